This design comes from an exercise in tuning for small area, a short achievable clock period and few clock cycles per item on the open sky130 flow, not from production work.
Only simulation tests tie the RTL to the original design; equivalence was not proved.
Runs are listed by start time; runs that overlapped did not see each other's results, and the first one shown may already differ from the original design.
Some runs may be left out. An edit can pass the tests and still lose a function that they never use.

--- flow/design.v ---
module aurora_xu (
    input  wire        clk,
    input  wire        rst,           
    input  wire        req_valid,
    output wire        req_ready,
    input  wire [7:0]  req_op,
    input  wire [31:0] req_a,         
    input  wire [31:0] req_b,         
    output reg         rsp_valid,
    output reg  [31:0] rsp_result,
    output reg         rsp_wr,        
    output reg         rsp_flags_we,  
    output reg  [3:0]  rsp_flags,     
    output reg         rsp_fault,     
    output reg         rsp_illegal    
);
    localparam [7:0] OP_ADD  = 8'h01, OP_SUB  = 8'h02, OP_MUL  = 8'h03, OP_DIV  = 8'h04,
                     OP_MOD  = 8'h05, OP_AND  = 8'h06, OP_OR   = 8'h07, OP_XOR  = 8'h08,
                     OP_CMP  = 8'h09, OP_TEST = 8'h0A, OP_SLT  = 8'h0B, OP_SLE  = 8'h0C,
                     OP_SEQ  = 8'h0D, OP_SNE  = 8'h0E, OP_MOVE = 8'h11,
                     OP_FADD = 8'h50, OP_FSUB = 8'h51, OP_FMUL = 8'h52, OP_FDIV = 8'h53,
                     OP_FCMP = 8'h54, OP_FCVT = 8'h55, OP_ICVT = 8'h56, OP_FMOV = 8'h57,
                     OP_VADD = 8'h60, OP_VSUB = 8'h61, OP_VMUL = 8'h62, OP_VDOT = 8'h63;
    localparam [1:0] S_IDLE = 2'd0, S_IDIV = 2'd1, S_FDIV = 2'd2;
    reg  [1:0] state;
    assign req_ready = (state == S_IDLE);
    wire accept = req_valid && req_ready;
    wire [31:0] alu_result;
    wire        alu_wr, alu_flags_we;
    wire [3:0]  alu_flags;
    xu_alu u_alu (
        .op(req_op), .a(req_a), .b(req_b),
        .result(alu_result), .wr(alu_wr), .flags_we(alu_flags_we), .flags(alu_flags)
    );
    wire [31:0] fadd_res, fmul_res, fcvt_res, icvt_res;
    wire [3:0]  fcmp_flags;
    xu_fpu u_fpu (
        .a(req_a), .b(req_b), .sub(req_op == OP_FSUB),
        .add_res(fadd_res), .mul_res(fmul_res), .cvt_res(fcvt_res),
        .icvt_res(icvt_res), .cmp_flags(fcmp_flags)
    );
    wire       fa_nan  = (req_a[30:23] == 8'hFF) && (req_a[22:0] != 0);
    wire       fb_nan  = (req_b[30:23] == 8'hFF) && (req_b[22:0] != 0);
    wire       fa_inf  = (req_a[30:0] == 31'h7F800000);
    wire       fb_inf  = (req_b[30:0] == 31'h7F800000);
    wire       fa_zero = (req_a[30:0] == 0);
    wire       fb_zero = (req_b[30:0] == 0);
    wire       fq_sign = req_a[31] ^ req_b[31];
    wire       fdiv_special = fa_nan | fb_nan | fa_inf | fb_inf | fa_zero | fb_zero;
    reg [31:0] fdiv_special_res;
    always @* begin
        if (fa_nan || fb_nan || (fa_inf && fb_inf) || (fa_zero && fb_zero))
            fdiv_special_res = 32'h7FC00000;
        else if (fa_inf || fb_zero)
            fdiv_special_res = {fq_sign, 8'hFF, 23'd0};
        else
            fdiv_special_res = {fq_sign, 31'd0};
    end
    reg  [31:0] div_rem, div_quo, div_den;
    reg         div_is_mod;
    reg  [5:0]  count;
    wire [33:0] div_trial = {1'b0, div_rem, div_quo[31]} - {2'b0, div_den};
    wire        div_ge    = !div_trial[33];
    wire [31:0] div_rem_n = div_ge ? div_trial[31:0] : {div_rem[30:0], div_quo[31]};
    wire [31:0] div_quo_n = {div_quo[30:0], div_ge};
    wire [31:0] div_out   = div_is_mod ? div_rem_n : div_quo_n;
    reg  [23:0] fna, fnb;
    reg  [4:0]  lza, lzb;
    integer     i;
    always @* begin
        lza = 5'd0;
        lzb = 5'd0;
        for (i = 0; i < 24; i = i + 1) begin
            if ({req_a[30:23] != 0, req_a[22:0]} >> i != 0) lza = 5'd23 - i[4:0];
            if ({req_b[30:23] != 0, req_b[22:0]} >> i != 0) lzb = 5'd23 - i[4:0];
        end
        fna = {req_a[30:23] != 0, req_a[22:0]} << lza;
        fnb = {req_b[30:23] != 0, req_b[22:0]} << lzb;
    end
    wire signed [11:0] fexp_in =
        $signed({4'd0, (req_a[30:23] == 0) ? 8'd1 : req_a[30:23]}) - $signed({7'd0, lza})
      - $signed({4'd0, (req_b[30:23] == 0) ? 8'd1 : req_b[30:23]}) + $signed({7'd0, lzb})
      + 12'sd127;
    reg  [24:0] fd_rem;
    reg  [23:0] fd_den;
    reg  [27:0] fd_quo;
    reg         fd_sign;
    reg  signed [11:0] fd_exp;
    wire [25:0] fd_trial = {1'b0, fd_rem} - {2'b0, fd_den};
    wire        fd_ge    = !fd_trial[25];
    wire [24:0] fd_rem_n = fd_ge ? {fd_trial[23:0], 1'b0} : {fd_rem[23:0], 1'b0};
    wire [27:0] fd_quo_n = {fd_quo[26:0], fd_ge};
    wire        fd_rem_nz = fd_ge ? (fd_trial[24:0] != 0) : (fd_rem != 0);
    wire [31:0] fdiv_res;
    xu_fp_round u_round_div (
        .sign  (fd_sign),
        .exp   (fd_quo_n[27] ? fd_exp : fd_exp - 12'sd1),
        .mant  (fd_quo_n[27] ? fd_quo_n[27:1] : fd_quo_n[26:0]),
        .sticky(fd_quo_n[27] ? (fd_quo_n[0] | fd_rem_nz) : fd_rem_nz),
        .bits  (fdiv_res)
    );
    always @(posedge clk) begin
        if (rst) begin
            state       <= S_IDLE;
            rsp_valid   <= 1'b0;
            count       <= 6'd0;
        end else begin
            rsp_valid <= 1'b0;
            case (state)
                S_IDLE: if (accept) begin
                    rsp_result   <= 32'd0;
                    rsp_wr       <= 1'b0;
                    rsp_flags_we <= 1'b0;
                    rsp_flags    <= 4'd0;
                    rsp_fault    <= 1'b0;
                    rsp_illegal  <= 1'b0;
                    case (req_op)
                        OP_DIV, OP_MOD: begin
                            if (req_b == 32'd0) begin
                                rsp_valid <= 1'b1;
                                rsp_wr    <= 1'b1;
                                rsp_fault <= 1'b1;
                            end else begin
                                div_rem    <= 32'd0;
                                div_quo    <= req_a;
                                div_den    <= req_b;
                                div_is_mod <= (req_op == OP_MOD);
                                count      <= 6'd31;
                                state      <= S_IDIV;
                            end
                        end
                        OP_FDIV: begin
                            if (fdiv_special) begin
                                rsp_valid  <= 1'b1;
                                rsp_wr     <= 1'b1;
                                rsp_result <= fdiv_special_res;
                            end else begin
                                fd_rem  <= {1'b0, fna};
                                fd_den  <= fnb;
                                fd_quo  <= 28'd0;
                                fd_sign <= fq_sign;
                                fd_exp  <= fexp_in;
                                count   <= 6'd27;
                                state   <= S_FDIV;
                            end
                        end
                        OP_FADD, OP_FSUB: begin
                            rsp_valid <= 1'b1; rsp_wr <= 1'b1; rsp_result <= fadd_res;
                        end
                        OP_FMUL: begin
                            rsp_valid <= 1'b1; rsp_wr <= 1'b1; rsp_result <= fmul_res;
                        end
                        OP_FCVT: begin
                            rsp_valid <= 1'b1; rsp_wr <= 1'b1; rsp_result <= fcvt_res;
                        end
                        OP_ICVT: begin
                            rsp_valid <= 1'b1; rsp_wr <= 1'b1; rsp_result <= icvt_res;
                        end
                        OP_FMOV: begin
                            rsp_valid <= 1'b1; rsp_wr <= 1'b1; rsp_result <= req_a;
                        end
                        OP_FCMP: begin
                            rsp_valid <= 1'b1; rsp_flags_we <= 1'b1; rsp_flags <= fcmp_flags;
                        end
                        default: begin
                            rsp_valid    <= 1'b1;
                            rsp_result   <= alu_result;
                            rsp_wr       <= alu_wr;
                            rsp_flags_we <= alu_flags_we;
                            rsp_flags    <= alu_flags;
                            rsp_illegal  <= !alu_wr && !alu_flags_we;
                        end
                    endcase
                end
                S_IDIV: begin
                    div_rem <= div_rem_n;
                    div_quo <= div_quo_n;
                    count   <= count - 6'd1;
                    if (count == 6'd0) begin
                        state        <= S_IDLE;
                        rsp_valid    <= 1'b1;
                        rsp_result   <= div_out;
                        rsp_wr       <= 1'b1;
                        rsp_flags_we <= 1'b1;
                        rsp_flags    <= {div_out == 32'd0, div_out[31], 2'b00};
                        rsp_fault    <= 1'b0;
                        rsp_illegal  <= 1'b0;
                    end
                end
                S_FDIV: begin
                    fd_rem <= fd_rem_n;
                    fd_quo <= fd_quo_n;
                    count  <= count - 6'd1;
                    if (count == 6'd0) begin
                        state        <= S_IDLE;
                        rsp_valid    <= 1'b1;
                        rsp_result   <= fdiv_res;
                        rsp_wr       <= 1'b1;
                        rsp_flags_we <= 1'b0;
                        rsp_flags    <= 4'd0;
                        rsp_fault    <= 1'b0;
                        rsp_illegal  <= 1'b0;
                    end
                end
                default: state <= S_IDLE;
            endcase
        end
    end
endmodule
module xu_alu (
    input  wire [7:0]  op,
    input  wire [31:0] a,
    input  wire [31:0] b,
    output reg  [31:0] result,
    output reg         wr,
    output reg         flags_we,
    output reg  [3:0]  flags        
);
    localparam [7:0] OP_ADD  = 8'h01, OP_SUB  = 8'h02, OP_MUL  = 8'h03, OP_DIV  = 8'h04,
                     OP_MOD  = 8'h05, OP_AND  = 8'h06, OP_OR   = 8'h07, OP_XOR  = 8'h08,
                     OP_CMP  = 8'h09, OP_TEST = 8'h0A, OP_SLT  = 8'h0B, OP_SLE  = 8'h0C,
                     OP_SEQ  = 8'h0D, OP_SNE  = 8'h0E, OP_MOVE = 8'h11,
                     OP_FADD = 8'h50, OP_FSUB = 8'h51, OP_FMUL = 8'h52, OP_FDIV = 8'h53,
                     OP_FCMP = 8'h54, OP_FCVT = 8'h55, OP_ICVT = 8'h56, OP_FMOV = 8'h57,
                     OP_VADD = 8'h60, OP_VSUB = 8'h61, OP_VMUL = 8'h62, OP_VDOT = 8'h63;
    wire [32:0] add_full = {1'b0, a} + {1'b0, b};
    wire [31:0] diff     = a - b;
    wire [63:0] prod     = a * b;
    wire        borrow   = a < b;
    wire        slt      = $signed(a) < $signed(b);
    wire        add_v    = (a[31] ^ add_full[31]) & (b[31] ^ add_full[31]);
    wire        sub_v    = (a[31] ^ b[31]) & (a[31] ^ diff[31]);
    reg  [31:0] vadd, vsub, vmul;
    reg  [31:0] vdot;
    integer     i;
    always @* begin
        vdot = 32'd0;
        for (i = 0; i < 4; i = i + 1) begin
            vadd[8*i +: 8] = a[8*i +: 8] + b[8*i +: 8];
            vsub[8*i +: 8] = a[8*i +: 8] - b[8*i +: 8];
            vmul[8*i +: 8] = a[8*i +: 8] * b[8*i +: 8];
            vdot = vdot + a[8*i +: 8] * b[8*i +: 8];
        end
    end
    reg c, v;
    always @* begin
        result   = 32'd0;
        wr       = 1'b1;
        flags_we = 1'b0;
        c        = 1'b0;
        v        = 1'b0;
        case (op)
            OP_ADD:  begin result = add_full[31:0]; flags_we = 1'b1; c = add_full[32]; v = add_v; end
            OP_SUB:  begin result = diff;  flags_we = 1'b1; c = borrow; v = sub_v; end
            OP_MUL:  begin result = prod[31:0]; flags_we = 1'b1; c = (prod[63:32] != 0); end
            OP_AND:  begin result = a & b; flags_we = 1'b1; end
            OP_OR:   begin result = a | b; flags_we = 1'b1; end
            OP_XOR:  begin result = a ^ b; flags_we = 1'b1; end
            OP_CMP:  begin result = diff;  flags_we = 1'b1; c = borrow; v = sub_v; wr = 1'b0; end
            OP_TEST: begin result = a & b; flags_we = 1'b1; wr = 1'b0; end
            OP_SLT:  result = {31'd0, slt};
            OP_SLE:  result = {31'd0, slt | (a == b)};
            OP_SEQ:  result = {31'd0, a == b};
            OP_SNE:  result = {31'd0, a != b};
            OP_MOVE: result = a;
            OP_VADD: result = vadd;
            OP_VSUB: result = vsub;
            OP_VMUL: result = vmul;
            OP_VDOT: result = vdot;
            default: wr = 1'b0;
        endcase
        flags = {result == 32'd0, result[31], c, v};
    end
endmodule
module xu_fpu (
    input  wire [31:0] a,
    input  wire [31:0] b,
    input  wire        sub,         
    output reg  [31:0] add_res,
    output reg  [31:0] mul_res,
    output wire [31:0] cvt_res,     
    output reg  [31:0] icvt_res,    
    output reg  [3:0]  cmp_flags    
);
    localparam [31:0] QNAN = 32'h7FC00000;
    wire       sa = a[31];
    wire       sb = b[31] ^ sub;
    wire [7:0] ea = a[30:23];
    wire [7:0] eb = b[30:23];
    wire [22:0] fa = a[22:0];
    wire [22:0] fb = b[22:0];
    wire a_nan  = (ea == 8'hFF) && (fa != 0);
    wire b_nan  = (eb == 8'hFF) && (fb != 0);
    wire a_inf  = (ea == 8'hFF) && (fa == 0);
    wire b_inf  = (eb == 8'hFF) && (fb == 0);
    wire a_zero = (a[30:0] == 0);
    wire b_zero = (b[30:0] == 0);
    wire [23:0] ma = {ea != 0, fa};
    wire [23:0] mb = {eb != 0, fb};
    wire [7:0]  xa = (ea == 0) ? 8'd1 : ea;    
    wire [7:0]  xb = (eb == 0) ? 8'd1 : eb;
    reg        big_s, sml_s;
    reg [7:0]  big_x, sml_x;
    reg [23:0] big_m, sml_m;
    reg [7:0]  d;
    reg [50:0] xal, yal;
    reg        ysticky;
    reg [51:0] sum;
    reg [6:0]  lz_add;
    reg [51:0] nsum;
    reg signed [11:0] add_exp;
    reg        add_sign;
    integer    i;
    wire [31:0] add_rounded;
    always @* begin
        if (a[30:0] >= b[30:0]) begin
            big_s = sa; big_x = xa; big_m = ma;
            sml_s = sb; sml_x = xb; sml_m = mb;
        end else begin
            big_s = sb; big_x = xb; big_m = mb;
            sml_s = sa; sml_x = xa; sml_m = ma;
        end
        d   = big_x - sml_x;
        xal = {big_m, 27'd0};
        if (d > 8'd50) begin
            yal     = 51'd0;
            ysticky = (sml_m != 0);
        end else begin
            yal     = {sml_m, 27'd0} >> d;
            ysticky = |({sml_m, 27'd0} & ~({51{1'b1}} << d));
        end
        if (big_s != sml_s)
            sum = {1'b0, xal} - {1'b0, yal} - {51'd0, ysticky};
        else
            sum = {1'b0, xal} + {1'b0, yal} + {51'd0, ysticky};
        lz_add = 7'd52;
        for (i = 0; i < 52; i = i + 1)
            if (sum[i]) lz_add = 7'd51 - i[6:0];
        nsum     = sum << lz_add;
        add_exp  = $signed({4'd0, big_x}) + 12'sd1 - $signed({5'd0, lz_add});
        add_sign = (sum == 0) ? (sa & sb) : big_s;
    end
    xu_fp_round u_round_add (
        .sign(add_sign), .exp(add_exp), .mant(nsum[51:25]), .sticky(|nsum[24:0]),
        .bits(add_rounded)
    );
    always @* begin
        if (a_nan || b_nan || (a_inf && b_inf && (sa != sb)))
            add_res = QNAN;
        else if (a_inf)
            add_res = {sa, 8'hFF, 23'd0};
        else if (b_inf)
            add_res = {sb, 8'hFF, 23'd0};
        else
            add_res = add_rounded;
    end
    reg [47:0] prod;
    reg [5:0]  lz_mul;
    reg [47:0] nprod;
    reg signed [11:0] mul_exp;
    wire       mul_sign = a[31] ^ b[31];
    wire [31:0] mul_rounded;
    always @* begin
        prod = ma * mb;
        lz_mul = 6'd48;
        for (i = 0; i < 48; i = i + 1)
            if (prod[i]) lz_mul = 6'd47 - i[5:0];
        nprod   = prod << lz_mul;
        mul_exp = $signed({4'd0, xa}) + $signed({4'd0, xb}) - 12'sd126 - $signed({6'd0, lz_mul});
    end
    xu_fp_round u_round_mul (
        .sign(mul_sign), .exp(mul_exp), .mant(nprod[47:21]), .sticky(|nprod[20:0]),
        .bits(mul_rounded)
    );
    always @* begin
        if (a_nan || b_nan || (a_inf && b_zero) || (a_zero && b_inf))
            mul_res = QNAN;
        else if (a_inf || b_inf)
            mul_res = {mul_sign, 8'hFF, 23'd0};
        else if (a_zero || b_zero)
            mul_res = {mul_sign, 31'd0};
        else
            mul_res = mul_rounded;
    end
    reg lt;
    always @* begin
        if (a_zero && b_zero)
            lt = 1'b0;
        else if (a[31] != b[31])
            lt = a[31];
        else if (!a[31])
            lt = a[30:0] < b[30:0];
        else
            lt = a[30:0] > b[30:0];
        if (a_nan || b_nan)
            cmp_flags = 4'b0010;
        else
            cmp_flags = {(a == b) || (a_zero && b_zero), lt, 2'b00};
    end
    reg [31:0] mag;
    reg [5:0]  lz_cvt;
    reg [31:0] nmag;
    reg signed [11:0] cvt_exp;
    always @* begin
        mag = a[31] ? (~a + 32'd1) : a;
        lz_cvt = 6'd32;
        for (i = 0; i < 32; i = i + 1)
            if (mag[i]) lz_cvt = 6'd31 - i[5:0];
        nmag    = mag << lz_cvt;
        cvt_exp = 12'sd158 - $signed({6'd0, lz_cvt});
    end
    xu_fp_round u_round_cvt (
        .sign(a[31]), .exp(cvt_exp), .mant(nmag[31:5]), .sticky(|nmag[4:0]),
        .bits(cvt_res)
    );
    reg [31:0] imag;
    always @* begin
        imag = 32'd0;
        if (ea >= 8'd150)
            imag = {8'd0, ma} << (ea - 8'd150);
        else if (ea >= 8'd127)
            imag = {8'd0, ma} >> (8'd150 - ea);
        if (a_nan || ea >= 8'd158)
            icvt_res = 32'h80000000;           
        else if (ea < 8'd127)
            icvt_res = 32'd0;                  
        else
            icvt_res = a[31] ? (~imag + 32'd1) : imag;
    end
endmodule
module xu_fp_round (
    input  wire               sign,
    input  wire signed [11:0] exp,
    input  wire [26:0]        mant,
    input  wire               sticky,
    output reg  [31:0]        bits
);
    reg        [11:0] shamt;
    reg        [26:0] m;
    reg               st;
    reg signed [11:0] e;
    reg        [24:0] rnd;
    reg               up;
    reg        [31:0] pk;
    always @* begin
        shamt = 12'd0;
        m  = mant;
        st = sticky;
        e  = exp;
        if (e < 1) begin
            shamt = 12'sd1 - e;
            if (shamt > 12'd27) begin
                st = st | (|m);
                m  = 27'd0;
            end else begin
                st = st | (|(m & ~({27{1'b1}} << shamt[4:0])));
                m  = m >> shamt[4:0];
            end
            e = 12'sd1;
        end
        up  = m[2] & (m[1] | m[0] | st | m[3]);
        rnd = {1'b0, m[26:3]} + {24'd0, up};
        pk = {1'b0, e[7:0] - 8'd1, 23'd0} + {7'd0, rnd};
        if (mant == 27'd0 && !sticky)
            bits = {sign, 31'd0};
        else if (e > 12'sd254 || (e == 12'sd254 && rnd[24]))
            bits = {sign, 8'hFF, 23'd0};
        else
            bits = {sign, pk[30:0]};
    end
endmodule
--- flow/run.sh ---
#!/bin/bash
# synth_recipe.tcl (not shown) runs the flow's synth.tcl, then flattens the netlist and writes it again
# the make line also repeats each setting of config.mk as NAME=value (left out here)
make -C /OpenROAD-flow-scripts/flow DESIGN_CONFIG=/design/flow/config.mk WORK_HOME=/design/flow/orfs CLKGATE_MAP_FILE= SYNTH_SCRIPT=/design/flow/synth_recipe.tcl finish
--- flow/config.mk ---
export PLATFORM = sky130hd
export DESIGN_NAME = aurora_xu
export DESIGN_NICKNAME = aurora_xu
export VERILOG_FILES = /design/flow/design.v
export SDC_FILE = /design/flow/constraint.sdc
export NUM_CORES = 4
export LEC_CHECK = 0
export CAP_MARGIN = 20
export CORE_MARGIN = 2
export CORE_UTILIZATION = 30
export PLACE_DENSITY = 0.4
export SLEW_MARGIN = 20
--- flow/constraint.sdc ---
create_clock -name core_clock -period 24.0 [get_ports {clk}]
set_input_delay 4.8000 -clock core_clock [delete_from_list [all_inputs] [get_ports {clk}]]
set_output_delay 4.8000 -clock core_clock [all_outputs]
set_load 0.01 [all_outputs]
==> impl_metrics.toml, run 1 <==
[run_status]
status = "timing/DRC/antenna clean"

[sta]
hold_slack_ps = 503
slew_viol_final = 0
fmax_mhz = 43.2
finalSetupTns_ps = 0
tightestPinTransition_ps = 1250
relSlewSlack_pct = 16.1
period_minus_slack_ps = 23170
finalCritPeriodShare_pct = 96.5
setup_viol = 0
hold_viol_final = 0
skew_ps = 22.2

[clocking]
clkSinkCount = 235
cts_tree = "built"
cts-buffers-inserted = 34
clk_pin_slew_worst_paths_ps = 60
htreeDepth = 2
hold_buffers = 0
clk_latency_ps = 580
clock_path_buffers = 3
cts_root_buffer = "clkbuf_16"

[grt]
track_usage_pct = 33.6
grt_pass1_wl_um = 946000
grt_overflow_total = 0
grt_pass1_vias = 116000
grt_max_degree = 80
antenna_found_initial = 96

[synth]
yosys.area.top_type = "fa_1"
synth_enable_flop_cells = 226
synth.top_cells.by_area = "fa_1, ha_1, inv_1, edfxtp_1, nor2_1"
syn-num-nets = 17800
ys_seq_area_share_pct = 5.92
netlist_area_um2 = 118000
synthArstFlopShare_pct = 0
synth_cells = 15200
ys_warn_count = 4
yosys.area.top_type_share_pct = 26.2
yosysUniqueCellTypes = 142
ys.flop_type = "edfxtp_1"
avgSynthCellArea_um2 = 7.75
yosys_register_bits = 235

[route]
num_vias = 118000
drc = 0
drt_wl_total_um = 684000
drt_iter0_drc = 14600
detail_route.wl_per_cell_um = 33.7
vias_per_cell = 5.82
ant_nets = 0
dr.pass1.iters = 8

[floorplan]
num_io_pins = 117
start_util_pct = 30.2
rows = 229
die-area_um2 = 397000
core_area_um2 = 390000
die_w_um = 630
die_h_um = 630

[placement]
place.gp.congestion = 1.05
post-dp-hpwl_um = 555000
io_buffers = 116

[layout]
final_common_cell = "inv_1"
fillCellCount = 42400
layout-drive-gt1-share_pct = 7.57
mostFrequentLayoutCells = "inv_1, nor2_1, fa_1"
area_growth_pct = 8.48
seqCellArea_um2 = 6970
final_nets = 17600
multiInputGateArea_um2 = 99000
fin_util_pct = 32.7

[critical_path]
crit_type = "input port to flip-flop"
critPathMostFrequentCell = "a21oi_1"
crit_fanout = 49
cp_top_family = "compound AO/OA/AOI/OAI gates"
required_ps = 24290
cp_num_buf_inv = 9
r2r_slack_ps = 12680
cp-start-kind = "input port"
worst_path_largest_cell_delay_ps = 840
slowest_stage = "clkdlybuf4s50_1"
end_kind = "flip-flop"
cp.arrival_ps = 23460

[worst_hold_path]
hp-class = "flip-flop to flip-flop"

[run]
drv_cap = 0
routing by layer:
metal | track usage [%] | vias to the layer above | wire length [µm]
met5 | 0 | - | 221
met3 | 6.22 | 1124 | 56700
met1 | 45.5 | 59800 | 293000
met2 | 51.5 | 5894 | 294000
li1 | - | 51300 | -
met4 | 16.1 | 32 | 39500
cell families after synthesis:
family	count (synthesis)	share of synthesized area [%]
xor gates and xnor gates	546	4.07
AOI/OAI and AO/OA	3482	19.6
muxes	544	5.50
DFF	235	5.92
and+or+nand+nor	4687	18.0
other	1	0.00319
adders and majority gates	2517	36.6
buffers and inverters	3174	10.3
flip-flops by register name, indices dropped and copies added (netlist names):
| name | count |
|---|---|
| state | 2 |
| rsp_flags | 4 |
| rsp_valid | 1 |
| rsp_fault | 1 |
| fd_sign | 1 |
| div_is_mod | 1 |
| fd_den | 24 |
| div_rem | 32 |
| count | 6 |
| rsp_result | 32 |
| fd_quo | 27 |
| rsp_wr | 1 |
| rsp_flags_we | 1 |
| div_den | 32 |
| div_quo | 32 |
| rsp_illegal | 1 |
| fd_rem | 25 |
| fd_exp | 12 |
area by class of cell:
| cell class | count | share of cell area, % |
|---|---|---|
| sequential | 235 | 5.46 |
| clock buffer | 41 | 0.712 |
| tap | 5197 | 5.10 |
| antenna | 50 | 0.0981 |
| multi-input combinational | 11800 | 77.6 |
| timing repair buffer | 668 | 4.01 |
| inverter | 2329 | 6.86 |
| clock inverter | 19 | 0.151 |
path summary, 6_finish.rpt:
kind / from / endpoint / depth (start not counted)
worst max register to register: fd_exp[0] / rsp_result[30] / 36
worst max-delay path: req_b[3] / rsp_result[27] / 72
worst min-delay path: count[0] / count[0] / 1
worst min register to register: count[0] / count[0] / 1
metrics by stage:
stage | cell area (µm²) | worst slack (ps) | std cells
floorplan | 118000 | 537 | 15200
global placement | 126000 | -55.2 | 20200
detailed placement | 126000 | 80.1 | 20200
CTS | 127000 | 612 | 20300
global route | 128000 | -32.9 | 20300
finish | 128000 | 830 | 20300
what timing repair did:
item	4_1_cts	5_1_grt
setup buffers	0	2
setup endpoints to repair	0	27
gates resized for setup	0	14
cell usage after synthesis (73+ instances only):
library cell and n:
xnor2_1 382, mux2_2 74, o22ai_1 122, edfxtp_1 226
nand4_1 101, a31oi_1 119, mux2i_1 393, nand2b_1 99
nor4_1 121, clkbuf_1 609, fa_1 1538, a221oi_1 80
ha_1 977, a21oi_1 866, o221ai_1 73, o211ai_1 185
and3_1 86, o21ai_0 741, xor2_1 163, buf_1 172
a211oi_1 161, inv_1 2287, mux4_2 74, o21bai_1 109
nor2_1 1764, or3_1 89, nand3_1 287, a21o_1 168
nand2_1 1376, and2_1 90, nor3_1 351, o31ai_1 88
Testbench counts, summed over its fixed seeds: cycles 49,564, items 16,000.
Power of run 1 is left out: the tool's default activity adds up to more than one toggle a clock period on the data nets, which glitch-free logic cannot reach.
## Run 2: large edit since run 1, in outline
flow/design.v: 471 -> 2597 lines; modules unchanged: 0
  aurora_xu: edited, 209 -> 363 lines
  xu_alu: edited, 65 -> 55 lines
  xu_mul: new, 29 lines
  xu_mul_tree: new, 1978 lines, shown in part
  xu_fpu: edited, 156 -> 130 lines
  xu_fp_round: edited, 41 -> 42 lines
==> module aurora_xu as of run 2 <==
module aurora_xu (
    input  wire        clk,
    input  wire        rst,           
    input  wire        req_valid,
    output wire        req_ready,
    input  wire [7:0]  req_op,
    input  wire [31:0] req_a,         
    input  wire [31:0] req_b,         
    output reg         rsp_valid,
    output reg  [31:0] rsp_result,
    output reg         rsp_wr,        
    output reg         rsp_flags_we,  
    output reg  [3:0]  rsp_flags,     
    output reg         rsp_fault,     
    output reg         rsp_illegal    
);
    localparam [7:0] OP_ADD  = 8'h01, OP_SUB  = 8'h02, OP_MUL  = 8'h03, OP_DIV  = 8'h04,
                     OP_MOD  = 8'h05, OP_AND  = 8'h06, OP_OR   = 8'h07, OP_XOR  = 8'h08,
                     OP_CMP  = 8'h09, OP_TEST = 8'h0A, OP_SLT  = 8'h0B, OP_SLE  = 8'h0C,
                     OP_SEQ  = 8'h0D, OP_SNE  = 8'h0E, OP_MOVE = 8'h11,
                     OP_FADD = 8'h50, OP_FSUB = 8'h51, OP_FMUL = 8'h52, OP_FDIV = 8'h53,
                     OP_FCMP = 8'h54, OP_FCVT = 8'h55, OP_ICVT = 8'h56, OP_FMOV = 8'h57,
                     OP_VADD = 8'h60, OP_VSUB = 8'h61, OP_VMUL = 8'h62, OP_VDOT = 8'h63;
    reg        i_v;
    reg  [7:0] i_op;
    reg [31:0] i_a, i_b;
    reg        x_last;             
    reg  [1:0] xc;                 
    reg  [4:0] ka, kb;             
    reg [47:0] p0;                 
    reg [15:0] v00;                
    reg [31:0] dv_r;               
    reg [33:0] dv_d;               
    reg [31:0] dv_q;               
    reg  [3:0] dv_n;               
    reg        dv_z, dv_t;         
    reg        f_v;
    reg        f_fp;               
    reg        f_slow;             
    reg [31:0] f_res;              
    reg        f_sign, f_zsign, f_st;
    reg signed [9:0] f_e;
    reg        f_wr, f_fwe, f_zn, f_fault, f_ill;
    reg  [3:0] f_fl;               
    wire fin_take = !f_v || !f_slow;
    wire ex_fire  = i_v && x_last && fin_take;
    assign req_ready = !i_v || ex_fire;
    wire accept   = req_valid && req_ready;
    wire req_multi = (req_op == OP_MUL) || (req_op == OP_VMUL) || (req_op == OP_VDOT) ||
                     (req_op == OP_DIV) || (req_op == OP_MOD) ||
                     (req_op == OP_FMUL) || (req_op == OP_FDIV);
    wire is_mul  = (i_op == OP_MUL);
    wire is_vmul = (i_op == OP_VMUL);
    wire is_vdot = (i_op == OP_VDOT);
    wire is_div  = (i_op == OP_DIV) || (i_op == OP_MOD);
    wire is_mod  = (i_op == OP_MOD);
    wire is_fmul = (i_op == OP_FMUL);
    wire is_fdiv = (i_op == OP_FDIV);
    wire is_fadd = (i_op == OP_FADD) || (i_op == OP_FSUB);
    wire is_fcmp = (i_op == OP_FCMP);
    wire is_fcvt = (i_op == OP_FCVT);
    wire is_icvt = (i_op == OP_ICVT);
    wire is_simd = is_vmul || is_vdot;
    wire [31:0] alu_res;
    wire        alu_wr, alu_fwe, alu_c, alu_v;
    xu_alu u_alu (
        .op(i_op), .a(i_a), .b(i_b),
        .result(alu_res), .wr(alu_wr), .flags_we(alu_fwe), .c(alu_c), .v(alu_v)
    );
    wire        add_spec, add_zsign, add_sign, add_slow;
    wire [31:0] add_spec_res, mul_spec_res, div_spec_res, icvt_res;
    wire [27:0] add_sum, cvt_m;
    wire [7:0]  add_e, cvt_e;
    wire        mul_spec, div_spec, cvt_zero, cvt_st;
    wire [3:0]  cmp_flags;
    xu_fpu u_fpu (
        .a(i_a), .b(i_b), .sub(i_op[0]),
        .add_spec(add_spec), .add_spec_res(add_spec_res), .add_sum(add_sum), .add_e(add_e),
        .add_sign(add_sign), .add_zsign(add_zsign), .add_slow(add_slow),
        .mul_spec(mul_spec), .mul_spec_res(mul_spec_res),
        .div_spec(div_spec), .div_spec_res(div_spec_res),
        .cvt_zero(cvt_zero), .cvt_m(cvt_m), .cvt_st(cvt_st), .cvt_e(cvt_e),
        .icvt_res(icvt_res), .cmp_flags(cmp_flags)
    );
    wire        a_sub  = (i_a[30:23] == 8'd0);
    wire        b_sub  = (i_b[30:23] == 8'd0);
    wire        a_norm = a_sub && (i_a[22:0] != 0) && !i_a[22];
    wire        b_norm = b_sub && (i_b[22:0] != 0) && !i_b[22];
    wire        prenorm = a_norm || b_norm;
    wire [23:0] fma = a_sub ? {i_a[22:0], 1'b0} : {1'b1, i_a[22:0]};
    wire [23:0] fmb = b_sub ? {i_b[22:0], 1'b0} : {1'b1, i_b[22:0]};
    wire signed [9:0] fxa = a_sub ? -$signed({5'd0, ka}) : $signed({2'd0, i_a[30:23]});
    wire signed [9:0] fxb = b_sub ? -$signed({5'd0, kb}) : $signed({2'd0, i_b[30:23]});
    wire        prenorm_hold = is_fmul && prenorm;    
    wire signed [9:0] fmul_e = fxa + fxb - 10'sd127;
    wire signed [9:0] fdiv_e = fxa - fxb + 10'sd126;
    wire        pass1  = (xc != 2'd0);
    wire [31:0] mul_a  = is_fmul ? {8'd0, fma} : i_a;
    wire [15:0] mul_b  = is_fmul ? (pass1 ? {8'd0, fmb[23:16]} : fmb[15:0])
                                 : (pass1 ? i_b[31:16] : i_b[15:0]);
    wire [47:0] mul_p;
    xu_mul u_mul (
        .a(mul_a), .b16(mul_b), .simd(is_simd), .hi(pass1),
        .acc(pass1 ? p0[47:16] : 32'd0), .p(mul_p)
    );
    wire [31:0] mul_lo   = {mul_p[15:0], p0[15:0]};
    wire        mul_c    = (mul_p[47:16] != 0);
    wire [31:0] vmul_res = {mul_p[39:32], mul_p[23:16], p0[23:16], p0[7:0]};
    wire [17:0] vdot_sum = {2'd0, v00} + {2'd0, p0[15:0]} + {2'd0, p0[31:16]} + {2'd0, p0[47:32]};
    wire        fmul_st  = (mul_p[3:0] != 0) || (p0[15:0] != 0);
    function [5:0] clz32;
        input [31:0] v;
        reg   [31:0] t;
        reg   [4:0]  n;
        begin
            t = v;
            n[4] = (t[31:16] == 0); if (n[4]) t = {t[15:0], 16'd0};
            n[3] = (t[31:24] == 0); if (n[3]) t = {t[23:0], 8'd0};
            n[2] = (t[31:28] == 0); if (n[2]) t = {t[27:0], 4'd0};
            n[1] = (t[31:30] == 0); if (n[1]) t = {t[29:0], 2'd0};
            n[0] = !t[31];
            clz32 = (v == 0) ? 6'd32 : {1'b0, n};
        end
    endfunction
    wire [5:0] clz_a = clz32(i_a);
    wire [5:0] clz_b = clz32(i_b);
    wire       div_z = (i_b == 32'd0);
    wire       div_t = (clz_a > clz_b);                
    wire [4:0] div_dl = clz_b[4:0] - clz_a[4:0];       
    reg  [5:0] div_sh;                                 
    reg  [3:0] div_cy;
    always @* begin
        div_cy = {1'b0, div_dl / 5'd3} + 4'd1;
        div_sh = {div_cy, 1'b0} + {2'd0, div_cy} - 6'd1;
    end
    reg  [31:0] st_r [0:3];
    reg  [33:0] st_d [0:3];
    reg  [2:0]  st_q;
    reg  [34:0] st_diff;
    integer     s;
    always @* begin
        st_r[0] = dv_r;
        st_d[0] = dv_d;
        for (s = 0; s < 3; s = s + 1) begin
            st_diff = {3'd0, st_r[s]} - {1'b0, st_d[s]};
            st_q[2-s] = !st_diff[34];
            st_r[s+1] = st_diff[34] ? st_r[s] : st_diff[31:0];
            if (is_fdiv) begin
                st_r[s+1] = {st_r[s+1][30:0], 1'b0};
                st_d[s+1] = st_d[s];
            end else begin
                st_d[s+1] = {1'b0, st_d[s][33:1]};
            end
        end
    end
    wire [31:0] dv_q_n = {dv_q[28:0], st_q};
    wire [31:0] dv_r_n = st_r[3];
    wire [31:0] idiv_res = dv_t ? (is_mod ? i_a : 32'd0) : (is_mod ? dv_r_n : dv_q_n);
    reg        x_fp, x_slow, x_sign, x_zsign, x_st;
    reg [31:0] x_res;
    reg signed [9:0] x_e;
    reg        x_wr, x_fwe, x_zn, x_fault, x_ill;
    reg  [3:0] x_fl;
    wire       legal = alu_wr || alu_fwe || is_mul || is_vmul || is_vdot || is_div ||
                       is_fmul || is_fdiv || is_fadd || is_fcmp || is_fcvt || is_icvt;
    always @* begin
        x_fp    = 1'b0;
        x_slow  = 1'b0;
        x_sign  = 1'b0;
        x_zsign = 1'b0;
        x_st    = 1'b0;
        x_e     = 10'sd0;
        x_res   = alu_res;
        x_wr    = 1'b1;
        x_fwe   = 1'b0;
        x_zn    = 1'b1;
        x_fl    = 4'd0;
        x_fault = 1'b0;
        x_ill   = 1'b0;
        if (is_mul) begin
            x_res = mul_lo; x_fwe = 1'b1; x_fl = {2'b00, mul_c, 1'b0};
        end else if (is_vmul) begin
            x_res = vmul_res;
        end else if (is_vdot) begin
            x_res = {14'd0, vdot_sum};
        end else if (is_div) begin
            if (dv_z) begin
                x_res = 32'd0; x_fault = 1'b1;
            end else begin
                x_res = idiv_res; x_fwe = 1'b1;
            end
        end else if (is_fadd) begin
            if (add_spec) begin
                x_res = add_spec_res;
            end else begin
                x_fp = 1'b1; x_res = {4'd0, add_sum}; x_e = $signed({2'd0, add_e});
                x_sign = add_sign; x_zsign = add_zsign; x_slow = add_slow;
            end
        end else if (is_fmul) begin
            if (mul_spec) begin
                x_res = mul_spec_res;
            end else begin
                x_fp = 1'b1; x_res = {4'd0, mul_p[31:4]}; x_e = fmul_e; x_st = fmul_st;
                x_sign = i_a[31] ^ i_b[31]; x_zsign = x_sign; x_slow = (fmul_e < 10'sd1);
            end
        end else if (is_fdiv) begin
            if (div_spec) begin
                x_res = div_spec_res;
            end else begin
                x_fp = 1'b1; x_res = {4'd0, dv_q_n[29:2]}; x_e = fdiv_e;
                x_st = dv_q_n[1] || dv_q_n[0] || (dv_r_n != 0);
                x_sign = i_a[31] ^ i_b[31]; x_zsign = x_sign; x_slow = (fdiv_e < 10'sd1);
            end
        end else if (is_fcvt) begin
            if (cvt_zero) begin
                x_res = 32'd0;
            end else begin
                x_fp = 1'b1; x_res = {4'd0, cvt_m}; x_e = $signed({2'd0, cvt_e}); x_st = cvt_st;
                x_sign = i_a[31]; x_zsign = i_a[31];
            end
        end else if (is_icvt) begin
            x_res = icvt_res;
        end else if (is_fcmp) begin
            x_wr = 1'b0; x_fwe = 1'b1; x_zn = 1'b0; x_fl = cmp_flags;
        end else begin
            x_wr = alu_wr; x_fwe = alu_fwe; x_fl = {2'b00, alu_c, alu_v}; x_ill = !legal;
        end
    end
    wire        r_slow, r_st_n;
    wire [27:0] r_m_n;
    wire signed [9:0] r_e_n;
    wire [31:0] r_bits;
    xu_fp_round u_round (
        .sign(f_sign), .zsign(f_zsign), .e(f_e), .m(f_res[27:0]), .st(f_st),
        .slow(r_slow), .m_n(r_m_n), .e_n(r_e_n), .st_n(r_st_n), .bits(r_bits)
    );
    wire        r2_slow, r2_st_n;
    wire [27:0] r2_m_n;
    wire signed [9:0] r2_e_n;
    wire [31:0] r2_bits;
    xu_fp_round u_round_next (
        .sign(f_sign), .zsign(f_zsign), .e(r_e_n), .m(r_m_n), .st(r_st_n),
        .slow(r2_slow), .m_n(r2_m_n), .e_n(r2_e_n), .st_n(r2_st_n), .bits(r2_bits)
    );
    wire [31:0] fin_res = f_fp ? r_bits : f_res;
    wire [3:0]  fin_fl  = f_zn ? {f_res == 32'd0, f_res[31], f_fl[1:0]} : f_fl;
    always @(posedge clk) begin
        if (rst) begin
            i_v       <= 1'b0;
            f_v       <= 1'b0;
            rsp_valid <= 1'b0;
            x_last    <= 1'b0;
            xc        <= 2'd0;
        end else begin
            rsp_valid <= f_v && !f_slow;
            if (!(f_v && f_slow))
                f_v <= ex_fire;
            if (req_ready) begin
                i_v    <= accept;
                x_last <= !req_multi;
                xc     <= 2'd0;
            end else if (i_v && !x_last) begin
                if (is_mul || is_vmul || is_vdot) begin
                    xc     <= xc + 2'd1;
                    x_last <= !is_vdot || (xc == 2'd1);
                end else if (is_fmul) begin
                    if (!prenorm) begin
                        xc     <= 2'd1;
                        x_last <= 1'b1;
                    end
                end else if (is_fdiv) begin
                    if (xc == 2'd0) begin
                        if (!prenorm) begin
                            xc     <= 2'd1;
                            x_last <= div_spec;
                        end
                    end else begin
                        x_last <= (dv_n == 4'd2);
                    end
                end else begin  
                    if (xc == 2'd0) begin
                        xc     <= 2'd1;
                        x_last <= div_z || div_t || (div_cy == 4'd1);
                    end else begin
                        x_last <= (dv_n == 4'd2);
                    end
                end
            end
        end
        if (f_v && f_slow) begin
            if (r_slow) begin
                f_res[27:0] <= r_m_n;
                f_e         <= r_e_n;
                f_st        <= r_st_n;
                f_slow      <= r2_slow;
            end else begin
                f_slow      <= 1'b0;
            end
        end else if (ex_fire) begin
            f_fp    <= x_fp;
            f_slow  <= x_slow;
            f_res   <= x_res;
            f_sign  <= x_sign;
            f_zsign <= x_zsign;
            f_st    <= x_st;
            f_e     <= x_e;
            f_wr    <= x_wr;
            f_fwe   <= x_fwe;
            f_zn    <= x_zn;
            f_fl    <= x_fl;
            f_fault <= x_fault;
            f_ill   <= x_ill;
        end
        if (f_v && !f_slow) begin
            rsp_result   <= fin_res;
            rsp_wr       <= f_wr;
            rsp_flags_we <= f_fwe;
            rsp_flags    <= fin_fl;
            rsp_fault    <= f_fault;
            rsp_illegal  <= f_ill;
        end
        if (req_ready) begin
            i_op <= req_op;
            i_a  <= req_a;
            i_b  <= req_b;
            ka   <= 5'd0;
            kb   <= 5'd0;
        end else if (i_v && !x_last && (is_fmul || is_fdiv) && xc == 2'd0) begin
            if (a_norm) begin
                i_a[22:0] <= {i_a[21:0], 1'b0};
                ka        <= ka + 5'd1;
            end
            if (b_norm) begin
                i_b[22:0] <= {i_b[21:0], 1'b0};
                kb        <= kb + 5'd1;
            end
        end
        if (i_v && (is_mul || is_vmul || is_vdot || is_fmul) && !x_last && !prenorm_hold)
            p0 <= mul_p;
        if (i_v && is_vdot && xc == 2'd1)
            v00 <= p0[15:0];
        if (i_v && !x_last && xc == 2'd0 && is_div) begin
            dv_z <= div_z;
            dv_t <= div_t;
            dv_r <= i_a;
            dv_d <= {2'd0, i_b} << div_sh;
            dv_q <= 32'd0;
            dv_n <= div_cy;
        end else if (i_v && !x_last && xc == 2'd0 && is_fdiv) begin
            dv_z <= 1'b0;
            dv_t <= 1'b0;
            dv_r <= {8'd0, fma};
            dv_d <= {10'd0, fmb};
            dv_q <= 32'd0;
            dv_n <= 4'd10;
        end else if (i_v && !x_last && xc != 2'd0) begin
            dv_r <= dv_r_n;
            dv_d <= st_d[3];
            dv_q <= dv_q_n;
            dv_n <= dv_n - 4'd1;
        end
    end
endmodule
==> module xu_alu as of run 2 <==
module xu_alu (
    input  wire [7:0]  op,
    input  wire [31:0] a,
    input  wire [31:0] b,
    output reg  [31:0] result,
    output reg         wr,
    output reg         flags_we,
    output reg         c,
    output reg         v
);
    localparam [7:0] OP_ADD  = 8'h01, OP_SUB  = 8'h02, OP_AND  = 8'h06, OP_OR   = 8'h07,
                     OP_XOR  = 8'h08, OP_CMP  = 8'h09, OP_TEST = 8'h0A, OP_SLT  = 8'h0B,
                     OP_SLE  = 8'h0C, OP_SEQ  = 8'h0D, OP_SNE  = 8'h0E, OP_MOVE = 8'h11,
                     OP_FMOV = 8'h57, OP_VADD = 8'h60, OP_VSUB = 8'h61;
    wire [32:0] add_full = {1'b0, a} + {1'b0, b};
    wire [32:0] sub_full = {1'b0, a} - {1'b0, b};
    wire [31:0] diff     = sub_full[31:0];
    wire        borrow   = sub_full[32];
    wire        eq       = (a == b);
    wire        slt      = (a[31] != b[31]) ? a[31] : borrow;
    wire        add_v    = (a[31] ^ add_full[31]) & (b[31] ^ add_full[31]);
    wire        sub_v    = (a[31] ^ b[31]) & (a[31] ^ diff[31]);
    reg  [31:0] vadd, vsub;
    integer     i;
    always @* begin
        for (i = 0; i < 4; i = i + 1) begin
            vadd[8*i +: 8] = a[8*i +: 8] + b[8*i +: 8];
            vsub[8*i +: 8] = a[8*i +: 8] - b[8*i +: 8];
        end
    end
    always @* begin
        result   = 32'd0;
        wr       = 1'b1;
        flags_we = 1'b0;
        c        = 1'b0;
        v        = 1'b0;
        case (op)
            OP_ADD:  begin result = add_full[31:0]; flags_we = 1'b1; c = add_full[32]; v = add_v; end
            OP_SUB:  begin result = diff;  flags_we = 1'b1; c = borrow; v = sub_v; end
            OP_AND:  begin result = a & b; flags_we = 1'b1; end
            OP_OR:   begin result = a | b; flags_we = 1'b1; end
            OP_XOR:  begin result = a ^ b; flags_we = 1'b1; end
            OP_CMP:  begin result = diff;  flags_we = 1'b1; c = borrow; v = sub_v; wr = 1'b0; end
            OP_TEST: begin result = a & b; flags_we = 1'b1; wr = 1'b0; end
            OP_SLT:  result = {31'd0, slt};
            OP_SLE:  result = {31'd0, slt | eq};
            OP_SEQ:  result = {31'd0, eq};
            OP_SNE:  result = {31'd0, !eq};
            OP_MOVE, OP_FMOV: result = a;
            OP_VADD: result = vadd;
            OP_VSUB: result = vsub;
            default: wr = 1'b0;
        endcase
    end
endmodule
==> module xu_mul as of run 2 <==
module xu_mul (
    input  wire [31:0] a,
    input  wire [15:0] b16,
    input  wire        simd,
    input  wire        hi,         
    input  wire [31:0] acc,
    output wire [47:0] p
);
    wire [31:0] mask_lo = !simd ? 32'hFFFFFFFF : (hi ? 32'h00FF0000 : 32'h000000FF);
    wire [31:0] mask_hi = !simd ? 32'hFFFFFFFF : (hi ? 32'hFF000000 : 32'h0000FF00);
    wire [31:0] a_lo = a & mask_lo;
    wire [31:0] a_hi = a & mask_hi;
    wire [31:0] pp [0:15];
    genvar j;
    generate
        for (j = 0; j < 16; j = j + 1) begin : g_pp
            assign pp[j] = (j < 8 ? a_lo : a_hi) & {32{b16[j]}};
        end
    endgenerate
    wire [47:0] s, c;
    xu_mul_tree u_tree (
        .pp0(pp[0]), .pp1(pp[1]), .pp2(pp[2]), .pp3(pp[3]),
        .pp4(pp[4]), .pp5(pp[5]), .pp6(pp[6]), .pp7(pp[7]),
        .pp8(pp[8]), .pp9(pp[9]), .pp10(pp[10]), .pp11(pp[11]),
        .pp12(pp[12]), .pp13(pp[13]), .pp14(pp[14]), .pp15(pp[15]),
        .acc(acc), .s(s), .c(c)
    );
    assign p = s + c;
endmodule
==> module xu_mul_tree as of run 2, first 110 of 1978 lines <==
module xu_mul_tree (
    input  wire [31:0] pp0,
    input  wire [31:0] pp1,
    input  wire [31:0] pp2,
    input  wire [31:0] pp3,
    input  wire [31:0] pp4,
    input  wire [31:0] pp5,
    input  wire [31:0] pp6,
    input  wire [31:0] pp7,
    input  wire [31:0] pp8,
    input  wire [31:0] pp9,
    input  wire [31:0] pp10,
    input  wire [31:0] pp11,
    input  wire [31:0] pp12,
    input  wire [31:0] pp13,
    input  wire [31:0] pp14,
    input  wire [31:0] pp15,
    input  wire [31:0] acc,
    output wire [47:0] s,
    output wire [47:0] c
);
    wire s1;
    wire c2;
    wire s3;
    wire c4;
    wire s5;
    wire c6;
    wire s7;
    wire c8;
    wire s9;
    wire c10;
    wire s11;
    wire c12;
    wire s13;
    wire c14;
    wire s15;
    wire c16;
    wire s17;
    wire c18;
    wire s19;
    wire c20;
    wire s21;
    wire c22;
    wire s23;
    wire c24;
    wire s25;
    wire c26;
    wire s27;
    wire c28;
    wire s29;
    wire c30;
    wire s31;
    wire c32;
    wire s33;
    wire c34;
    wire s35;
    wire c36;
    wire s37;
    wire c38;
    wire s39;
    wire c40;
    wire s41;
    wire c42;
    wire s43;
    wire c44;
    wire s45;
    wire c46;
    wire s47;
    wire c48;
    wire s49;
    wire c50;
    wire s51;
    wire c52;
    wire s53;
    wire c54;
    wire s55;
    wire c56;
    wire s57;
    wire c58;
    wire s59;
    wire c60;
    wire s61;
    wire c62;
    wire s63;
    wire c64;
    wire s65;
    wire c66;
    wire s67;
    wire c68;
    wire s69;
    wire c70;
    wire s71;
    wire c72;
    wire s73;
    wire c74;
    wire s75;
    wire c76;
    wire s77;
    wire c78;
    wire s79;
    wire c80;
    wire s81;
    wire c82;
    wire s83;
    wire c84;
    wire s85;
    wire c86;
    wire s87;
    wire c88;
    wire s89;
==> module xu_fpu as of run 2 <==
module xu_fpu (
    input  wire [31:0] a,
    input  wire [31:0] b,
    input  wire        sub,           
    output reg         add_spec,      
    output reg  [31:0] add_spec_res,
    output wire [27:0] add_sum,       
    output wire [7:0]  add_e,
    output wire        add_sign,      
    output wire        add_zsign,     
    output wire        add_slow,      
    output reg         mul_spec,
    output reg  [31:0] mul_spec_res,
    output reg         div_spec,
    output reg  [31:0] div_spec_res,
    output wire        cvt_zero,
    output wire [27:0] cvt_m,
    output wire        cvt_st,
    output wire [7:0]  cvt_e,
    output reg  [31:0] icvt_res,
    output reg  [3:0]  cmp_flags
);
    localparam [31:0] QNAN = 32'h7FC00000;
    wire        sa = a[31];
    wire        sb = b[31] ^ sub;
    wire [7:0]  ea = a[30:23];
    wire [7:0]  eb = b[30:23];
    wire [22:0] fa = a[22:0];
    wire [22:0] fb = b[22:0];
    wire a_nan  = (ea == 8'hFF) && (fa != 0);
    wire b_nan  = (eb == 8'hFF) && (fb != 0);
    wire a_inf  = (ea == 8'hFF) && (fa == 0);
    wire b_inf  = (eb == 8'hFF) && (fb == 0);
    wire a_zero = (a[30:0] == 0);
    wire b_zero = (b[30:0] == 0);
    wire [23:0] ma = {ea != 0, fa};
    wire [23:0] mb = {eb != 0, fb};
    wire [7:0]  xa = (ea == 0) ? 8'd1 : ea;
    wire [7:0]  xb = (eb == 0) ? 8'd1 : eb;
    wire        a_ge = a[30:0] >= b[30:0];
    wire [7:0]  dab  = xa - xb;
    wire [7:0]  dba  = xb - xa;
    wire [7:0]  d     = a_ge ? dab : dba;
    wire        big_s = a_ge ? sa : sb;
    wire [7:0]  big_x = a_ge ? xa : xb;
    wire [23:0] big_m = a_ge ? ma : mb;
    wire [23:0] sml_m = a_ge ? mb : ma;
    wire        far   = (d[7:5] != 0) || (d[4:0] > 5'd26);
    wire [26:0] sml_x = {sml_m, 3'b000};
    wire [26:0] y_sh  = far ? 27'd0 : (sml_x >> d[4:0]);
    wire        y_st  = far ? (sml_m != 0) : |(sml_x & ~({27{1'b1}} << d[4:0]));
    wire [26:0] y     = {y_sh[26:1], y_sh[0] | y_st};
    wire [26:0] x     = {big_m, 3'b000};
    wire        eff_sub = sa ^ sb;
    assign add_sum   = eff_sub ? ({1'b0, x} - {1'b0, y}) : ({1'b0, x} + {1'b0, y});
    assign add_e     = big_x;
    assign add_sign  = big_s;
    assign add_zsign = sa & sb;
    assign add_slow  = (add_sum[27:26] == 2'b00);
    always @* begin
        add_spec     = a_nan || b_nan || a_inf || b_inf;
        if (a_nan || b_nan || (a_inf && b_inf && (sa != sb)))
            add_spec_res = QNAN;
        else if (a_inf)
            add_spec_res = {sa, 8'hFF, 23'd0};
        else
            add_spec_res = {sb, 8'hFF, 23'd0};
    end
    wire ms = a[31] ^ b[31];
    always @* begin
        mul_spec = a_nan || b_nan || a_inf || b_inf || a_zero || b_zero;
        if (a_nan || b_nan || (a_inf && b_zero) || (a_zero && b_inf))
            mul_spec_res = QNAN;
        else if (a_inf || b_inf)
            mul_spec_res = {ms, 8'hFF, 23'd0};
        else
            mul_spec_res = {ms, 31'd0};
        div_spec = a_nan || b_nan || a_inf || b_inf || a_zero || b_zero;
        if (a_nan || b_nan || (a_inf && b_inf) || (a_zero && b_zero))
            div_spec_res = QNAN;
        else if (a_inf || b_zero)
            div_spec_res = {ms, 8'hFF, 23'd0};
        else
            div_spec_res = {ms, 31'd0};
    end
    reg lt;
    always @* begin
        if (a_zero && b_zero)
            lt = 1'b0;
        else if (a[31] != b[31])
            lt = a[31];
        else if (!a[31])
            lt = a[30:0] < b[30:0];
        else
            lt = a[30:0] > b[30:0];
        if (a_nan || b_nan)
            cmp_flags = 4'b0010;
        else
            cmp_flags = {(a == b) || (a_zero && b_zero), lt, 2'b00};
    end
    wire [31:0] mag = a[31] ? (~a + 32'd1) : a;
    wire        z4 = (mag[31:16] == 0);
    wire [31:0] n4 = z4 ? {mag[15:0], 16'd0} : mag;
    wire        z3 = (n4[31:24] == 0);
    wire [31:0] n3 = z3 ? {n4[23:0], 8'd0} : n4;
    wire        z2 = (n3[31:28] == 0);
    wire [31:0] n2 = z2 ? {n3[27:0], 4'd0} : n3;
    wire        z1 = (n2[31:30] == 0);
    wire [31:0] n1 = z1 ? {n2[29:0], 2'd0} : n2;
    wire        z0 = !n1[31];
    wire [31:0] n0 = z0 ? {n1[30:0], 1'b0} : n1;
    assign cvt_zero = (a == 32'd0);
    assign cvt_m    = {1'b0, n0[31:5]};
    assign cvt_st   = |n0[4:0];
    assign cvt_e    = 8'd158 - {3'd0, z4, z3, z2, z1, z0};
    reg [31:0] imag;
    always @* begin
        imag = 32'd0;
        if (ea >= 8'd150)
            imag = {8'd0, ma} << (ea - 8'd150);
        else if (ea >= 8'd127)
            imag = {8'd0, ma} >> (8'd150 - ea);
        if (a_nan || ea >= 8'd158)
            icvt_res = 32'h80000000;
        else if (ea < 8'd127)
            icvt_res = 32'd0;
        else
            icvt_res = a[31] ? (~imag + 32'd1) : imag;
    end
endmodule
==> module xu_fp_round as of run 2 <==
module xu_fp_round (
    input  wire              sign,
    input  wire              zsign,    
    input  wire signed [9:0] e,
    input  wire [27:0]       m,
    input  wire              st,
    output wire              slow,
    output reg  [27:0]       m_n,
    output reg  signed [9:0] e_n,
    output reg               st_n,
    output reg  [31:0]       bits
);
    wire m_zero     = (m == 28'd0);
    wire need_right = !m_zero && (m[27] ? (e < 10'sd0) : (e < 10'sd1));
    wire need_left  = !m_zero && !m[27] && !m[26] && (e > 10'sd1);
    assign slow = need_right || need_left;
    always @* begin
        if (need_right) begin
            m_n  = {1'b0, m[27:1]};
            st_n = st | m[0];
            e_n  = e + 10'sd1;
        end else begin
            m_n  = {m[26:0], 1'b0};
            st_n = st;
            e_n  = e - 10'sd1;
        end
    end
    wire [26:0]       mant = m[27] ? m[27:1] : m[26:0];
    wire              s2   = m[27] ? (st | m[0]) : st;
    wire signed [9:0] ee   = m[27] ? (e + 10'sd1) : e;
    wire              up   = mant[2] & (mant[1] | mant[0] | s2 | mant[3]);
    wire [24:0]       rnd  = {1'b0, mant[26:3]} + {24'd0, up};
    wire [30:0]       pk   = {1'b0, ee[7:0] - 8'd1, 23'd0} + {7'd0, rnd};
    always @* begin
        if (m_zero)
            bits = {st ? sign : zsign, 31'd0};
        else if (ee > 10'sd254 || (ee == 10'sd254 && rnd[24]))
            bits = {sign, 8'hFF, 23'd0};
        else
            bits = {sign, pk[30:0]};
    end
endmodule
==> run 2 against run 1 <==
  * Clock skew grew 24 ps
  * Sequential share of layout area rose by 7.8 points
  * Setup slack gained 8800 ps
  * Cell count fell by 42%
  * Non-clock buffer count decreased by 262
  * Clock-buffer cell count rose by 14
  * Critical endpoint is now f_res[4]
  * Largest cell class unchanged
  * Highest routed layer unchanged
==> impl_metrics.toml, run 2 <==
[run_status]
status = "timing/DRC/antenna clean"

[synth]
synthArstFlopShare_pct = 0
netlist_area_um2 = 68500
yosys_register_bits = 349
synth.top_cells.by_area = "fa_1, edfxtp_1, ha_1, nor2_1, nand2_1"
ys_top_cells_by_count = "nor2_1, nand2_1, inv_1, a21oi_1, o21ai_0"
avgSynthCellArea_um2 = 7.69
yosys.area.top_type = "fa_1"
ys.flop_type = "edfxtp_1"
ys_seq_area_share_pct = 14.6
synth_enable_flop_cells = 304
synth_cells = 8918
ys_warn_count = 7
yosysUniqueCellTypes = 122
syn-num-nets = 9931
yosys.area.top_type_share_pct = 14.6
yosysMostFrequentCell = "nor2_1"

[sta]
fmax_mhz = 69.5
setup_viol = 0
tightestPinTransition_ps = 1320
finalCritPeriodShare_pct = 59.9
rsz0062_at_grt = "false"
slew_viol_final = 0
hold_viol_final = 0
period_minus_slack_ps = 14380
relSlewSlack_pct = 11.3
finalSetupTns_ps = 0
skew_ps = 45.8

[critical_path]
cp-start-kind = "flip-flop"
slowest_stage = "a221oi_1"
cp.arrival_ps = 14820
required_ps = 24440
crit_fanout = 46
crit_type = "flip-flop to flip-flop"
end_kind = "flip-flop"
setup.worst_path.start = "dv_d[1]"
r2r-start = "dv_d[1]"
worst_path_largest_cell_delay_ps = 930

[run]
drv_cap = 0

[clocking]
clkSinkCount = 349
cts_root_buffer = "clkbuf_16"
htreeDepth = 2
clk_latency_ps = 740
clock_path_buffers = 3
hold_buffers = 0
clk_pin_slew_worst_paths_ps = 60
cts_tree = "built"
cts_resized = 0
cts_setup_buffers = 0
cts-buffers-inserted = 52

[worst_hold_path]
hp-class = "flip-flop to flip-flop"
hold_start = "f_wr"

[route]
ant_nets = 0
num_vias = 71700
dr.pass1.iters = 9
vias_per_cell = 6.07
drt_wl_total_um = 403000
drt_iter0_drc = 9745
drc = 0
detail_route.wl_per_cell_um = 34.0

[floorplan]
die-area_um2 = 232000
num_io_pins = 117
die_h_um = 482
core_area_um2 = 227000
start_util_pct = 30.2
rows = 175
die_w_um = 482

[grt]
grt_max_degree = 75
antenna_found_initial = 53
grt_pass1_wl_um = 554000
grt_overflow_total = 0
track_usage_pct = 33.7
grt_pass1_vias = 68300

[layout]
mostFrequentLayoutCells = "nor2_1, nand2_1, inv_1"
multiInputGateArea_um2 = 53600
seqCellArea_um2 = 10000
final_nets = 9769
largest_register_ffs = 48
fillCellCount = 24400
layout-drive-gt1-share_pct = 7.91
area_growth_pct = 10.3
biggestRegsByFlops = "p0: 48 flops, dv_d: 34 flops"
final_common_cell = "nor2_1"
regMostFlops = "p0"

[placement]
io_buffers = 116
place.gp.congestion = 1.03
post-dp-hpwl_um = 317000
run 2: cell types whose count changed in the layout (fill, tap and decap cells not counted), moves of 258 or more:
cell	previous run	this run
buf_4	545	287
fa_1	1538	500
ha_1	972	437
inv_1	2259	789
nand2_1	1374	955
nor2_1	1755	976
run 2: worst paths after layout:
kind / slack, ps / endpoint / cells past startpoint
setup / recovery: 9620 / f_res[4] / 47
hold / removal: 420 / rsp_wr / 0
hold reg to reg: 420 / rsp_wr / 0
setup reg to reg: 9620 / f_res[4] / 47
run 2: logic make-up after synthesis:
group           Yosys count  share of synthesized area [%]
compound gates         2498                           23.8
simple gates           2912                           19.2
mux                     391                           6.68
flops                   349                           14.6
fa+ha+maj               945                           22.7
xor+xnor                400                           5.11
buf+inv                1423                           7.90
run 2: area by class of cell:
class,count,area share [%]
diodes,16,0.0529
clock buffers,55,1.74
clock inverters,40,0.738
inverters,801,3.97
multi-input cells,7146,70.8
flip-flops and latches,349,13.3
well taps,3009,4.98
repair buffers,406,4.46
run 2: routing by layer:
layer,share of wire [%],wire length (µm),global-route usage [%],vias to the layer above
li1,-,-,-,31000
met1,44,175000,47.4,35900
met2,41,164000,48.5,4001
met3,9.6,38800,6.90,782
met4,6.0,24200,17.0,22
met5,0.036,145,0,-
run 2: metrics by stage:
stage | instances | utilization, % | hold slack (ps) | area (µm²) | worst slack, ps
final | 11800 | 33.3 | 417 | 75600 | 9620
after detailed placement | 11700 | 32.4 | 405 | 73700 | 10140
after global routing | 11800 | 33.3 | 425 | 75600 | 8940
after global placement | 11700 | 32.4 | 405 | 73600 | 10100
after CTS | 11800 | 33.2 | 419 | 75500 | 10130
after floorplan | 8918 | - | 400 | 68500 | 12190
run 2: critical path: cells and delay by family (launching register included):
| family | cells | cell delay [ps] |
|---|---|---|
| fa+ha+maj | 4 | 1060 |
| xor+xnor | 1 | 160 |
| flops | 1 | 480 |
| mux | 2 | 330 |
| buf+inv | 3 | 300 |
| simple gates | 12 | 3480 |
| compound gates | 25 | 8260 |
Testbench counts for the RTL of run 2, summed over its fixed seeds: cycles 24,880, items 16,000.
Power of run 2 is left out for the same reason.
==> inputs of run 3 (changes only) <==
--- a/flow/design.v
+++ b/flow/design.v
@@ -27,6 +27,7 @@
     reg        x_last;             
     reg  [1:0] xc;                 
     reg  [4:0] ka, kb;             
+    reg [31:0] m_a, m_b;           
     reg [47:0] p0;                 
     reg [15:0] v00;                
     reg [31:0] dv_r;               
@@ -34,6 +35,7 @@
     reg [31:0] dv_q;               
     reg  [3:0] dv_n;               
     reg        dv_z, dv_t;         
+    reg        dv_fd;              
     reg        f_v;
     reg        f_fp;               
     reg        f_slow;             
@@ -46,21 +48,12 @@
     wire ex_fire  = i_v && x_last && fin_take;
     assign req_ready = !i_v || ex_fire;
     wire accept   = req_valid && req_ready;
+    wire req_fsig  = (req_op == OP_FMUL) || (req_op == OP_FDIV);
     wire req_multi = (req_op == OP_MUL) || (req_op == OP_VMUL) || (req_op == OP_VDOT) ||
                      (req_op == OP_DIV) || (req_op == OP_MOD) ||
                      (req_op == OP_FMUL) || (req_op == OP_FDIV);
-    wire is_mul  = (i_op == OP_MUL);
-    wire is_vmul = (i_op == OP_VMUL);
-    wire is_vdot = (i_op == OP_VDOT);
-    wire is_div  = (i_op == OP_DIV) || (i_op == OP_MOD);
-    wire is_mod  = (i_op == OP_MOD);
-    wire is_fmul = (i_op == OP_FMUL);
-    wire is_fdiv = (i_op == OP_FDIV);
-    wire is_fadd = (i_op == OP_FADD) || (i_op == OP_FSUB);
-    wire is_fcmp = (i_op == OP_FCMP);
-    wire is_fcvt = (i_op == OP_FCVT);
-    wire is_icvt = (i_op == OP_ICVT);
-    wire is_simd = is_vmul || is_vdot;
+    reg  is_mul, is_vmul, is_vdot, is_div, is_mod, is_fmul, is_fdiv, is_fadd,
+         is_fcmp, is_fcvt, is_icvt, is_simd, a_sub, b_sub;
     wire [31:0] alu_res;
     wire        alu_wr, alu_fwe, alu_c, alu_v;
     xu_alu u_alu (
@@ -82,29 +75,25 @@
         .cvt_zero(cvt_zero), .cvt_m(cvt_m), .cvt_st(cvt_st), .cvt_e(cvt_e),
         .icvt_res(icvt_res), .cmp_flags(cmp_flags)
     );
-    wire        a_sub  = (i_a[30:23] == 8'd0);
-    wire        b_sub  = (i_b[30:23] == 8'd0);
-    wire        a_norm = a_sub && (i_a[22:0] != 0) && !i_a[22];
-    wire        b_norm = b_sub && (i_b[22:0] != 0) && !i_b[22];
+    wire        a_norm = !m_a[23] && (m_a[22:0] != 0);
+    wire        b_norm = !m_b[23] && (m_b[22:0] != 0);
     wire        prenorm = a_norm || b_norm;
-    wire [23:0] fma = a_sub ? {i_a[22:0], 1'b0} : {1'b1, i_a[22:0]};
-    wire [23:0] fmb = b_sub ? {i_b[22:0], 1'b0} : {1'b1, i_b[22:0]};
-    wire signed [9:0] fxa = a_sub ? -$signed({5'd0, ka}) : $signed({2'd0, i_a[30:23]});
-    wire signed [9:0] fxb = b_sub ? -$signed({5'd0, kb}) : $signed({2'd0, i_b[30:23]});
+    wire signed [9:0] fxa = a_sub ? 10'sd1 - $signed({5'd0, ka}) : $signed({2'd0, i_a[30:23]});
+    wire signed [9:0] fxb = b_sub ? 10'sd1 - $signed({5'd0, kb}) : $signed({2'd0, i_b[30:23]});
     wire        prenorm_hold = is_fmul && prenorm;    
     wire signed [9:0] fmul_e = fxa + fxb - 10'sd127;
     wire signed [9:0] fdiv_e = fxa - fxb + 10'sd126;
     wire        pass1  = (xc != 2'd0);
-    wire [31:0] mul_a  = is_fmul ? {8'd0, fma} : i_a;
-    wire [15:0] mul_b  = is_fmul ? (pass1 ? {8'd0, fmb[23:16]} : fmb[15:0])
-                                 : (pass1 ? i_b[31:16] : i_b[15:0]);
+    wire [31:0] mul_a  = m_a;
+    wire [15:0] mul_b  = pass1 ? m_b[31:16] : m_b[15:0];
     wire [47:0] mul_p;
+    wire        mul_hi_nz;
     xu_mul u_mul (
         .a(mul_a), .b16(mul_b), .simd(is_simd), .hi(pass1),
-        .acc(pass1 ? p0[47:16] : 32'd0), .p(mul_p)
+        .acc(pass1 ? p0[47:16] : 32'd0), .p(mul_p), .hi_nz(mul_hi_nz)
     );
     wire [31:0] mul_lo   = {mul_p[15:0], p0[15:0]};
-    wire        mul_c    = (mul_p[47:16] != 0);
+    wire        mul_c    = mul_hi_nz;
     wire [31:0] vmul_res = {mul_p[39:32], mul_p[23:16], p0[23:16], p0[7:0]};
     wire [17:0] vdot_sum = {2'd0, v00} + {2'd0, p0[15:0]} + {2'd0, p0[31:16]} + {2'd0, p0[47:32]};
     wire        fmul_st  = (mul_p[3:0] != 0) || (p0[15:0] != 0);
@@ -127,34 +116,32 @@
     wire       div_z = (i_b == 32'd0);
     wire       div_t = (clz_a > clz_b);                
     wire [4:0] div_dl = clz_b[4:0] - clz_a[4:0];       
-    reg  [5:0] div_sh;                                 
-    reg  [3:0] div_cy;
-    always @* begin
-        div_cy = {1'b0, div_dl / 5'd3} + 4'd1;
-        div_sh = {div_cy, 1'b0} + {2'd0, div_cy} - 6'd1;
-    end
-    reg  [31:0] st_r [0:3];
-    reg  [33:0] st_d [0:3];
-    reg  [2:0]  st_q;
-    reg  [34:0] st_diff;
-    integer     s;
-    always @* begin
-        st_r[0] = dv_r;
-        st_d[0] = dv_d;
-        for (s = 0; s < 3; s = s + 1) begin
-            st_diff = {3'd0, st_r[s]} - {1'b0, st_d[s]};
-            st_q[2-s] = !st_diff[34];
-            st_r[s+1] = st_diff[34] ? st_r[s] : st_diff[31:0];
-            if (is_fdiv) begin
-                st_r[s+1] = {st_r[s+1][30:0], 1'b0};
-                st_d[s+1] = st_d[s];
-            end else begin
-                st_d[s+1] = {1'b0, st_d[s][33:1]};
-            end
+    wire [6:0] div_dd = {1'b0, clz_b} - {1'b0, clz_a};
+    wire       div_short = div_dd[6] || (div_dd[5:1] == 5'd0);   
+    wire [3:0] div_cy = {1'b0, div_dl[4:1]} + 4'd1;
+    wire [5:0] div_sh = {1'b0, div_dl[4:1], 1'b1};
+    wire [31:0] st_r [0:2];
+    wire [33:0] st_d [0:2];
+    wire [1:0]  st_q;
+    wire [1:0]  st_nz;
+    assign st_r[0] = dv_r;
+    assign st_d[0] = dv_d;
+    genvar g;
+    generate
+        for (g = 0; g < 2; g = g + 1) begin : g_step
+            wire [34:0] df;
+            wire        ge;                      
+            xu_ks #(35) u_sub (.a({3'd0, st_r[g]}), .b(~{1'b0, st_d[g]}), .ci(1'b1),
+                               .s(df), .co(ge));
+            wire [31:0] r1 = ge ? df[31:0] : st_r[g];
+            assign st_nz[g] = ge ? ({2'd0, st_r[g]} != st_d[g]) : (st_r[g] != 32'd0);
+            assign st_q[1-g]  = ge;
+            assign st_r[g+1] = dv_fd ? {r1[30:0], 1'b0} : r1;
+            assign st_d[g+1] = dv_fd ? st_d[g] : {1'b0, st_d[g][33:1]};
         end
-    end
-    wire [31:0] dv_q_n = {dv_q[28:0], st_q};
-    wire [31:0] dv_r_n = st_r[3];
+    endgenerate
+    wire [31:0] dv_q_n = {dv_q[29:0], st_q};
+    wire [31:0] dv_r_n = st_r[2];
     wire [31:0] idiv_res = dv_t ? (is_mod ? i_a : 32'd0) : (is_mod ? dv_r_n : dv_q_n);
     reg        x_fp, x_slow, x_sign, x_zsign, x_st;
     reg [31:0] x_res;
@@ -207,8 +194,8 @@
             if (div_spec) begin
                 x_res = div_spec_res;
             end else begin
-                x_fp = 1'b1; x_res = {4'd0, dv_q_n[29:2]}; x_e = fdiv_e;
-                x_st = dv_q_n[1] || dv_q_n[0] || (dv_r_n != 0);
+                x_fp = 1'b1; x_res = {4'd0, dv_q_n[25:0], 2'b00}; x_e = fdiv_e;
+                x_st = st_nz[1];
                 x_sign = i_a[31] ^ i_b[31]; x_zsign = x_sign; x_slow = (fdiv_e < 10'sd1);
             end
         end else if (is_fcvt) begin
@@ -280,7 +267,7 @@
                 end else begin  
                     if (xc == 2'd0) begin
                         xc     <= 2'd1;
-                        x_last <= div_z || div_t || (div_cy == 4'd1);
+                        x_last <= div_z || div_short;
                     end else begin
                         x_last <= (dv_n == 4'd2);
                     end
@@ -323,15 +310,36 @@
             i_op <= req_op;
             i_a  <= req_a;
             i_b  <= req_b;
+            is_mul  <= (req_op == OP_MUL);
+            is_vmul <= (req_op == OP_VMUL);
+            is_vdot <= (req_op == OP_VDOT);
+            is_div  <= (req_op == OP_DIV) || (req_op == OP_MOD);
+            is_mod  <= (req_op == OP_MOD);
+            is_fmul <= (req_op == OP_FMUL);
+            is_fdiv <= (req_op == OP_FDIV);
+            is_fadd <= (req_op == OP_FADD) || (req_op == OP_FSUB);
+            is_fcmp <= (req_op == OP_FCMP);
+            is_fcvt <= (req_op == OP_FCVT);
+            is_icvt <= (req_op == OP_ICVT);
+            is_simd <= (req_op == OP_VMUL) || (req_op == OP_VDOT);
+            a_sub   <= (req_a[30:23] == 8'd0);
+            b_sub   <= (req_b[30:23] == 8'd0);
             ka   <= 5'd0;
             kb   <= 5'd0;
+            if (req_fsig) begin
+                m_a <= {8'd0, req_a[30:23] != 8'd0, req_a[22:0]};
+                m_b <= {8'd0, req_b[30:23] != 8'd0, req_b[22:0]};
+            end else begin
+                m_a <= req_a;
+                m_b <= req_b;
+            end
         end else if (i_v && !x_last && (is_fmul || is_fdiv) && xc == 2'd0) begin
             if (a_norm) begin
-                i_a[22:0] <= {i_a[21:0], 1'b0};
+                m_a[23:0] <= {m_a[22:0], 1'b0};
                 ka        <= ka + 5'd1;
             end
             if (b_norm) begin
-                i_b[22:0] <= {i_b[21:0], 1'b0};
+                m_b[23:0] <= {m_b[22:0], 1'b0};
                 kb        <= kb + 5'd1;
             end
         end
@@ -342,6 +350,7 @@
         if (i_v && !x_last && xc == 2'd0 && is_div) begin
             dv_z <= div_z;
             dv_t <= div_t;
+            dv_fd <= 1'b0;
             dv_r <= i_a;
             dv_d <= {2'd0, i_b} << div_sh;
             dv_q <= 32'd0;
@@ -349,13 +358,14 @@
         end else if (i_v && !x_last && xc == 2'd0 && is_fdiv) begin
             dv_z <= 1'b0;
             dv_t <= 1'b0;
-            dv_r <= {8'd0, fma};
-            dv_d <= {10'd0, fmb};
+            dv_fd <= 1'b1;
+            dv_r <= {8'd0, m_a[23:0]};
+            dv_d <= {10'd0, m_b[23:0]};
             dv_q <= 32'd0;
-            dv_n <= 4'd10;
+            dv_n <= 4'd13;
         end else if (i_v && !x_last && xc != 2'd0) begin
             dv_r <= dv_r_n;
-            dv_d <= st_d[3];
+            dv_d <= st_d[2];
             dv_q <= dv_q_n;
             dv_n <= dv_n - 4'd1;
         end
@@ -422,7 +432,8 @@
     input  wire        simd,
     input  wire        hi,         
     input  wire [31:0] acc,
-    output wire [47:0] p
+    output wire [47:0] p,
+    output wire        hi_nz       
 );
     wire [31:0] mask_lo = !simd ? 32'hFFFFFFFF : (hi ? 32'h00FF0000 : 32'h000000FF);
     wire [31:0] mask_hi = !simd ? 32'hFFFFFFFF : (hi ? 32'hFF000000 : 32'h0000FF00);
@@ -443,7 +454,38 @@
         .pp12(pp[12]), .pp13(pp[13]), .pp14(pp[14]), .pp15(pp[15]),
         .acc(acc), .s(s), .c(c)
     );
-    assign p = s + c;
+    xu_ks #(48) u_cpa (.a(s), .b(c), .ci(1'b0), .s(p), .co());
+    wire [16:0] lo   = {1'b0, s[15:0]} + {1'b0, c[15:0]};
+    wire [31:0] hx   = s[47:16] ^ c[47:16];
+    wire [31:0] ho   = s[47:16] | c[47:16];
+    assign hi_nz = (hx != {ho[30:0], lo[16]});
+endmodule
+module xu_ks #(parameter W = 32) (
+    input  wire [W-1:0] a,
+    input  wire [W-1:0] b,
+    input  wire         ci,
+    output wire [W-1:0] s,
+    output wire         co
+);
+    reg [W-1:0] g, p, gn, pn;
+    integer i, k;
+    always @* begin
+        g = a & b;
+        p = a ^ b;
+        g[0] = g[0] | (p[0] & ci);
+        for (k = 1; k < W; k = k * 2) begin
+            gn = g;
+            pn = p;
+            for (i = k; i < W; i = i + 1) begin
+                gn[i] = g[i] | (p[i] & g[i-k]);
+                pn[i] = p[i] & p[i-k];
+            end
+            g = gn;
+            p = pn;
+        end
+    end
+    assign s  = (a ^ b) ^ {g[W-2:0], ci};
+    assign co = g[W-1];
 endmodule
 module xu_mul_tree (
     input  wire [31:0] pp0,
@@ -2462,14 +2504,15 @@
     wire [23:0] mb = {eb != 0, fb};
     wire [7:0]  xa = (ea == 0) ? 8'd1 : ea;
     wire [7:0]  xb = (eb == 0) ? 8'd1 : eb;
-    wire        a_ge = a[30:0] >= b[30:0];
+    wire        e_ge = xa >= xb;
     wire [7:0]  dab  = xa - xb;
     wire [7:0]  dba  = xb - xa;
-    wire [7:0]  d     = a_ge ? dab : dba;
-    wire        big_s = a_ge ? sa : sb;
-    wire [7:0]  big_x = a_ge ? xa : xb;
-    wire [23:0] big_m = a_ge ? ma : mb;
-    wire [23:0] sml_m = a_ge ? mb : ma;
+    wire [7:0]  d     = e_ge ? dab : dba;
+    wire        big_s = e_ge ? sa : sb;
+    wire        sml_s = e_ge ? sb : sa;
+    wire [7:0]  big_x = e_ge ? xa : xb;
+    wire [23:0] big_m = e_ge ? ma : mb;
+    wire [23:0] sml_m = e_ge ? mb : ma;
     wire        far   = (d[7:5] != 0) || (d[4:0] > 5'd26);
     wire [26:0] sml_x = {sml_m, 3'b000};
     wire [26:0] y_sh  = far ? 27'd0 : (sml_x >> d[4:0]);
@@ -2477,11 +2520,14 @@
     wire [26:0] y     = {y_sh[26:1], y_sh[0] | y_st};
     wire [26:0] x     = {big_m, 3'b000};
     wire        eff_sub = sa ^ sb;
-    assign add_sum   = eff_sub ? ({1'b0, x} - {1'b0, y}) : ({1'b0, x} + {1'b0, y});
+    wire [27:0] s_main = eff_sub ? ({1'b0, x} - {1'b0, y}) : ({1'b0, x} + {1'b0, y});
+    wire [27:0] s_alt  = {1'b0, y} - {1'b0, x};
+    wire        neg    = eff_sub && s_main[27];
+    assign add_sum   = neg ? s_alt : s_main;
     assign add_e     = big_x;
-    assign add_sign  = big_s;
+    assign add_sign  = neg ? sml_s : big_s;
     assign add_zsign = sa & sb;
-    assign add_slow  = (add_sum[27:26] == 2'b00);
+    assign add_slow  = eff_sub && (d[7:1] == 7'd0) && (big_x != 8'd1);
     always @* begin
         add_spec     = a_nan || b_nan || a_inf || b_inf;
         if (a_nan || b_nan || (a_inf && b_inf && (sa != sb)))
@@ -2523,7 +2569,9 @@
         else
             cmp_flags = {(a == b) || (a_zero && b_zero), lt, 2'b00};
     end
-    wire [31:0] mag = a[31] ? (~a + 32'd1) : a;
+    wire [31:0] neg_a;
+    xu_ks #(32) u_neg (.a(~a), .b(32'd0), .ci(1'b1), .s(neg_a), .co());
+    wire [31:0] mag = a[31] ? neg_a : a;
     wire        z4 = (mag[31:16] == 0);
     wire [31:0] n4 = z4 ? {mag[15:0], 16'd0} : mag;
     wire        z3 = (n4[31:24] == 0);
@@ -2567,7 +2615,7 @@
 );
     wire m_zero     = (m == 28'd0);
     wire need_right = !m_zero && (m[27] ? (e < 10'sd0) : (e < 10'sd1));
-    wire need_left  = !m_zero && !m[27] && !m[26] && (e > 10'sd1);
+    wire need_left  = !m_zero && !m[27] && !m[26] && !m[25] && (e > 10'sd1);
     assign slow = need_right || need_left;
     always @* begin
         if (need_right) begin
@@ -2580,9 +2628,10 @@
             e_n  = e - 10'sd1;
         end
     end
-    wire [26:0]       mant = m[27] ? m[27:1] : m[26:0];
+    wire              lsh  = !m[27] && !m[26] && (e > 10'sd1);    
+    wire [26:0]       mant = m[27] ? m[27:1] : lsh ? {m[25:0], 1'b0} : m[26:0];
     wire              s2   = m[27] ? (st | m[0]) : st;
-    wire signed [9:0] ee   = m[27] ? (e + 10'sd1) : e;
+    wire signed [9:0] ee   = m[27] ? (e + 10'sd1) : lsh ? (e - 10'sd1) : e;
     wire              up   = mant[2] & (mant[1] | mant[0] | s2 | mant[3]);
     wire [24:0]       rnd  = {1'b0, mant[26:3]} + {24'd0, up};
     wire [30:0]       pk   = {1'b0, ee[7:0] - 8'd1, 23'd0} + {7'd0, rnd};
==> flow/flow/run.sh (new file) <==
#!/bin/bash
# Layout flow: the standard ORFS flow (standard.sh) unchanged, with a
# larger setup-slack margin for ORFS's timing repair so that it sizes and
# buffers the critical paths, and more headroom for slew and capacitance
# repair. Clock period, constraints and synthesis are the standard flow's own. The make
# output goes to flow.log in this folder; ORFS writes each step's log under
# orfs/logs/.
set -euo pipefail
bash standard.sh SETUP_SLACK_MARGIN=17 SLEW_MARGIN=30 CAP_MARGIN=30 finish > flow.log 2>&1
==> flow/standard.sh (new file) <==
#!/bin/bash
# synth_recipe.tcl (not shown) runs the flow's synth.tcl, then flattens the netlist and writes it again
# the make line also repeats each setting of config.mk as NAME=value (left out here)
make -C /OpenROAD-flow-scripts/flow DESIGN_CONFIG=/design/flow/config.mk WORK_HOME=/design/flow/orfs CLKGATE_MAP_FILE= SYNTH_SCRIPT=/design/flow/synth_recipe.tcl "${@:-finish}"
removed: flow/run.sh
==> run 3 against run 2 <==
  * Still clean
  * Sequential share of layout area rose by 0.83 points
  * Non-clock buffer count rose by 450
  * Synthesized area increased by 2.1%
==> impl_metrics.toml, run 3 <==
[clocking]
clk_pin_slew_worst_paths_ps = 90
clkSinkCount = 429
clk_latency_ps = 760
htreeDepth = 2
cts_root_buffer = "clkbuf_16"
cts_tree = "built"
hold_buffers = 0
clock_path_buffers = 3
cts-buffers-inserted = 59

[critical_path]
worst_path_largest_cell_delay_ps = 440
crit_fanout = 6
end_kind = "flip-flop"
slowest_stage = "a2111o_1"
setup.worst_path.start = "dv_r[14]"
cp-start-kind = "flip-flop"
r2r.worst_path.cells = 33
required_ps = 24420
r2r_slack_ps = 16290
cp.arrival_ps = 8130
r2r-end = "f_res[12]"
r2r-start = "dv_r[14]"
crit_type = "flip-flop to flip-flop"
endpoint = "f_res[12]"

[run_status]
status = "timing/DRC/antenna clean"

[layout]
fin_util_pct = 37.9
final_nets = 10200
final_common_cell = "nor2_1"
fin_area_um2 = 88100
largest_register_ffs = 48
regMostFlops = "p0"
multiInputGateArea_um2 = 58100
layout-drive-gt1-share_pct = 20.2
biggestRegsByFlops = "p0: 48 flops, dv_d: 34 flops"
seqCellArea_um2 = 12400
fillCellCount = 24000
area_growth_pct = 25.9
fin_cells = 12300
mostFrequentLayoutCells = "nor2_1, nand2_1, inv_1"

[placement]
place.gp.congestion = 1.05
io_buffers = 116
post-dp-hpwl_um = 327000
placed_area_um2 = 75600
place_inst = 11700

[route]
top_layer = "met5"
wl_met2_um = 183000
wl_met1_um = 177000
dr.pass1.iters = 6
drt_iter0_drc = 9208
detail_route.wl_per_cell_um = 34.7
vias_per_cell = 6.06
drc = 0
num_vias = 74500
ant_nets = 0
drt_wl_total_um = 427000
wl_met3_um = 37900

[grt]
track_usage_pct = 34.9
grt_pass1_vias = 72500
grt_max_degree = 75
grt_pass1_wl_um = 586000
antenna_found_initial = 46
grt_overflow_total = 0

[synth]
ys.flop_type = "edfxtp_1"
syn-num-nets = 9874
yosys_register_bits = 429
yosysUniqueCellTypes = 98
synth_enable_flop_cells = 382
ys_seq_area_share_pct = 17.7
synthArstFlopShare_pct = 0
yosys.area.top_type = "edfxtp_1"
synth_cells = 8842
yosysMostFrequentCell = "nor2_1"
netlist_area_um2 = 70000
synth.top_cells.by_area = "edfxtp_1, fa_1, ha_1, nor2_1, nand2_1"
ys_warn_count = 8
ys_top_cells_by_count = "nor2_1, nand2_1, inv_1, a21oi_1, fa_1"
yosys.area.top_type_share_pct = 16.4
avgSynthCellArea_um2 = 7.91

[sta]
hold_viol_final = 0
fmax_mhz = 130
tightestPinTransition_ps = 1100
skew_ps = 86.6
rsz0062_at_grt = "true"
period_minus_slack_ps = 7710
relSlewSlack_pct = 25.8
finalSetupTns_ps = 0
finalCritPeriodShare_pct = 32.1
slew_viol_final = 0
setup_viol = 0

[floorplan]
die_h_um = 487
rows = 177
start_util_pct = 30.1
num_io_pins = 117
core_area_um2 = 232000
die_w_um = 487
die-area_um2 = 237000

[run]
drv_cap = 0

[worst_hold_path]
hp-class = "flip-flop to flip-flop"
==> run 3: logic make-up (layout without fill, tap and decap cells) <==
kind of cell             after synthesis  count (layout)  share of synthesized area, %
AO/OA/AOI/OAI                       2274            2276                          21.2
XOR/XNOR                             382             382                          4.78
adder cells (fa/ha/maj)              959             959                          22.5
buffers and inverters               1447            1835                          7.83
flip-flops                           429             429                          17.7
multiplexers                         378             381                          6.75
other                                  0              12                             0
AND/OR/NAND/NOR                     2973            2976                          19.2
==> run 3: worst min-delay path by stage <==
stage | depth (start not counted) | to | slack, ps | startpoint
after floorplan | 0 | rsp_fault | 400 | f_fault
after global placement | 0 | rsp_flags_we | 400 | f_fwe
after detailed placement | 0 | rsp_illegal | 410 | f_ill
after CTS | 0 | rsp_flags[1] | 410 | f_fl[1]
after global routing | 0 | rsp_flags[1] | 390 | f_fl[1]
final | 0 | rsp_flags[1] | 410 | f_fl[1]
==> run 3: final cells by class <==
cell class	count	share of cell area, %
Antenna cell	12	0.0341
Timing Repair inverter	3	0.0298
Clock inverter	38	0.497
Timing Repair Buffer	856	9.48
Sequential cell	429	14.1
Tap cell	3043	4.32
Multi-Input combinational cell	6974	66.0
Inverter	865	3.79
Clock buffer	73	1.79
==> run 3: worst max-delay path: cells and delay by family, from the launching register on <==
kind / cells / cell delay (ps)
buffers and inverters: 5 / 690
multiplexers: 4 / 940
AND/OR/NAND/NOR: 1 / 40
AO/OA/AOI/OAI: 21 / 4600
adder cells (fa/ha/maj): 2 / 610
flip-flops: 1 / 430
==> run 3: metrics by stage <==
step / setup WS, ps / hold slack, ps
after floorplan: 16530 / 400
after global placement: 13430 / 401
after detailed placement: 13320 / 406
after CTS: 16320 / 412
after global routing: 16130 / 394
final: 16290 / 414
==> run 3: what timing repair did <==
action	CTS	global route
setup buffers	353	109
endpoints found under the setup margin	153	146
resized for setup	916	310
pin swaps	298	189
gates cloned	36	1
==> run 3: metal layers <==
metal  vias to the layer above  track usage, %
li1                      31800               -
met1                     37700            46.4
met2                      4030            53.1
met3                       941            7.04
met4                        32            18.7
met5                         -               0
Testbench counts for the RTL of run 3, summed over its fixed seeds: cycles 26,511, items 16,000.
Power of run 3 is left out for the same reason.
==> inputs of run 4 (changes only) <==
--- a/flow/design.v
+++ b/flow/design.v
@@ -298,14 +298,12 @@
             f_fault <= x_fault;
             f_ill   <= x_ill;
         end
-        if (f_v && !f_slow) begin
-            rsp_result   <= fin_res;
-            rsp_wr       <= f_wr;
-            rsp_flags_we <= f_fwe;
-            rsp_flags    <= fin_fl;
-            rsp_fault    <= f_fault;
-            rsp_illegal  <= f_ill;
-        end
+        rsp_result   <= fin_res;
+        rsp_wr       <= f_wr;
+        rsp_flags_we <= f_fwe;
+        rsp_flags    <= fin_fl;
+        rsp_fault    <= f_fault;
+        rsp_illegal  <= f_ill;
         if (req_ready) begin
             i_op <= req_op;
             i_a  <= req_a;
@@ -385,22 +383,20 @@
                      OP_XOR  = 8'h08, OP_CMP  = 8'h09, OP_TEST = 8'h0A, OP_SLT  = 8'h0B,
                      OP_SLE  = 8'h0C, OP_SEQ  = 8'h0D, OP_SNE  = 8'h0E, OP_MOVE = 8'h11,
                      OP_FMOV = 8'h57, OP_VADD = 8'h60, OP_VSUB = 8'h61;
-    wire [32:0] add_full = {1'b0, a} + {1'b0, b};
-    wire [32:0] sub_full = {1'b0, a} - {1'b0, b};
-    wire [31:0] diff     = sub_full[31:0];
-    wire        borrow   = sub_full[32];
-    wire        eq       = (a == b);
-    wire        slt      = (a[31] != b[31]) ? a[31] : borrow;
-    wire        add_v    = (a[31] ^ add_full[31]) & (b[31] ^ add_full[31]);
-    wire        sub_v    = (a[31] ^ b[31]) & (a[31] ^ diff[31]);
-    reg  [31:0] vadd, vsub;
-    integer     i;
-    always @* begin
-        for (i = 0; i < 4; i = i + 1) begin
-            vadd[8*i +: 8] = a[8*i +: 8] + b[8*i +: 8];
-            vsub[8*i +: 8] = a[8*i +: 8] - b[8*i +: 8];
-        end
-    end
+    wire        sub  = (op != OP_ADD) && (op != OP_VADD);
+    wire        simd = (op == OP_VADD) || (op == OP_VSUB);
+    wire [31:0] bx   = b ^ {32{sub}};
+    wire        sp_a = !simd || sub;
+    wire        sp_b = simd && sub;
+    wire [35:0] sum  = {1'b0, a[31:24], sp_a, a[23:16], sp_a, a[15:8], sp_a, a[7:0]}
+                     + {1'b0, bx[31:24], sp_b, bx[23:16], sp_b, bx[15:8], sp_b, bx[7:0]}
+                     + {35'd0, sub};
+    wire [31:0] r    = {sum[34:27], sum[25:18], sum[16:9], sum[7:0]};
+    wire        cout = sum[35];
+    wire        eq   = (a == b);
+    wire        slt  = (a[31] != b[31]) ? a[31] : !cout;
+    wire        add_v = (a[31] ^ r[31]) & (b[31] ^ r[31]);
+    wire        sub_v = (a[31] ^ b[31]) & (a[31] ^ r[31]);
     always @* begin
         result   = 32'd0;
         wr       = 1'b1;
@@ -408,20 +404,19 @@
         c        = 1'b0;
         v        = 1'b0;
         case (op)
-            OP_ADD:  begin result = add_full[31:0]; flags_we = 1'b1; c = add_full[32]; v = add_v; end
-            OP_SUB:  begin result = diff;  flags_we = 1'b1; c = borrow; v = sub_v; end
+            OP_ADD:  begin result = r; flags_we = 1'b1; c = cout; v = add_v; end
+            OP_SUB:  begin result = r; flags_we = 1'b1; c = !cout; v = sub_v; end
             OP_AND:  begin result = a & b; flags_we = 1'b1; end
             OP_OR:   begin result = a | b; flags_we = 1'b1; end
             OP_XOR:  begin result = a ^ b; flags_we = 1'b1; end
-            OP_CMP:  begin result = diff;  flags_we = 1'b1; c = borrow; v = sub_v; wr = 1'b0; end
+            OP_CMP:  begin result = r; flags_we = 1'b1; c = !cout; v = sub_v; wr = 1'b0; end
             OP_TEST: begin result = a & b; flags_we = 1'b1; wr = 1'b0; end
             OP_SLT:  result = {31'd0, slt};
             OP_SLE:  result = {31'd0, slt | eq};
             OP_SEQ:  result = {31'd0, eq};
             OP_SNE:  result = {31'd0, !eq};
             OP_MOVE, OP_FMOV: result = a;
-            OP_VADD: result = vadd;
-            OP_VSUB: result = vsub;
+            OP_VADD, OP_VSUB: result = r;
             default: wr = 1'b0;
         endcase
     end
@@ -2555,15 +2550,17 @@
             div_spec_res = {ms, 31'd0};
     end
     reg lt;
+    wire mag_lt = a[30:0] < b[30:0];
+    wire mag_eq = a[30:0] == b[30:0];
     always @* begin
         if (a_zero && b_zero)
             lt = 1'b0;
         else if (a[31] != b[31])
             lt = a[31];
         else if (!a[31])
-            lt = a[30:0] < b[30:0];
+            lt = mag_lt;
         else
-            lt = a[30:0] > b[30:0];
+            lt = !mag_lt && !mag_eq;
         if (a_nan || b_nan)
             cmp_flags = 4'b0010;
         else
==> flow/flow/run.sh (replaced) <==
#!/bin/bash
# Layout flow: the standard ORFS flow (standard.sh) unchanged, with a
# larger setup-slack margin for ORFS's timing repair so that it sizes and
# buffers the critical paths, more headroom for slew and capacitance repair,
# and a denser core. Clock period, constraints and synthesis are the standard flow's own.
# The make output goes to flow.log in this folder; ORFS writes each step's
# log under orfs/logs/.
set -euo pipefail
bash standard.sh SETUP_SLACK_MARGIN=16 SLEW_MARGIN=30 CAP_MARGIN=30 \
    CORE_UTILIZATION=50 PLACE_DENSITY=0.65 finish > flow.log 2>&1
==> run 4 against run 3 <==
  * Largest cell class unchanged
  * Sequential share of layout area grew 1.2 points
  * Clock skew shrank 3.6 ps
  * Non-clock buffer count shrank 285
  * Critical path depth is the same
  * Hold slack lost 59 ps
  * Design area shrank 11%
  * Utilization grew 20 points
  * Register-to-register slack lost 390 ps
  * Die area shrank 41%
  * Synthesized cell count shrank 1.3%
==> impl_metrics.toml, run 4 <==
[sta]
finalSetupTns_ps = 0
rsz0062_at_grt = "true"
hold_slack_ps = 354
setup_viol = 0
slew_viol_final = 0
fmax_mhz = 124
skew_ps = 83.0
period_minus_slack_ps = 8090
relSlewSlack_pct = 18.3
hold_viol_final = 0
tightestPinTransition_ps = 1220
finalCritPeriodShare_pct = 33.7

[placement]
io_buffers = 116
place.gp.congestion = 1.15
post-dp-hpwl_um = 298000
place_inst = 10300

[layout]
largest_register_ffs = 48
area_growth_pct = 14.4
regMostFlops = "p0"
seqCellArea_um2 = 12000
layout-drive-gt1-share_pct = 12.6
fillCellCount = 12200
fin_cells = 10700
final_nets = 9812
final_common_cell = "nand2_1"
multiInputGateArea_um2 = 53400
biggestRegsByFlops = "p0: 48 flops, dv_d: 34 flops"
mostFrequentLayoutCells = "nand2_1, nor2_1, inv_1"

[route]
drc = 0
num_vias = 77300
detail_route.wl_per_cell_um = 37.3
dr.pass1.iters = 17
drt_iter0_drc = 14300
ant_nets = 0
drt_wl_total_um = 397000
vias_per_cell = 7.26

[synth]
avgSynthCellArea_um2 = 7.86
yosys.area.top_type = "edfxtp_1"
ys_seq_area_share_pct = 17.5
synth.top_cells.by_area = "edfxtp_1, fa_1, ha_1, nand2_1, nor2_1"
yosys.area.top_type_share_pct = 15.0
syn-num-nets = 9750
ys.flop_type = "edfxtp_1"
ys_top_cells_by_count = "nand2_1, nor2_1, inv_1, a21oi_1, fa_1"
yosysMostFrequentCell = "nand2_1"
ys_warn_count = 8
yosys_register_bits = 429
synth_enable_flop_cells = 342
synthArstFlopShare_pct = 0
synth_cells = 8724
yosysUniqueCellTypes = 104
netlist_area_um2 = 68600

[run_status]
status = "timing/DRC/antenna clean"

[grt]
grt_pass1_wl_um = 538000
grt_use_met2_pct = 70.4
grt_overflow_total = 0
antenna_found_initial = 47
met3_usage_pct = 29.5
grt_max_degree = 93
track_usage_pct = 53.9
grt_pass1_vias = 71200
top_usage_layer = "met2"
use_met1_pct = 65.1

[floorplan]
die-area_um2 = 140000
die_h_um = 374
core_area_um2 = 136000
die_w_um = 374
num_io_pins = 117
rows = 135
start_util_pct = 50.5

[clocking]
htreeDepth = 2
clk_pin_slew_worst_paths_ps = 70
clk_latency_ps = 750
cts_root_buffer = "clkbuf_16"
hold_buffers = 0
clock_path_buffers = 3
clkSinkCount = 429
cts-buffers-inserted = 53
cts_tree = "built"

[critical_path]
end_kind = "flip-flop"
crit_type = "flip-flop to flip-flop"
slowest_stage = "edfxtp_1"
cp.arrival_ps = 8580
cp-start-kind = "flip-flop"
critPathMostFrequentCell = "nand2_1"
worst_path_largest_cell_delay_ps = 680
crit_fanout = 33
required_ps = 24480

[run]
drv_cap = 0

[worst_hold_path]
hp-class = "flip-flop to flip-flop"
## run 4: cell types whose count changed after synthesis, sizes merged, moves of 19 or more
cell	before	now
o21ai	387	439
o31ai	69	50
o311ai	27	8
or2	33	55
inv	856	835
a21oi	685	664
dfxtp	47	87
a221o	32	12
a31oi	113	84
edfxtp	382	342
a22oi	50	70
nor2	988	941
## run 4: stage by stage
step	setup WS, ps	cell area (µm²)	util (%)
6_report	15910	78400	57.7
5_1_grt	15810	78300	57.7
4_1_cts	15980	76100	56.0
3_5_place_dp	13430	72000	53.0
3_3_place_gp	13740	71900	52.9
2_1_floorplan	16000	68800	-
## run 4: kinds of logic after synthesis
family,synth area share (%)
AOI/OAI and AO/OA,21.0
xor gates and xnor gates,4.83
muxes,6.28
buffers and inverters,7.90
adders and majority gates,22.8
and+or+nand+nor,19.7
DFF,17.5
## run 4: final cells by class
cell class	count	share of cell area, %
multi-input cells	6881	68.1
flip-flops and latches	429	15.3
repair buffers	571	7.06
inverters	850	4.13
well taps	1781	2.84
clock buffers	65	1.83
clock inverters	34	0.570
diodes	43	0.137
## run 4: worst paths after layout
path           start      endpoint  slack [ps]  cells past startpoint
max          i_b[26]     f_res[25]       15910                     33
min          f_fl[1]  rsp_flags[1]         350                      0
max reg2reg  i_b[26]     f_res[25]       15910                     33
min reg2reg  f_fl[1]  rsp_flags[1]         350                      0
## run 4: critical path: cells and delay by family (launching register included)
kind	cells	cell delay, ps
buf+inv	4	1040
flops	1	680
simple gates	9	1540
mux	1	280
xor+xnor	1	110
compound gates	16	3170
fa+ha+maj	2	1050
## run 4: repair_timing
action	CTS	global route
endpoints found under the setup margin	94	93
gates resized for setup	267	237
endpoints found under the hold margin	0	0
setup buffers	72	111
cloned	14	11
pin swaps	44	93
## run 4: metal layers
layer	share of wire [%]	wire length, µm	vias to the layer above
li1	-	-	30700
met5	0.20	783	-
met1	34	136000	36800
met3	18	71200	2219
met2	37	147000	7544
met4	11	42100	54
Testbench counts for the RTL of run 4, summed over its fixed seeds: cycles 26,511, items 16,000.
Power of run 4 is left out for the same reason.
==> inputs of run 5 (changes only) <==
--- a/flow/design.v
+++ b/flow/design.v
@@ -29,10 +29,8 @@
     reg  [4:0] ka, kb;             
     reg [31:0] m_a, m_b;           
     reg [47:0] p0;                 
-    reg [15:0] v00;                
     reg [31:0] dv_r;               
     reg [33:0] dv_d;               
-    reg [31:0] dv_q;               
     reg  [3:0] dv_n;               
     reg        dv_z, dv_t;         
     reg        dv_fd;              
@@ -95,7 +93,7 @@
     wire [31:0] mul_lo   = {mul_p[15:0], p0[15:0]};
     wire        mul_c    = mul_hi_nz;
     wire [31:0] vmul_res = {mul_p[39:32], mul_p[23:16], p0[23:16], p0[7:0]};
-    wire [17:0] vdot_sum = {2'd0, v00} + {2'd0, p0[15:0]} + {2'd0, p0[31:16]} + {2'd0, p0[47:32]};
+    wire [17:0] vdot_sum = {2'd0, dv_r[15:0]} + {2'd0, p0[15:0]} + {2'd0, p0[31:16]} + {2'd0, p0[47:32]};
     wire        fmul_st  = (mul_p[3:0] != 0) || (p0[15:0] != 0);
     function [5:0] clz32;
         input [31:0] v;
@@ -140,7 +138,7 @@
             assign st_d[g+1] = dv_fd ? st_d[g] : {1'b0, st_d[g][33:1]};
         end
     endgenerate
-    wire [31:0] dv_q_n = {dv_q[29:0], st_q};
+    wire [31:0] dv_q_n = {p0[29:0], st_q};
     wire [31:0] dv_r_n = st_r[2];
     wire [31:0] idiv_res = dv_t ? (is_mod ? i_a : 32'd0) : (is_mod ? dv_r_n : dv_q_n);
     reg        x_fp, x_slow, x_sign, x_zsign, x_st;
@@ -344,14 +342,14 @@
         if (i_v && (is_mul || is_vmul || is_vdot || is_fmul) && !x_last && !prenorm_hold)
             p0 <= mul_p;
         if (i_v && is_vdot && xc == 2'd1)
-            v00 <= p0[15:0];
+            dv_r[15:0] <= p0[15:0];
         if (i_v && !x_last && xc == 2'd0 && is_div) begin
             dv_z <= div_z;
             dv_t <= div_t;
             dv_fd <= 1'b0;
             dv_r <= i_a;
             dv_d <= {2'd0, i_b} << div_sh;
-            dv_q <= 32'd0;
+            p0[31:0] <= 32'd0;
             dv_n <= div_cy;
         end else if (i_v && !x_last && xc == 2'd0 && is_fdiv) begin
             dv_z <= 1'b0;
@@ -359,12 +357,12 @@
             dv_fd <= 1'b1;
             dv_r <= {8'd0, m_a[23:0]};
             dv_d <= {10'd0, m_b[23:0]};
-            dv_q <= 32'd0;
+            p0[31:0] <= 32'd0;
             dv_n <= 4'd13;
-        end else if (i_v && !x_last && xc != 2'd0) begin
+        end else if (i_v && !x_last && xc != 2'd0 && (is_div || is_fdiv)) begin
             dv_r <= dv_r_n;
             dv_d <= st_d[2];
-            dv_q <= dv_q_n;
+            p0[31:0] <= dv_q_n;
             dv_n <= dv_n - 4'd1;
         end
     end
==> run 5 against run 4 <==
  * Cell count about the same
  * Utilization up 0.31 points
  * Via count down 0.52%
  * Die area down 2.3%
==> impl_metrics.toml, run 5 <==
[clocking]
clkSinkCount = 383
clk_pin_slew_worst_paths_ps = 70
cts_tree = "built"
clk_latency_ps = 700
hold_buffers = 0
cts_root_buffer = "clkbuf_16"
htreeDepth = 2
cts-buffers-inserted = 49
clock_path_buffers = 3

[sta]
setup_viol = 0
rsz0062_at_grt = "true"
finalCritPeriodShare_pct = 34.0
skew_ps = 44.4
relSlewSlack_pct = 17.6
period_minus_slack_ps = 8170
fin_ws_ps = 15830
hold_viol_final = 0
tightestPinTransition_ps = 1220
fmax_mhz = 122
finalSetupTns_ps = 0
slew_viol_final = 0

[floorplan]
rows = 134
die_w_um = 370
die_h_um = 370
die-area_um2 = 137000
num_io_pins = 117
core_area_um2 = 133000
start_util_pct = 50.3

[synth]
yosysUniqueCellTypes = 107
ys_top_cells_by_count = "nor2_1, nand2_1, inv_1, a21oi_1, fa_1"
yosys.area.top_type_share_pct = 14.8
ys_warn_count = 8
yosys.area.top_type = "fa_1"
avgSynthCellArea_um2 = 7.67
synth_cells = 8731
yosysMostFrequentCell = "nor2_1"
synth.top_cells.by_area = "fa_1, edfxtp_1, ha_1, nor2_1, nand2_1"
netlist_area_um2 = 67000
synth_enable_flop_cells = 294
ys.flop_type = "edfxtp_1"
yosys_register_bits = 383
synthArstFlopShare_pct = 0
ys_seq_area_share_pct = 15.8
syn-num-nets = 9757

[layout]
final_common_cell = "nor2_1"
fin_util_pct = 58.1
fin_area_um2 = 77400
area_growth_pct = 15.5
layout-drive-gt1-share_pct = 13.4
mostFrequentLayoutCells = "nor2_1, nand2_1, inv_1"
final_nets = 9832
largest_register_ffs = 48
regMostFlops = "p0"
biggestRegsByFlops = "p0: 48 flops, dv_d: 34 flops"

[run_status]
status = "timing/DRC/antenna clean"

[critical_path]
slowest_stage = "fa_1"
end_kind = "flip-flop"
r2r-end = "f_res[19]"
required_ps = 24370
setup.worst_path.start = "xc[0]"
r2r.worst_path.cells = 32
cp-start-kind = "flip-flop"
crit_type = "flip-flop to flip-flop"
crit_fanout = 7
cp.arrival_ps = 8540
r2r_slack_ps = 15830
worst_path_largest_cell_delay_ps = 510
critPathMostFrequentCell = "fa_1"
endpoint = "f_res[19]"
r2r-start = "xc[0]"

[route]
drt_iter0_drc = 14800
detail_route.wl_per_cell_um = 36.3
vias_per_cell = 7.21
ant_nets = 0
dr.pass1.iters = 13
drc = 0
drt_wl_total_um = 387000
num_vias = 76900

[grt]
track_usage_pct = 53.9
grt_overflow_total = 0
grt_pass1_wl_um = 524000
grt_max_degree = 85
antenna_found_initial = 53
grt_pass1_vias = 69500

[placement]
post-dp-hpwl_um = 289000
place.gp.congestion = 1.18
placed_area_um2 = 70100
dp_slack_ps = 13590
io_buffers = 116

[run]
drv_cap = 0

[worst_hold_path]
hp-class = "flip-flop to flip-flop"
==> run 5: cell types whose count changed in the layout (fill, tap and decap cells not counted), sizes merged, moves of 17 or more <==
cell,delta
mux4,-21
nand4,-17
edfxtp,-48
o22ai,-31
nor3,-17
o21ai,+43
a22oi,-17
nor2,+103
buf,+22
a211oi,+17
o211ai,+18
==> run 5: kinds of logic (layout without fill, tap and decap cells) <==
kind of cell,count (synthesis),after routing,share of synthesized area (%)
fa+ha+maj,951,951,23.3
buf+inv,1431,1536,8.19
simple gates,2990,2992,20.1
mux,358,361,6.15
other cells,0,52,0
xor+xnor,380,380,4.97
flops,383,383,15.8
compound gates,2238,2239,21.5
==> run 5: layer usage <==
metal / track usage (%) / part of all wire, % / vias up
li1: - / - / 30500
met1: 66.5 / 35 / 36700
met2: 71.7 / 37 / 7500
met3: 28.1 / 18 / 2100
met4: 36.6 / 9.4 / 30
met5: 2.87 / 0.18 / -
==> run 5: worst max-delay path: cells and delay by family, from the launching register on <==
| kind | cells | cell delay (ps) |
|---|---|---|
| xor+xnor | 1 | 230 |
| fa+ha+maj | 7 | 2750 |
| simple gates | 8 | 1360 |
| buf+inv | 6 | 770 |
| flops | 1 | 330 |
| compound gates | 10 | 2370 |
==> run 5: how the worst min path moves through the flow <==
stage                 start           end  cells past startpoint
floorplan           f_fault     rsp_fault                      0
global placement    f_fl[0]  rsp_flags[0]                      0
detailed placement  f_fl[0]  rsp_flags[0]                      0
CTS                 f_fl[0]  rsp_flags[0]                      0
global route        f_fl[0]  rsp_flags[0]                      0
finish              f_fl[0]  rsp_flags[0]                      0
==> run 5: what timing repair did <==
item	4_1_cts	5_1_grt
pin swaps	65	144
setup buffers	106	144
endpoints found under the hold margin	0	0
resized for setup	315	309
setup endpoints to repair	99	70
gates cloned	19	12
==> run 5: cell type report <==
type / instances / area, µm²
antenna: 52 / 130
tap: 1768 / 2210
inverter: 854 / 3270
timing repair buffer: 595 / 5860
sequential: 383 / 10600
clock inverter: 23 / 304
fill: 12000 / 55900
clock buffer: 64 / 1350
multi-input combinational: 6923 / 53600
==> run 5: per-stage QoR <==
stage | hold slack, ps | instances
floorplan | 323 | 8731
global placement | 324 | 10200
detailed placement | 330 | 10200
CTS | 338 | 10500
global route | 341 | 10600
finish | 326 | 10700
Testbench counts for the RTL of run 5, summed over its fixed seeds: cycles 26,511, items 16,000.
Power of run 5 is left out for the same reason.

separate check: timing with driven ports:
The flow's constraints put no driver on any port. The routed layouts listed below were extracted and timed again, unchanged, in two steps. Step 1, drivers: a clkbuf_16 drives clk and a buf_2 each remaining input, both assumed. Step 2, shift: input delay + t, output delay - t, t = (earliest + latest rising clock arrival at the registers) / 2. This alone moves slack from input paths to output paths. Slacks: no drivers / after step 1 / after step 2; pairs: no drivers / after step 1.
run | shift t [ns] | setup WS [ns] | worst hold slack (ns)
run 1 | 0.676 | 0.830 / 0.903 / 0.226 | 0.503 / 0.503 / 0.503
run 2 | 0.817 | 9.618 / 9.618 / 9.618 | 0.417 / 0.417 / 0.417
run 3 | 0.812 | 16.292 / 16.292 / 16.292 | 0.414 / 0.414 / 0.414
run 4 | 0.793 | 15.905 / 15.905 / 15.905 | 0.354 / 0.354 / 0.354
run 5 | 0.762 | 15.829 / 15.829 / 15.829 | 0.326 / 0.326 / 0.326
After both steps setup and hold are still met in every run listed. The setup slack of run 1, which loses most, moves by +0.073 ns with the drivers and by -0.604 ns with both steps.
